From an optimization exercise on the open Yosys and OpenROAD flow, aimed at small area, a short achievable clock period and few clock cycles; shortcuts taken in it are not production practice. In this exercise RTL edits were held to simulation tests only and were not proved equivalent to the original. The runs stand in the order in which they began. Some may have run side by side, so a run need not build on the results above it, and the first need not be the original design. Some runs may be left out. An edit can pass the tests and still lose a function that they never use. Power and IR drop assume default switching activity.

===== flow/design.v =====
module dc_translator (
    input         present,
    input  [7:0]  heads,
    input  [7:0]  spt,
    input  [15:0] bps,
    input  [15:0] cyl,
    input  [3:0]  head,
    input  [7:0]  sector,
    output        ok,
    output [31:0] lba
);
    wire [23:0] ch  = cyl * heads + {20'd0, head};
    assign lba = ch * spt + {24'd0, sector};
    assign ok  = present && (bps == 16'd512) && ({4'd0, head} <= heads) && (sector <= spt);
endmodule
module dc_sector_buffer (
    input        clk,
    input        we,
    input  [9:0] waddr,
    input  [7:0] wdata,
    input  [9:0] raddr,
    output [7:0] rdata
);
    localparam CAP = 517;
    reg [7:0] mem [0:CAP-1];
    always @(posedge clk)
        if (we)
            mem[waddr] <= wdata;
    assign rdata = mem[raddr];
endmodule
module disk_controller_top (
    input             clk,
    input             rst_n,
    input             req,
    input             we,
    input      [2:0]  addr,
    input      [7:0]  wdata,
    output reg        ready,
    output reg [7:0]  rdata,
    output reg        drq,
    output reg        attn,
    input      [1:0]  geom_present,
    input      [15:0] geom_heads,
    input      [15:0] geom_spt,
    input      [31:0] geom_bps,
    output            st_req,
    output            st_we,
    output            st_drive,
    output     [31:0] st_lba,
    output     [8:0]  st_idx,
    output     [7:0]  st_wdata,
    input             st_ack,
    input      [7:0]  st_rdata
);
    localparam A_DATA = 3'd0, A_HSEL = 3'd1, A_SSTAT = 3'd2, A_STAT = 3'd3, A_ATTN = 3'd4;
    localparam C_READ = 8'h01, C_READL = 8'h09, C_WRITE = 8'h02, C_FORMAT = 8'h04,
               C_SEEK = 8'h10, C_SELECT = 8'h20, C_RESET = 8'h80;
    localparam F_IDLE = 3'd0, F_READ = 3'd1, F_READL = 3'd2, F_WRITE = 3'd3, F_FORMAT = 3'd4;
    localparam S_IDLE  = 3'd0,   
               S_XLATE = 3'd1,   
               S_XCHK  = 3'd2,   
               S_LOAD  = 3'd3,   
               S_HDR   = 3'd4,   
               S_STORE = 3'd5,   
               S_DONE  = 3'd6;   
    localparam CAP = 10'd517;
    reg [2:0]  state;
    reg [1:0]  present;
    reg [7:0]  heads    [0:1];
    reg [7:0]  spt      [0:1];
    reg [15:0] bps      [0:1];
    reg [15:0] cur_cyl  [0:1];
    reg        sel_drive;
    reg [3:0]  sel_head;
    reg        st_ready;      
    reg        st_rnf;        
    reg        seek_done;     
    reg        select_done;   
    reg [15:0] cyl_latch;
    reg [2:0]  cif;           
    reg [9:0]  offset;
    reg        drq_next;      
    reg        op_write;      
    reg        op_format;     
    reg [8:0]  idx;           
    reg [31:0] lba_q;
    reg        ok_q;
    reg        buf_we;
    reg [9:0]  buf_waddr;
    reg [7:0]  buf_wdata;
    reg [9:0]  buf_raddr;
    wire [7:0] buf_rdata;
    dc_sector_buffer u_buf (
        .clk   (clk),
        .we    (buf_we),
        .waddr (buf_waddr),
        .wdata (buf_wdata),
        .raddr (buf_raddr),
        .rdata (buf_rdata)
    );
    wire [15:0] sel_cyl = cur_cyl[sel_drive];
    reg  [7:0]  hdr_byte;
    always @(*) begin
        case (idx[2:0])
            3'd0:    hdr_byte = sel_cyl[7:0];
            3'd1:    hdr_byte = {sel_head, 1'b0, sel_cyl[10:8]};
            default: hdr_byte = 8'h00;
        endcase
    end
    always @(*) begin
        buf_we    = 1'b0;
        buf_waddr = offset;
        buf_wdata = wdata;
        case (state)
            S_IDLE: begin
                buf_we = req && we && (addr == A_DATA);
            end
            S_LOAD: begin
                buf_we    = st_ack;
                buf_waddr = 10'd5 + {1'b0, idx};
                buf_wdata = st_rdata;
            end
            S_HDR: begin
                buf_we    = 1'b1;
                buf_waddr = {1'b0, idx};
                buf_wdata = hdr_byte;
            end
            default: ;
        endcase
    end
    always @(*) begin
        case (state)
            S_XLATE: buf_raddr = 10'd0;
            S_STORE: buf_raddr = 10'd5 + {1'b0, idx};
            default: buf_raddr = offset;
        endcase
    end
    wire        xl_ok;
    wire [31:0] xl_lba;
    dc_translator u_xlate (
        .present (present[sel_drive]),
        .heads   (heads[sel_drive]),
        .spt     (spt[sel_drive]),
        .bps     (bps[sel_drive]),
        .cyl     (sel_cyl),
        .head    (sel_head),
        .sector  (buf_rdata),
        .ok      (xl_ok),
        .lba     (xl_lba)
    );
    assign st_req   = (state == S_LOAD) || (state == S_STORE);
    assign st_we    = (state == S_STORE);
    assign st_drive = sel_drive;
    assign st_lba   = lba_q;
    assign st_idx   = idx;
    assign st_wdata = buf_rdata;
    wire [9:0] offset_inc = (offset == CAP - 10'd1) ? 10'd0 : offset + 10'd1;
    task automatic do_reset;
        begin
            present    <= geom_present;
            heads[0]   <= geom_heads[7:0];
            heads[1]   <= geom_heads[15:8];
            spt[0]     <= geom_spt[7:0];
            spt[1]     <= geom_spt[15:8];
            bps[0]     <= geom_bps[15:0];
            bps[1]     <= geom_bps[31:16];
            cur_cyl[0] <= 16'd0;
            cur_cyl[1] <= 16'd0;
            sel_drive  <= 1'b0;
            sel_head   <= 4'd0;
            st_ready   <= 1'b0;
            st_rnf     <= 1'b0;
            seek_done  <= 1'b0;
            select_done <= 1'b0;
            cyl_latch  <= 16'd0;
            cif        <= F_IDLE;
            offset     <= 10'd0;
            drq_next   <= 1'b0;
        end
    endtask
    always @(posedge clk) begin
        if (!rst_n) begin
            do_reset;
            state    <= S_IDLE;
            ready    <= 1'b0;
            rdata    <= 8'h00;
            drq      <= 1'b0;
            attn     <= 1'b0;
            op_write <= 1'b0;
            op_format <= 1'b0;
            idx      <= 9'd0;
            lba_q    <= 32'd0;
            ok_q     <= 1'b0;
        end else begin
            ready <= 1'b0;
            attn  <= 1'b0;
            case (state)
                S_IDLE: begin
                    if (req) begin
                        rdata <= 8'h00;
                        state <= S_DONE;
                        ready <= 1'b1;
                        if (!we) begin
                            case (addr)
                                A_DATA: begin
                                    rdata  <= buf_rdata;
                                    offset <= offset_inc;
                                    if (offset_inc == 10'd0)
                                        drq_next <= 1'b0;
                                end
                                A_SSTAT: rdata <= {6'd0, seek_done, select_done};
                                A_STAT:  rdata <= {st_ready, st_rnf, 6'd0};
                                default: rdata <= 8'h00;
                            endcase
                        end else begin
                            case (addr)
                                A_DATA: begin
                                    offset <= offset_inc;
                                    if (offset_inc == 10'd5 && cif == F_FORMAT)
                                        drq_next <= 1'b0;
                                    if (offset_inc == 10'd0) begin
                                        drq_next <= 1'b0;
                                        if (cif == F_WRITE || cif == F_FORMAT) begin
                                            op_write  <= 1'b1;
                                            op_format <= (cif == F_FORMAT);
                                            state     <= S_XLATE;
                                            ready     <= 1'b0;
                                        end
                                    end
                                end
                                A_HSEL: begin
                                    st_ready <= 1'b0;
                                    if (wdata[7:4] == 4'h1 || wdata[7:4] == 4'h2) begin
                                        sel_drive <= wdata[5];
                                        if (present[wdata[5]]) begin
                                            sel_head <= wdata[3:0];
                                            if ({4'd0, wdata[3:0]} <= heads[wdata[5]])
                                                st_ready <= 1'b1;
                                        end
                                    end
                                end
                                A_SSTAT: cyl_latch <= {wdata, cyl_latch[15:8]};
                                A_STAT: begin
                                    case (wdata)
                                        C_READ, C_READL: begin
                                            cif      <= (wdata == C_READ) ? F_READ : F_READL;
                                            op_write <= 1'b0;
                                            state    <= S_XLATE;
                                            ready    <= 1'b0;
                                        end
                                        C_WRITE: begin
                                            cif      <= F_WRITE;
                                            offset   <= 10'd5;
                                            drq_next <= 1'b1;
                                        end
                                        C_FORMAT: begin
                                            cif      <= F_FORMAT;
                                            drq_next <= 1'b1;
                                        end
                                        C_SEEK: begin
                                            cur_cyl[sel_drive] <= cyl_latch;
                                            seek_done <= 1'b1;
                                            offset    <= 10'd0;
                                        end
                                        C_SELECT: select_done <= 1'b1;
                                        C_RESET:  do_reset;
                                        default: ;
                                    endcase
                                end
                                A_ATTN: attn <= 1'b1;
                                default: ;
                            endcase
                        end
                    end
                end
                S_XLATE: begin
                    lba_q <= xl_lba;
                    ok_q  <= xl_ok;
                    state <= S_XCHK;
                end
                S_XCHK: begin
                    idx <= 9'd0;
                    if (!ok_q) begin
                        st_rnf <= 1'b1;
                        if (op_write)
                            cif <= F_IDLE;
                        state <= S_DONE;
                        ready <= 1'b1;
                    end else if (op_write) begin
                        state <= S_STORE;
                    end else begin
                        state <= S_LOAD;
                    end
                end
                S_LOAD: begin
                    if (st_ack) begin
                        idx <= idx + 9'd1;
                        if (idx == 9'd511) begin
                            idx <= 9'd0;
                            if (cif == F_READL) begin
                                state <= S_HDR;
                            end else begin
                                offset   <= 10'd5;
                                drq_next <= 1'b1;
                                state    <= S_DONE;
                                ready    <= 1'b1;
                            end
                        end
                    end
                end
                S_HDR: begin
                    idx <= idx + 9'd1;
                    if (idx == 9'd4) begin
                        offset   <= 10'd0;
                        drq_next <= 1'b1;
                        state    <= S_DONE;
                        ready    <= 1'b1;
                    end
                end
                S_STORE: begin
                    if (st_ack) begin
                        idx <= idx + 9'd1;
                        if (idx == 9'd511) begin
                            cif   <= F_IDLE;
                            state <= S_DONE;
                            ready <= 1'b1;
                        end
                    end
                end
                S_DONE: begin
                    drq   <= drq_next;
                    state <= S_IDLE;
                end
                default: state <= S_IDLE;
            endcase
        end
    end
endmodule

===== flow/run.sh =====
#!/bin/bash
# synth_recipe.tcl (not shown) runs the flow's synth.tcl, then flattens the netlist and writes it again
# the make line also repeats each setting of config.mk as NAME=value (left out here)
make -C /OpenROAD-flow-scripts/flow DESIGN_CONFIG=/design/flow/config.mk WORK_HOME=/design/flow/orfs CLKGATE_MAP_FILE= SYNTH_SCRIPT=/design/flow/synth_recipe.tcl finish

===== flow/config.mk =====
export PLATFORM = sky130hd
export DESIGN_NAME = disk_controller_top
export DESIGN_NICKNAME = disk_controller_top
export VERILOG_FILES = /design/flow/design.v
export SDC_FILE = /design/flow/constraint.sdc
export NUM_CORES = 8
export LEC_CHECK = 0
export CAP_MARGIN = 20
export CORE_MARGIN = 2
export CORE_UTILIZATION = 30
export SLEW_MARGIN = 20
export SYNTH_MEMORY_MAX_BITS = 8192

===== flow/constraint.sdc =====
create_clock -name core_clock -period 12.0 [get_ports {clk}]
set_input_delay 2.4000 -clock core_clock [delete_from_list [all_inputs] [get_ports {clk}]]
set_output_delay 2.4000 -clock core_clock [all_outputs]
set_load 0.01 [all_outputs]

==> notes.md, run 1 <==
Run status
The run finished with no timing, DRC or antenna violations.

Synthesis
In this run the mean area of a mapped cell was 13.2 µm². Yosys attributes the largest share of cell area to edfxtp_1 (67%), nand2_1 (5.1%), mux2i_1 (4.3%). The share of the synthesized area in the top cell type is 67.5%. The count of synthesis-stage warnings from yosys is 8.

The number of different library cells used by synthesis comes to 87. For this run, asynchronously set or reset flops after synthesis account for 0%. Summing the sequential cell areas from Yosys gives 68.5% of the chip area. Summing every instance area after synthesis gives 188000 µm².

The number of nets in the synthesized netlist is 14700. The number of synthesized register bits is 4331. The leading area contributor after synthesis is edfxtp_1.

The count of flip-flops with a built-in enable after synthesis is 4234. In the synthesized netlist, the number of instances is about 14000. The most used flip-flop cell after synthesis is edfxtp_1.

Global route
Global routing used roughly 18% of the available tracks across all layers. The maximum number of pins on one net before global-route repair is 182. The number of antenna violations at the first check in global routing is 30.

The first global-routing pass estimated about 840000 µm of wire. The aggregate global routing overflow is 0. The number of global-route vias before repair is roughly 110k.

Layout
The count of non-filler cells in the finished layout is 23000. After the last flow step, the layout net total stands at 14700. The area of the multi-input gates is roughly 52000 µm². The leading cell type in the layout, fill and taps excluded is edfxtp_1. In the layout the commonest cells are edfxtp_1 (4234), nand2_1 (2544), a211oi_1 (921), nor2_1 (864), mux2i_1 (802). The filler cell count is 60700.

The synthesis-to-layout area growth is 13.6%. The finished cells cover 214000 µm². The fraction of layout cells with a size suffix above 1 is 7.91%. Registers take 129000 µm².

Power
The power density normalized to cell area is about 220 nW/µm². The analysis attributes to cell leakage a power of 0.0720 µW. The switching power summed over all nets is 15400 µW.

The clock share of power is slightly below 30%. The internal power of the cells totals 30700 µW. The combinational share of power is roughly a third.

The relative contribution of sequential cells to total power is a little under two fifths. The worst IR drop on VDD is about 1300 µV. Net switching is between 30% and 40% of the power.

Detailed routing
The post-detailed-route via-to-cell ratio is 5.32. For this run, design rule violations remaining after detail routing come to 0. The detail route stage leaves a number of antenna-violating nets equal to 0. In this run, the number of DRC markers left after iteration 0 of detailed routing was approximately 16000. Dividing the detail-routed wire length by the instance count gives 25.6 µm. The total length of routed wires is 588000 µm. The number of iterations in the first detailed-routing pass is 9.

The final route contains 122000 vias.

Placement
The estimated wirelength of the detail-placed design is 351000 µm. OpenSTA, run right after detailed placement, puts the worst setup slack at 0.550 ns. The congestion estimate from routability-driven global placement came to about 0.87. In this run the cell area measured after placement is 200000 µm². Input and output buffers added on the ports amount to 152. After detailed placement, the design holds a cell count of 22100.

Timing
Measured against its own limit, the worst slew margin works out to 11.4%. The setup TNS after final layout is 0 ns. The minimum clock period is 11.29 ns. Setup violations remaining at the end of the flow were counted as 0. For the pin with the worst max-slew slack, the measured transition is approximately 1.3 ns. The final count of hold timing violations was 0. Static timing analysis puts the maximum clock frequency at 88.5 MHz. The max-slew violation count was 0. Dividing the final minimum period by the clock period gives 94.1%.

The worst path setup slack after routing is between 0.7 and 0.8 ns. Across the routed clock network, the largest skew measured is 0.0594 ns. Setup repair after global routing left no endpoint under its margin.

Clock tree
The clock transition time at the flip-flop clock pins of the worst setup and hold paths is 0.06 ns. The clock root buffer is clkbuf_16. The buffer count from post-CTS setup fixing is 0. The clock network latency to the later pin of the worst-skew pair is 1.01 ns. The clock sink count is 4331. The total clock buffers created by CTS is 440. The total number of H-tree levels is 5. The longest clock path from root to sink contains 4 buffers. The number of buffers added to fix hold violations after cts is 0.

The CTS tree is done. Post-CTS repair changed the size of 0 cells.

Critical path
The category of the worst setup path capture point is a register. For the worst setup path, the data required time is about 13 ns. The largest driver fanout on the critical path is 24. Data on the critical path arrives at its endpoint at 12.15 ns. On the worst path, the slowest cell contributes a delay of just under 0.8 ns.

The worst setup path is of the reg -> reg kind. The kind of start point of the critical path is a register. For the worst flop-to-flop path, the logic depth is 33. The slowest stage cell on the critical path is nor4_1.

Job
Max-cap violations in this run came to 0.

Die
The floorplan step set the die width to roughly 800 µm. The y dimension of the die is between 700 and 800 µm. The standard cell core area is around 630000 µm². The floorplan step defined a die boundary enclosing 634000 µm².

The initial cell density of the core is 30.0%. In this run the core area contains 291 standard-cell rows. 153 I/O pins were placed.

Worst hold path
The worst min-delay path category is reg -> reg. The number of stages on the worst hold path is 2.
sequential cells by signal, summed over array words and instances (netlist names), 2 cells and up, named ones only:
name and cells:
u_buf.mem 4136, state 3, idx 9, rdata 8, present 2, spt 16, lba_q 32, cif 3
offset 10, cyl_latch 16, bps 32, heads 16, cur_cyl 32, sel_head 4
critical path: cells and delay by family, from the launching register on:
family | cells | cell delay (ns)
AND/OR/NAND/NOR | 6 | 3.27
flip-flops | 1 | 0.54
AO/OA/AOI/OAI | 11 | 2.52
multiplexers | 1 | 0.75
adder cells (fa/ha/maj) | 7 | 2.66
XOR/XNOR | 1 | 0.14
buffers and inverters | 7 | 1.18
synth_stat cells (93+ instances only):
master,number
and3_1,155
fa_1,228
a311oi_1,483
nor4_1,104
o21ai_0,93
clkbuf_1,325
a21oi_1,196
nor2_1,866
ha_1,146
nand2_1,2584
mux2i_1,806
inv_1,700
nand3_1,743
dfxtp_1,97
a31oi_1,144
o22ai_1,117
edfxtp_1,4234
a211oi_1,921
buf_4,163
buf_2,409
through the flow:
step / total power (µW) / hold WS, ns / util, %
floorplan: 28900 / 0.432 / -
global placement: 32900 / 0.446 / 31.9
detailed placement: 32700 / 0.448 / 31.9
CTS: 46300 / 0.457 / 34.1
global route: 48600 / 0.478 / 34.1
finish: 46100 / 0.452 / 34.1
metal layers:
| metal | routed length, µm | track usage (%) | up-vias | part of all wire, % |
|---|---|---|---|---|
| met5 | 77 | 0 | - | 0.013 |
| met2 | 267000 | 27.5 | 6242 | 45 |
| met3 | 57900 | 3.37 | 982 | 9.8 |
| li1 | - | - | 53000 | - |
| met4 | 22800 | 6.83 | 12 | 3.9 |
| met1 | 240000 | 24.4 | 61900 | 41 |
power by group through the flow:
stage	Combinational [µW]	Clock, µW	Sequential, µW
floorplan	11100	0	17800
global placement	15400	0	17400
detailed placement	15300	0	17400
CTS	15400	13700	17100
global route	17200	14300	17100
finish	15400	13600	17100
worst paths after layout:
check | slack [ns] | end | start
min | 0.45 | lba_q[0] | lba_q[0]
min reg2reg | 0.45 | lba_q[0] | lba_q[0]
max reg2reg | 0.71 | lba_q[31] | idx[0]
max | 0.71 | lba_q[31] | idx[0]
layout make-up:
cell class / count / area share, %
sequential: 4331 / 60.3
multi-input combinational: 8179 / 24.4
clock buffer: 553 / 5.43
tap: 8350 / 4.88
timing repair buffer: 563 / 2.61
inverter: 703 / 1.24
clock inverter: 253 / 1.11
antenna: 30 / 0.0351
logic make-up (layout without fill, tap and decap cells):
logic type                 after synthesis  count (layout)  share of synthesized area (%)
other                                    0              30                              0
muxes                                  836             836                           4.51
xor gates and xnor gates                55              55                          0.256
DFF                                   4331            4331                           68.5
buffers and inverters                 1710            2072                           4.09
adders and majority gates              374             374                           3.39
and+or+nand+nor                       4741            4741                           10.7
AOI/OAI and AO/OA                     2173            2173                           8.52
Testbench counts, summed over its fixed seeds: cycles 200,120.
==> run 2, diff against run 1 <==
==> flow/design.v (replaced) <==
module dc_translator (
    input             clk,
    input             present,
    input      [7:0]  heads,
    input      [7:0]  spt,
    input             bps_ok,
    input      [15:0] cyl,
    input      [3:0]  head,
    input      [7:0]  sector,
    output reg        ok,
    output reg [31:0] lba
);
    reg [23:0] ch;
    reg [31:0] p;
    always @(posedge clk) begin
        ch  <= cyl * heads + {20'd0, head};
        p   <= ch * spt;
        lba <= p + {24'd0, sector};
        ok  <= present && bps_ok && ({4'd0, head} <= heads) && (sector <= spt);
    end
endmodule
module dc_sector_buffer #(
    parameter S  = 16,           
    parameter TW = 5             
) (
    input           clk,
    input           ins_en,      
    input  [TW-1:0] ins_tap,
    input  [7:0]    ins_data,
    input  [TW-1:0] rd_sel,
    output [7:0]    rd_data      
);
    localparam T = 512 / S;
    reg  [4095:0] ring;
    wire [4095:0] ring_d;
    genvar i;
    generate
        for (i = 0; i < 512; i = i + 1) begin : g_pos
            if ((i % S) == S - 1) begin : g_tap
                wire hit = ins_en && (ins_tap == ((i + 1) / S) % T);
                assign ring_d[8*i +: 8] = hit ? ins_data : ring[8*((i + 1) % 512) +: 8];
            end else begin : g_sh
                assign ring_d[8*i +: 8] = ring[8*(i + 1) +: 8];
            end
        end
    endgenerate
    always @(posedge clk)
        ring <= ring_d;
    wire [7:0] taps [0:T-1];
    generate
        for (i = 0; i < T; i = i + 1) begin : g_rd
            assign taps[i] = ring[8*(S*i + 1) +: 8];
        end
    endgenerate
    assign rd_data = taps[rd_sel];
endmodule
module disk_controller_top (
    input             clk,
    input             rst_n,
    input             req,
    input             we,
    input      [2:0]  addr,
    input      [7:0]  wdata,
    output reg        ready,
    output reg [7:0]  rdata,
    output reg        drq,
    output            attn,
    input      [1:0]  geom_present,
    input      [15:0] geom_heads,
    input      [15:0] geom_spt,
    input      [31:0] geom_bps,
    output            st_req,
    output            st_we,
    output            st_drive,
    output     [31:0] st_lba,
    output     [8:0]  st_idx,
    output     [7:0]  st_wdata,
    input             st_ack,
    input      [7:0]  st_rdata
);
    localparam S  = 16;           
    localparam TW = 5;            
    localparam SD = 16;           
    localparam SW = 4;            
    localparam A_DATA = 3'd0, A_HSEL = 3'd1, A_SSTAT = 3'd2, A_STAT = 3'd3, A_ATTN = 3'd4;
    localparam S_IDLE = 2'd0,     
               S_RDXL = 2'd1,     
               S_LOAD = 2'd2,     
               S_WR   = 2'd3;     
    reg [1:0] state;
    reg [1:0]  present;
    reg [7:0]  heads0, heads1, spt0, spt1;
    reg [1:0]  bps_ok;
    reg [15:0] cyl0, cyl1;
    reg        sel_drive;
    reg [3:0]  sel_head;
    reg        st_ready, st_rnf, seek_done, select_done;
    reg [15:0] cyl_latch;
    reg        cif_w;         
    reg        cif_f;         
    reg        cmd_rl;        
    reg [9:0]  off;           
    reg [7:0]  hdr0, hdr1, hdr2, hdr3, hdr4;
    reg [8:0]  pb0;           
    reg [8:0]  pos;           
    reg [8:0]  dq_pos;        
    reg [7:0]  data_q;        
    reg [8:0]  spos;          
    reg [9:0]  ntx;           
    reg [9:0]  nb;            
    reg [7:0]    sb [0:SD-1];
    reg [SW-1:0] sb_rp, sb_wp;
    reg [SW:0]   sb_cnt;
    wire [7:0]   sb_head = sb[sb_rp];
    reg        xv1, xv2, xv3;
    wire [15:0] sel_cyl = sel_drive ? cyl1 : cyl0;
    wire [7:0]  sel_heads = sel_drive ? heads1 : heads0;
    wire [7:0]  sel_spt = sel_drive ? spt1 : spt0;
    wire        xl_ok;
    wire [31:0] xl_lba;
    dc_translator u_xlate (
        .clk     (clk),
        .present (present[sel_drive]),
        .heads   (sel_heads),
        .spt     (sel_spt),
        .bps_ok  (bps_ok[sel_drive]),
        .cyl     (sel_cyl),
        .head    (sel_head),
        .sector  (hdr0),
        .ok      (xl_ok),
        .lba     (xl_lba)
    );
    wire           idle = (state == S_IDLE);
    wire           hz   = (off < 10'd5);                  
    wire           pos_al = (pos[3:0] == 4'd0);
    wire           rd_ok  = (pos == dq_pos);
    wire           acc_data = req && (addr == A_DATA);
    wire           last_w   = (off == 10'd516) && cif_w;    
    wire           h_ins    = idle && acc_data && we && !hz && pos_al;
    wire           ld_ins   = (state == S_LOAD) && (sb_cnt != 0) && (spos[3:0] == 4'd0);
    wire           wr_fetch = (state == S_WR) && !nb[9] && (spos[3:0] == 4'd1) && !sb_cnt[SW];
    wire           ins_en   = h_ins || ld_ins;
    wire [TW-1:0]  ins_tap  = idle ? pos[8:4] : spos[8:4];
    wire [7:0]     ins_data = idle ? wdata : sb_head;
    wire [TW-1:0]  rd_sel   = idle ? pos[8:4] : spos[8:4];
    wire [7:0]     ring_rd;
    dc_sector_buffer #(.S(S), .TW(TW)) u_buf (
        .clk      (clk),
        .ins_en   (ins_en),
        .ins_tap  (ins_tap),
        .ins_data (ins_data),
        .rd_sel   (rd_sel),
        .rd_data  (ring_rd)
    );
    wire is_rdcmd = (wdata[7:4] == 4'h0) && (wdata[2:0] == 3'b001);    
    wire h_first_wr = h_ins && last_w;                                  
    reg [7:0] hdr_byte;
    always @(*) begin
        case (off[2:0])
            3'd0:    hdr_byte = hdr0;
            3'd1:    hdr_byte = hdr1;
            3'd2:    hdr_byte = hdr2;
            3'd3:    hdr_byte = hdr3;
            default: hdr_byte = hdr4;
        endcase
    end
    wire [7:0] data_byte = hz ? hdr_byte : data_q;
    wire st_go = xv3 && xl_ok;
    assign st_req   = ((state == S_RDXL) && st_go) ||
                      ((state == S_LOAD) && !ntx[9] && !sb_cnt[SW]) ||
                      ((state == S_WR) && st_go && (sb_cnt != 0) && !ntx[9]);
    assign st_we    = (state == S_WR);
    assign st_drive = sel_drive;
    assign st_lba   = xl_lba;
    assign st_idx   = ntx[8:0];
    assign st_wdata = sb_head;
    wire   st_xfer  = st_req && st_ack;
    wire ld_done = ld_ins && (nb == 10'd511);
    wire wr_done = (state == S_WR) && st_xfer && (ntx == 10'd511);
    wire xl_fail = ((state == S_RDXL) || (state == S_WR)) && xv3 && !xl_ok;
    always @(*) begin
        ready = 1'b0;
        case (state)
            S_IDLE: begin
                if (addr == A_DATA)
                    ready = hz || (we ? (pos_al && !last_w) : rd_ok);
                else if (addr == A_STAT && we)
                    ready = !is_rdcmd;
                else
                    ready = 1'b1;
            end
            S_RDXL: ready = xl_fail;
            S_LOAD: ready = ld_done;
            S_WR:   ready = xl_fail || wr_done;
        endcase
    end
    always @(*) begin
        case (addr[1:0])
            2'd2:    rdata = {6'd0, seek_done, select_done};
            2'd3:    rdata = {st_ready, st_rnf, 6'd0};
            default: rdata = data_byte;
        endcase
    end
    assign attn = idle && req && we && (addr == A_ATTN);
    wire fire = idle && req && ready;       
    wire [9:0] off_inc = (off == 10'd516) ? 10'd0 : off + 10'd1;
    wire [8:0] pb0_dec = pb0 - 9'd1;
    wire chg_a = fire && we && ((addr == A_HSEL) ||
                 ((addr == A_STAT) && (wdata == 8'h10 || wdata == 8'h80)));
    wire chg_s = (fire && acc_data && we && (off == 10'd0)) || (ld_done && cmd_rl);
    reg        sb_push, sb_pop, sb_clr;
    reg [7:0]  sb_in;
    always @(*) begin
        sb_push = 1'b0;
        sb_pop  = 1'b0;
        sb_clr  = 1'b0;
        sb_in   = ring_rd;
        case (state)
            S_IDLE: begin
                if (h_first_wr) begin
                    sb_clr  = 1'b1;
                    sb_push = 1'b1;
                end
                if (req && we && addr == A_STAT && is_rdcmd)
                    sb_clr = 1'b1;
            end
            S_LOAD, S_RDXL: begin
                sb_push = st_xfer;
                sb_in   = st_rdata;
                sb_pop  = ld_ins;
            end
            S_WR: begin
                sb_push = wr_fetch;
                sb_pop  = st_xfer;
            end
        endcase
    end
    always @(posedge clk) begin
        if (sb_push)
            sb[sb_clr ? {SW{1'b0}} : sb_wp] <= sb_in;
    end
    always @(posedge clk) begin
        data_q <= ring_rd;
        dq_pos <= {rd_sel, 4'd0};
        if (!rst_n) begin
            state       <= S_IDLE;
            drq         <= 1'b0;
            present     <= geom_present;
            heads0      <= geom_heads[7:0];
            heads1      <= geom_heads[15:8];
            spt0        <= geom_spt[7:0];
            spt1        <= geom_spt[15:8];
            bps_ok[0]   <= (geom_bps[15:0] == 16'd512);
            bps_ok[1]   <= (geom_bps[31:16] == 16'd512);
            cyl0        <= 16'd0;
            cyl1        <= 16'd0;
            sel_drive   <= 1'b0;
            sel_head    <= 4'd0;
            st_ready    <= 1'b0;
            st_rnf      <= 1'b0;
            seek_done   <= 1'b0;
            select_done <= 1'b0;
            cyl_latch   <= 16'd0;
            cif_w       <= 1'b0;
            cif_f       <= 1'b0;
            cmd_rl      <= 1'b0;
            off         <= 10'd0;
            pb0         <= 9'd0;
            pos         <= 9'd0;
            spos        <= 9'd0;
            ntx         <= 10'd0;
            nb          <= 10'd0;
            sb_rp       <= {SW{1'b0}};
            sb_wp       <= {SW{1'b0}};
            sb_cnt      <= {(SW+1){1'b0}};
            xv1         <= 1'b0;
            xv2         <= 1'b0;
            xv3         <= 1'b0;
        end else begin
            pb0  <= pb0_dec;
            pos  <= pos - 9'd1;
            spos <= spos - 9'd1;
            if (sb_clr) begin
                sb_rp  <= {SW{1'b0}};
                sb_wp  <= sb_push ? {{(SW-1){1'b0}}, 1'b1} : {SW{1'b0}};
                sb_cnt <= sb_push ? {{SW{1'b0}}, 1'b1} : {(SW+1){1'b0}};
            end else begin
                if (sb_push) sb_wp <= sb_wp + 1'b1;
                if (sb_pop)  sb_rp <= sb_rp + 1'b1;
                sb_cnt <= sb_cnt + {{SW{1'b0}}, sb_push} - {{SW{1'b0}}, sb_pop};
            end
            case (state)
                S_IDLE: begin
                    if (req && acc_data && ready) begin
                        off <= off_inc;
                        if (!hz)
                            pos <= pos;                      
                        if (we && hz) begin
                            case (off[2:0])
                                3'd0: hdr0 <= wdata;
                                3'd1: hdr1 <= wdata;
                                3'd2: hdr2 <= wdata;
                                3'd3: hdr3 <= wdata;
                                default: hdr4 <= wdata;
                            endcase
                        end
                        if (off_inc == 10'd0)
                            drq <= 1'b0;
                        if (we && off_inc == 10'd5 && cif_f)
                            drq <= 1'b0;
                    end else if (h_first_wr) begin
                        off   <= 10'd0;
                        pos   <= pos;
                        state <= S_WR;
                        spos  <= pos + 9'd1;
                        ntx   <= 10'd0;
                        nb    <= 10'd1;
                    end else if (req && we && addr == A_STAT && is_rdcmd) begin
                        cif_w  <= 1'b0;
                        cif_f  <= 1'b0;
                        cmd_rl <= wdata[3];
                        ntx    <= 10'd0;
                        nb     <= 10'd0;
                        state  <= S_RDXL;
                    end else if (fire && we) begin
                        case (addr)
                            A_HSEL: begin
                                st_ready <= 1'b0;
                                if (wdata[7:4] == 4'h1 || wdata[7:4] == 4'h2) begin
                                    sel_drive <= wdata[5];
                                    if (present[wdata[5]]) begin
                                        sel_head <= wdata[3:0];
                                        if ({4'd0, wdata[3:0]} <= (wdata[5] ? heads1 : heads0))
                                            st_ready <= 1'b1;
                                    end
                                end
                            end
                            A_SSTAT: cyl_latch <= {wdata, cyl_latch[15:8]};
                            A_STAT: begin
                                case (wdata)
                                    8'h02: begin
                                        cif_w <= 1'b1;
                                        cif_f <= 1'b0;
                                        off   <= 10'd5;
                                        pos   <= pb0_dec;
                                        drq   <= 1'b1;
                                    end
                                    8'h04: begin
                                        cif_w <= 1'b1;
                                        cif_f <= 1'b1;
                                        drq   <= 1'b1;
                                    end
                                    8'h10: begin
                                        if (sel_drive) cyl1 <= cyl_latch;
                                        else           cyl0 <= cyl_latch;
                                        seek_done <= 1'b1;
                                        off <= 10'd0;
                                        pos <= pb0_dec;
                                    end
                                    8'h20: select_done <= 1'b1;
                                    8'h80: begin
                                        drq         <= 1'b0;
                                        present     <= geom_present;
                                        heads0      <= geom_heads[7:0];
                                        heads1      <= geom_heads[15:8];
                                        spt0        <= geom_spt[7:0];
                                        spt1        <= geom_spt[15:8];
                                        bps_ok[0]   <= (geom_bps[15:0] == 16'd512);
                                        bps_ok[1]   <= (geom_bps[31:16] == 16'd512);
                                        cyl0        <= 16'd0;
                                        cyl1        <= 16'd0;
                                        sel_drive   <= 1'b0;
                                        sel_head    <= 4'd0;
                                        st_ready    <= 1'b0;
                                        st_rnf      <= 1'b0;
                                        seek_done   <= 1'b0;
                                        select_done <= 1'b0;
                                        cyl_latch   <= 16'd0;
                                        cif_w       <= 1'b0;
                                        cif_f       <= 1'b0;
                                        off         <= 10'd0;
                                        pos         <= pb0_dec;
                                    end
                                    default: ;
                                endcase
                            end
                            default: ;
                        endcase
                    end
                end
                S_RDXL: begin
                    if (xl_fail) begin
                        st_rnf <= 1'b1;
                        state  <= S_IDLE;
                    end else if (st_go) begin
                        state <= S_LOAD;
                        spos  <= 9'd0;
                        pb0   <= 9'd0;
                        if (st_xfer) ntx <= ntx + 10'd1;
                    end
                end
                S_LOAD: begin
                    if (st_xfer) ntx <= ntx + 10'd1;
                    if (ld_ins) begin
                        spos <= spos;
                        nb   <= nb + 10'd1;
                    end
                    if (ld_done) begin
                        state <= S_IDLE;
                        drq   <= 1'b1;
                        pos   <= pb0_dec;
                        if (cmd_rl) begin
                            off  <= 10'd0;
                            hdr0 <= sel_cyl[7:0];
                            hdr1 <= {sel_head, 1'b0, sel_cyl[10:8]};
                            hdr2 <= 8'd0;
                            hdr3 <= 8'd0;
                            hdr4 <= 8'd0;
                        end else begin
                            off <= 10'd5;
                        end
                    end
                end
                S_WR: begin
                    if (wr_fetch) begin
                        spos <= spos;
                        nb   <= nb + 10'd1;
                    end
                    if (st_xfer) ntx <= ntx + 10'd1;
                    if (xl_fail || wr_done) begin
                        if (xl_fail) st_rnf <= 1'b1;
                        cif_w <= 1'b0;
                        cif_f <= 1'b0;
                        drq   <= 1'b0;
                        state <= S_IDLE;
                    end
                end
            endcase
            xv1 <= !chg_a;
            xv2 <= xv1 && !chg_a;
            xv3 <= xv2 && !chg_a && !chg_s;
        end
    end
endmodule
==> run 2 against run 1 <==
Against the previous run: still clean; total power is 34% lower; synthesized cell count decreased by 45%; combinational power decreased by 87%; final cell count decreased by 41%; setup slack gained 3.7 ns; sequential share of layout area is 7.7 points higher; count of clock-buffer cells in the layout increased by 8; sequential power shrank 8%; clock skew rose by 0.017 ns; critical path type is now in -> out; critical endpoint is now ready; largest power group unchanged.
==> notes.md, run 2 <==
Power
The worst IR drop on VDD is 171 µV. In this run the power density over the cells is 223 nW/µm². The combinational share of power is 6.7%.

The internal power is 23600 µW. The relative contribution of sequential cells to total power is about half. The leakage power is 0.0542 µW.

The clock share of power is 41.9%. In this run the power spent charging and discharging nets is slightly below 7000 µW. Net switching is 22.8% of the power.

Synthesis
The commonest cells after synthesis are dfxtp_1 (4338), nand2_1 (441), nor2_1 (391). The xor-xnor portion of the synthesized cell area is 0.963%. The share of synthesized area spent on multiplexers is 1.55%. The biggest area contributor in the post-synthesis netlist is dfxtp_1. The count of synthesis-stage warnings from yosys is 3. The share of the synthesized area in the top cell type is 75.2%.

In this run, synthesis produced a sequential element count of 4542. Of the synthesized area, sequential elements account for 80.5%. After synthesis, the cell types taking the most area are dfxtp_1 (75%), edfxtp_1 (5.3%), fa_1 (3.8%). Among all cell types in the netlist, the one instantiated most often is dfxtp_1.

The post-synthesis compound-gate area fraction is 4.16%. The count of flip-flops with a built-in enable after synthesis is 204. The count of cell types in the netlist is 81. Summing the areas of all and, or, nand and nor instances in the mapped netlist gives between 5 and 6% of the synthesized area. The number of nets produced by synthesis is 8289. A synthesized cell averages 14.8 µm². The most used flip-flop cell after synthesis is dfxtp_1. Synthesis handed over a netlist of 7819 instances. The dominant combinational cell family by area after synthesis is adder cells. The fraction of registers with async set or reset after synthesis is 0%. Of the total synthesized cell area, the portion taken by full adders, half adders and majority gates is about 5.6%. The cell area that synthesis handed to floorplanning was 115000 µm².

Detailed routing
The count of vias placed by the detailed router is 55300. After detailed routing, the average wire length per cell comes to about 17 µm. The routed wire length on met3 is 12600 µm. The post-detailed-route via-to-cell ratio is 4.07. In the routed design, unresolved DRC markers number 0. The total length of routed wires is 236000 µm. The detailed-routed wire length on met2 is 102000 µm. The highest layer touched by signal routing is met4.

In this run the remaining antenna-violating nets after routing total 0. The initial detailed-routing violation count is 3798. Before antenna repair, the detailed router went through 7 iterations.

For this block, wires on met1 add up to ~110000 µm.

Layout
The synthesis-to-layout area growth is 18.4%. For this run, the post-layout net count is 8710. Leaving out fill and tap cells, the most frequent cell in the layout is dfxtp_1. The fraction of layout cells with a size suffix above 1 is 9.90%. More flip-flops sit in one register than any other, and that register is u_buf.ring. The largest registers in the layout are u_buf.ring (4096), sb (128). The register with the most flip-flops in the layout has 4096 of them.

The core utilization of the finished layout is between 30% and 40%. In the layout the commonest cells are dfxtp_1 (4336), nand2_1 (440), clkbuf_16 (397), nor2_1 (375), inv_1 (335).

Die
The top-level port count is 153. The core region is about 380000 µm². The floorplan has 227 rows. The die width is between 600 and 700 µm. The initial cell density of the core is 30.2%. The die covers just under 400000 µm².

The y dimension of the die is 624 µm.

Critical path
By startpoint and endpoint, the worst setup path is classified as in -> out. The data required time of the worst path is 9.60 ns. Data arrives at the worst endpoint at 5.21 ns. The kind of start point of the critical path is a primary input. In this run the worst path has a maximum fanout of 14. The number of cell instances on the worst register-to-register path is 21.

STA classifies the critical path endpoint as an output pin.

Clock tree
The tree built by TritonCTS fans out to around 4500 sinks. The tree is rooted in a clkbuf_16. In this run the deepest clock path goes through 4 buffers.

Counting the buffers created by CTS gives 391. The number of gates resized after CTS is 0. The clock transition time at the flip-flop clock pins of the worst setup and hold paths is 0.07 ns. The clock network latency to the later pin of the worst-skew pair is 0.90 ns. The buffer count from post-CTS setup fixing is 0. In this run the number of H-tree levels came out at 5. TritonCTS built the clock tree.

For this design, the CTS-stage hold fixing added 0 buffers.

Placement
At the placement stage, the worst setup path has a slack of roughly 4.4 ns. During placement, the flow inserted port buffers numbering 152. The final RePlAce weighted congestion is 0.838. The estimated wirelength of the detail-placed design is 159000 µm.

Timing
The max-slew violation count was 0. The slew at the pin closest to its max-slew limit is 1.16 ns. The maximum clock frequency is 131 MHz. The final count of hold timing violations is 0. The relative slew slack is a little under a quarter. The post-route clock period utilization is 63.4%.

Setup violations remaining at the end of the flow were counted as 0. Setup repair after global routing left no endpoint under its margin. The worst path setup slack after routing is 4.39 ns. The clock tree skew after final layout is ~0.076 ns. After layout, the minimum clock period comes to 7.61 ns.

For the final routed database, the setup TNS stands at 0 ns.

Global route
Entering global routing, the biggest net connects 69 pins. The number of antenna violations at the first check in global routing came to 21. The number of global-route vias before repair was 56300. The overall routing resource usage is 11.9%. The total overflow left after global routing is 0. The global-route wire length before repair is between 300000 and 400000 µm.

Worst hold path
Along the worst hold path, the cell count comes to 0. The min-delay analysis places its worst path in the category reg -> reg.

Run status
The run finished with no timing, DRC or antenna violations.

Job
The number of max-cap violations is 0.
[run 2: power groups by stage]
stage	clock (µW)	sequential [µW]	combinational, µW
after global placement	0	16000	1990
after floorplan	0	16000	1010
after global routing	13600	15700	2150
after detailed placement	0	16000	2020
after CTS	13000	15700	2030
final	12800	15700	2050
[run 2: final timing paths]
check | from | to | slack (ns)
max | wdata[5] | ready | 4.39
min | u_buf.ring[207] | u_buf.ring[199] | 0.30
max reg2reg | sel_drive | u_xlate.ch[23] | 4.99
min reg2reg | u_buf.ring[207] | u_buf.ring[199] | 0.30
[run 2: cells by family (layout without fill, tap and decap cells)]
kind of cell,Yosys count,in the layout
AND/OR/NAND/NOR,1332,1332
AO/OA/AOI/OAI,769,769
flip-flops,4542,4542
other,0,10
adder cells (fa/ha/maj),380,380
XOR/XNOR,127,127
multiplexers,125,125
buffers and inverters,544,1280
[run 2: critical path, stage by stage]
cell             delay [ns]
clkdlybuf4s50_1        0.80
nor3_1                 0.66
and4_1                 0.32
and2_1                 0.17
o221ai_2               0.14
and2_1                 0.22
clkdlybuf4s50_1        0.49
[run 2: final cells by class]
class / instances / area (µm²)
inverters: 337 / 1260
clock buffers: 561 / 11400
fillers: 35800 / 246000
multi-input cells: 2733 / 20600
flip-flops and latches: 4542 / 93000
diodes: 10 / 25.0
well taps: 5038 / 6300
repair buffers: 235 / 2160
clock inverters: 147 / 1990
[run 2: routing by layer]
| metal | global-route usage (%) | up-vias |
|---|---|---|
| met5 | 0 | - |
| met4 | 3.55 | 0 |
| met3 | 2.13 | 397 |
| met2 | 18.4 | 1445 |
| met1 | 16.9 | 27200 |
| li1 | - | 26300 |
[run 2: metrics by stage]
step	instances	instance area, µm²	power, µW	hold slack (ns)
after floorplan	7819	115000	17000	0.310
after global placement	12900	123000	18000	0.310
after detailed placement	12900	123000	18100	0.312
after CTS	13600	137000	30800	0.292
after global routing	13600	137000	31500	0.303
final	13600	137000	30500	0.300
Testbench counts for the RTL of run 2, summed over its fixed seeds: cycles 133,185.
==> run 3, diff against run 2 <==
--- a/flow/design.v
+++ b/flow/design.v
@@ -2,6 +2,5 @@
     input             clk,
-    input             present,
+    input             start,
     input      [7:0]  heads,
     input      [7:0]  spt,
-    input             bps_ok,
     input      [15:0] cyl,
@@ -9,12 +8,34 @@
     input      [7:0]  sector,
-    output reg        ok,
+    output reg        valid,
     output reg [31:0] lba
 );
-    reg [23:0] ch;
     reg [31:0] p;
+    reg        p_done;
+    reg [4:0]  step;
+    reg [23:0] ch;
+    wire [2:0] bsel = 3'd7 - step[2:0];
+    wire       hbit = heads[bsel];
+    wire [2:0] ssel = 3'd0 - step[2:0];      
+    wire       sbit = spt[ssel];
+    wire [23:0] ch_sh  = (step[3] ? ch : {ch[22:0], 1'b0});
+    wire [23:0] ch_add = step[3] ? {20'd0, head} : (hbit ? {8'd0, cyl} : 24'd0);
     always @(posedge clk) begin
-        ch  <= cyl * heads + {20'd0, head};
-        p   <= ch * spt;
+        if (start) begin
+            step  <= 5'd0;
+            ch    <= 24'd0;
+            p      <= 32'd0;
+            p_done <= 1'b0;
+            valid  <= 1'b0;
+        end else if (!p_done) begin
+            step <= step + 5'd1;
+            if (step == 5'd16)
+                p_done <= 1'b1;
+            if (step <= 5'd8)
+                ch <= ch_sh + ch_add;
+            else
+                p  <= {p[30:0], 1'b0} + (sbit ? {8'd0, ch} : 32'd0);
+        end else begin
+            valid <= 1'b1;
+        end
         lba <= p + {24'd0, sector};
-        ok  <= present && bps_ok && ({4'd0, head} <= heads) && (sector <= spt);
     end
@@ -63,4 +84,4 @@
     input      [7:0]  wdata,
-    output reg        ready,
-    output reg [7:0]  rdata,
+    output            ready,
+    output     [7:0]  rdata,
     output reg        drq,
@@ -85,7 +106,20 @@
     localparam A_DATA = 3'd0, A_HSEL = 3'd1, A_SSTAT = 3'd2, A_STAT = 3'd3, A_ATTN = 3'd4;
-    localparam S_IDLE = 2'd0,     
-               S_RDXL = 2'd1,     
-               S_LOAD = 2'd2,     
-               S_WR   = 2'd3;     
-    reg [1:0] state;
+    localparam S_IDLE = 3'd0,     
+               S_RDXL = 3'd1,     
+               S_LOAD = 3'd2,     
+               S_WR   = 3'd3,     
+               S_CMD  = 3'd4;     
+    reg [2:0] state, state_n;
+    reg       idle_q;              
+    reg       rdy_w0, rdy_r0;      
+    reg       ok_q;                
+    reg [8:0] pos_n;
+    reg [9:0] off_n;
+    reg       hz_n, cif_w_n;
+    reg       cmd_q;               
+    reg       xlw_q;               
+    reg       ld_last_q;           
+    reg       wr_last_q;           
+    reg [8:0] spos_n;
+    reg [9:0] ntx_n, nb_n;
     reg [1:0]  present;
@@ -102,2 +136,3 @@
     reg [9:0]  off;           
+    reg        hz;            
     reg [7:0]  hdr0, hdr1, hdr2, hdr3, hdr4;
@@ -112,5 +147,4 @@
     reg [SW-1:0] sb_rp, sb_wp;
-    reg [SW:0]   sb_cnt;
+    reg [SW:0]   sb_cnt, sb_cnt_n;
     wire [7:0]   sb_head = sb[sb_rp];
-    reg        xv1, xv2, xv3;
     wire [15:0] sel_cyl = sel_drive ? cyl1 : cyl0;
@@ -118,10 +152,10 @@
     wire [7:0]  sel_spt = sel_drive ? spt1 : spt0;
-    wire        xl_ok;
+    wire        xl_valid;
     wire [31:0] xl_lba;
+    wire        chg_a;
     dc_translator u_xlate (
         .clk     (clk),
-        .present (present[sel_drive]),
+        .start   (!rst_n || chg_a),
         .heads   (sel_heads),
         .spt     (sel_spt),
-        .bps_ok  (bps_ok[sel_drive]),
         .cyl     (sel_cyl),
@@ -129,7 +163,8 @@
         .sector  (hdr0),
-        .ok      (xl_ok),
+        .valid   (xl_valid),
         .lba     (xl_lba)
     );
-    wire           idle = (state == S_IDLE);
-    wire           hz   = (off < 10'd5);                  
+    wire        xl_ok  = present[sel_drive] && bps_ok[sel_drive] &&
+                         ({4'd0, sel_head} <= sel_heads) && (hdr0 <= sel_spt);
+    wire           idle = idle_q;
     wire           pos_al = (pos[3:0] == 4'd0);
@@ -167,3 +202,3 @@
     wire [7:0] data_byte = hz ? hdr_byte : data_q;
-    wire st_go = xv3 && xl_ok;
+    wire st_go = xl_valid && ok_q;
     assign st_req   = ((state == S_RDXL) && st_go) ||
@@ -179,27 +214,20 @@
     wire wr_done = (state == S_WR) && st_xfer && (ntx == 10'd511);
-    wire xl_fail = ((state == S_RDXL) || (state == S_WR)) && xv3 && !xl_ok;
-    always @(*) begin
-        ready = 1'b0;
-        case (state)
-            S_IDLE: begin
-                if (addr == A_DATA)
-                    ready = hz || (we ? (pos_al && !last_w) : rd_ok);
-                else if (addr == A_STAT && we)
-                    ready = !is_rdcmd;
-                else
-                    ready = 1'b1;
-            end
-            S_RDXL: ready = xl_fail;
-            S_LOAD: ready = ld_done;
-            S_WR:   ready = xl_fail || wr_done;
-        endcase
-    end
-    always @(*) begin
-        case (addr[1:0])
-            2'd2:    rdata = {6'd0, seek_done, select_done};
-            2'd3:    rdata = {st_ready, st_rnf, 6'd0};
-            default: rdata = data_byte;
-        endcase
-    end
-    assign attn = idle && req && we && (addr == A_ATTN);
+    wire xl_fail = ((state == S_RDXL) || (state == S_WR)) && xl_valid && !ok_q;
+    dc_bus u_bus (
+        .req       (req),
+        .we        (we),
+        .addr      (addr),
+        .st_ack    (st_ack),
+        .idle      (idle_q),
+        .rdy_w0    (rdy_w0),
+        .rdy_r0    (rdy_r0),
+        .busy_rdy  (cmd_q || ld_last_q || (xlw_q && xl_valid && !ok_q)),
+        .ack_rdy   (wr_last_q && xl_valid && ok_q),
+        .data_byte (data_byte),
+        .sseek     ({seek_done, select_done}),
+        .stat      ({st_ready, st_rnf}),
+        .ready     (ready),
+        .rdata     (rdata),
+        .attn      (attn)
+    );
     wire fire = idle && req && ready;       
@@ -207,5 +235,4 @@
     wire [8:0] pb0_dec = pb0 - 9'd1;
-    wire chg_a = fire && we && ((addr == A_HSEL) ||
-                 ((addr == A_STAT) && (wdata == 8'h10 || wdata == 8'h80)));
-    wire chg_s = (fire && acc_data && we && (off == 10'd0)) || (ld_done && cmd_rl);
+    assign chg_a = (fire && we && (addr == A_HSEL)) ||
+                   ((state == S_CMD) && (wdata == 8'h10 || wdata == 8'h80));
     reg        sb_push, sb_pop, sb_clr;
@@ -245,3 +272,3 @@
         if (!rst_n) begin
-            state       <= S_IDLE;
+            state_n = S_IDLE;
             drq         <= 1'b0;
@@ -263,21 +290,25 @@
             cyl_latch   <= 16'd0;
-            cif_w       <= 1'b0;
+            cif_w_n = 1'b0;
             cif_f       <= 1'b0;
             cmd_rl      <= 1'b0;
-            off         <= 10'd0;
+            off_n = 10'd0;
+            hz_n = 1'b1;
             pb0         <= 9'd0;
-            pos         <= 9'd0;
-            spos        <= 9'd0;
-            ntx         <= 10'd0;
-            nb          <= 10'd0;
+            pos_n = 9'd0;
+            spos_n = 9'd0;
+            ntx_n = 10'd0;
+            nb_n = 10'd0;
             sb_rp       <= {SW{1'b0}};
             sb_wp       <= {SW{1'b0}};
-            sb_cnt      <= {(SW+1){1'b0}};
-            xv1         <= 1'b0;
-            xv2         <= 1'b0;
-            xv3         <= 1'b0;
+            sb_cnt_n = {(SW+1){1'b0}};
         end else begin
             pb0  <= pb0_dec;
-            pos  <= pos - 9'd1;
-            spos <= spos - 9'd1;
+            pos_n = pos - 9'd1;
+            spos_n = spos - 9'd1;
+            ntx_n  = ntx;
+            nb_n   = nb;
+            off_n   = off;
+            hz_n    = hz;
+            cif_w_n = cif_w;
+            state_n = state;
             if (sb_clr) begin
@@ -285,3 +316,3 @@
                 sb_wp  <= sb_push ? {{(SW-1){1'b0}}, 1'b1} : {SW{1'b0}};
-                sb_cnt <= sb_push ? {{SW{1'b0}}, 1'b1} : {(SW+1){1'b0}};
+                sb_cnt_n = sb_push ? {{SW{1'b0}}, 1'b1} : {(SW+1){1'b0}};
             end else begin
@@ -289,3 +320,3 @@
                 if (sb_pop)  sb_rp <= sb_rp + 1'b1;
-                sb_cnt <= sb_cnt + {{SW{1'b0}}, sb_push} - {{SW{1'b0}}, sb_pop};
+                sb_cnt_n = sb_cnt + {{SW{1'b0}}, sb_push} - {{SW{1'b0}}, sb_pop};
             end
@@ -294,5 +325,6 @@
                     if (req && acc_data && ready) begin
-                        off <= off_inc;
+                        off_n = off_inc;
+                        hz_n = (off == 10'd516) || (off < 10'd4);
                         if (!hz)
-                            pos <= pos;                      
+                            pos_n = pos;                      
                         if (we && hz) begin
@@ -311,15 +343,18 @@
                     end else if (h_first_wr) begin
-                        off   <= 10'd0;
-                        pos   <= pos;
-                        state <= S_WR;
-                        spos  <= pos + 9'd1;
-                        ntx   <= 10'd0;
-                        nb    <= 10'd1;
+                        off_n = 10'd0;
+                        hz_n = 1'b1;
+                        pos_n = pos;
+                        state_n = S_WR;
+                        spos_n = pos + 9'd1;
+                        ntx_n = 10'd0;
+                        nb_n = 10'd1;
                     end else if (req && we && addr == A_STAT && is_rdcmd) begin
-                        cif_w  <= 1'b0;
+                        cif_w_n = 1'b0;
                         cif_f  <= 1'b0;
                         cmd_rl <= wdata[3];
-                        ntx    <= 10'd0;
-                        nb     <= 10'd0;
-                        state  <= S_RDXL;
+                        ntx_n = 10'd0;
+                        nb_n = 10'd0;
+                        state_n = S_RDXL;
+                    end else if (req && we && addr == A_STAT) begin
+                        state_n = S_CMD;
                     end else if (fire && we) begin
@@ -338,50 +373,2 @@
                             A_SSTAT: cyl_latch <= {wdata, cyl_latch[15:8]};
-                            A_STAT: begin
-                                case (wdata)
-                                    8'h02: begin
-                                        cif_w <= 1'b1;
-                                        cif_f <= 1'b0;
-                                        off   <= 10'd5;
-                                        pos   <= pb0_dec;
-                                        drq   <= 1'b1;
-                                    end
-                                    8'h04: begin
-                                        cif_w <= 1'b1;
-                                        cif_f <= 1'b1;
-                                        drq   <= 1'b1;
-                                    end
-                                    8'h10: begin
-                                        if (sel_drive) cyl1 <= cyl_latch;
-                                        else           cyl0 <= cyl_latch;
-                                        seek_done <= 1'b1;
-                                        off <= 10'd0;
-                                        pos <= pb0_dec;
-                                    end
-                                    8'h20: select_done <= 1'b1;
-                                    8'h80: begin
-                                        drq         <= 1'b0;
-                                        present     <= geom_present;
-                                        heads0      <= geom_heads[7:0];
-                                        heads1      <= geom_heads[15:8];
-                                        spt0        <= geom_spt[7:0];
-                                        spt1        <= geom_spt[15:8];
-                                        bps_ok[0]   <= (geom_bps[15:0] == 16'd512);
-                                        bps_ok[1]   <= (geom_bps[31:16] == 16'd512);
-                                        cyl0        <= 16'd0;
-                                        cyl1        <= 16'd0;
-                                        sel_drive   <= 1'b0;
-                                        sel_head    <= 4'd0;
-                                        st_ready    <= 1'b0;
-                                        st_rnf      <= 1'b0;
-                                        seek_done   <= 1'b0;
-                                        select_done <= 1'b0;
-                                        cyl_latch   <= 16'd0;
-                                        cif_w       <= 1'b0;
-                                        cif_f       <= 1'b0;
-                                        off         <= 10'd0;
-                                        pos         <= pb0_dec;
-                                    end
-                                    default: ;
-                                endcase
-                            end
                             default: ;
@@ -390,2 +377,54 @@
                 end
+                S_CMD: begin
+                    state_n = S_IDLE;
+                    case (wdata)
+                        8'h02: begin
+                            cif_w_n = 1'b1;
+                            cif_f <= 1'b0;
+                            off_n = 10'd5;
+                            hz_n = 1'b0;
+                            pos_n = pb0_dec;
+                            drq   <= 1'b1;
+                        end
+                        8'h04: begin
+                            cif_w_n = 1'b1;
+                            cif_f <= 1'b1;
+                            drq   <= 1'b1;
+                        end
+                        8'h10: begin
+                            if (sel_drive) cyl1 <= cyl_latch;
+                            else           cyl0 <= cyl_latch;
+                            seek_done <= 1'b1;
+                            off_n = 10'd0;
+                            hz_n = 1'b1;
+                            pos_n = pb0_dec;
+                        end
+                        8'h20: select_done <= 1'b1;
+                        8'h80: begin
+                            drq         <= 1'b0;
+                            present     <= geom_present;
+                            heads0      <= geom_heads[7:0];
+                            heads1      <= geom_heads[15:8];
+                            spt0        <= geom_spt[7:0];
+                            spt1        <= geom_spt[15:8];
+                            bps_ok[0]   <= (geom_bps[15:0] == 16'd512);
+                            bps_ok[1]   <= (geom_bps[31:16] == 16'd512);
+                            cyl0        <= 16'd0;
+                            cyl1        <= 16'd0;
+                            sel_drive   <= 1'b0;
+                            sel_head    <= 4'd0;
+                            st_ready    <= 1'b0;
+                            st_rnf      <= 1'b0;
+                            seek_done   <= 1'b0;
+                            select_done <= 1'b0;
+                            cyl_latch   <= 16'd0;
+                            cif_w_n = 1'b0;
+                            cif_f       <= 1'b0;
+                            off_n = 10'd0;
+                            hz_n = 1'b1;
+                            pos_n = pb0_dec;
+                        end
+                        default: ;
+                    endcase
+                end
                 S_RDXL: begin
@@ -393,8 +432,8 @@
                         st_rnf <= 1'b1;
-                        state  <= S_IDLE;
+                        state_n = S_IDLE;
                     end else if (st_go) begin
-                        state <= S_LOAD;
-                        spos  <= 9'd0;
+                        state_n = S_LOAD;
+                        spos_n = 9'd0;
                         pb0   <= 9'd0;
-                        if (st_xfer) ntx <= ntx + 10'd1;
+                        if (st_xfer) ntx_n = ntx + 10'd1;
                     end
@@ -402,13 +441,14 @@
                 S_LOAD: begin
-                    if (st_xfer) ntx <= ntx + 10'd1;
+                    if (st_xfer) ntx_n = ntx + 10'd1;
                     if (ld_ins) begin
-                        spos <= spos;
-                        nb   <= nb + 10'd1;
+                        spos_n = spos;
+                        nb_n = nb + 10'd1;
                     end
                     if (ld_done) begin
-                        state <= S_IDLE;
+                        state_n = S_IDLE;
                         drq   <= 1'b1;
-                        pos   <= pb0_dec;
+                        pos_n = pb0_dec;
                         if (cmd_rl) begin
-                            off  <= 10'd0;
+                            off_n = 10'd0;
+                            hz_n = 1'b1;
                             hdr0 <= sel_cyl[7:0];
@@ -419,3 +459,4 @@
                         end else begin
-                            off <= 10'd5;
+                            off_n = 10'd5;
+                            hz_n = 1'b0;
                         end
@@ -425,12 +466,12 @@
                     if (wr_fetch) begin
-                        spos <= spos;
-                        nb   <= nb + 10'd1;
+                        spos_n = spos;
+                        nb_n = nb + 10'd1;
                     end
-                    if (st_xfer) ntx <= ntx + 10'd1;
+                    if (st_xfer) ntx_n = ntx + 10'd1;
                     if (xl_fail || wr_done) begin
                         if (xl_fail) st_rnf <= 1'b1;
-                        cif_w <= 1'b0;
+                        cif_w_n = 1'b0;
                         cif_f <= 1'b0;
                         drq   <= 1'b0;
-                        state <= S_IDLE;
+                        state_n = S_IDLE;
                     end
@@ -438,7 +479,46 @@
             endcase
-            xv1 <= !chg_a;
-            xv2 <= xv1 && !chg_a;
-            xv3 <= xv2 && !chg_a && !chg_s;
         end
+        pos     <= pos_n;
+        spos    <= spos_n;
+        ntx     <= ntx_n;
+        nb      <= nb_n;
+        sb_cnt  <= sb_cnt_n;
+        cmd_q     <= (state_n == S_CMD);
+        xlw_q     <= (state_n == S_RDXL) || (state_n == S_WR);
+        ld_last_q <= (state_n == S_LOAD) && (nb_n == 10'd511) && (spos_n[3:0] == 4'd0) && (sb_cnt_n != 0);
+        wr_last_q <= (state_n == S_WR) && (ntx_n == 10'd511) && (sb_cnt_n != 0);
+        off     <= off_n;
+        hz      <= hz_n;
+        cif_w   <= cif_w_n;
+        state   <= state_n;
+        rdy_w0  <= (state_n == S_IDLE) && (hz_n || ((pos_n[3:0] == 4'd0) && !((off_n == 10'd516) && cif_w_n)));
+        rdy_r0  <= (state_n == S_IDLE) && (hz_n || (pos_n == {rd_sel, 4'd0}));
+        idle_q  <= (state_n == S_IDLE);
+        ok_q    <= xl_ok;
     end
 endmodule
+module dc_bus (
+    input        req,
+    input        we,
+    input  [2:0] addr,
+    input        st_ack,
+    input        idle,
+    input        rdy_w0,
+    input        rdy_r0,
+    input        busy_rdy,
+    input        ack_rdy,
+    input  [7:0] data_byte,
+    input  [1:0] sseek,
+    input  [1:0] stat,
+    output       ready,
+    output [7:0] rdata,
+    output       attn
+);
+    wire a0 = (addr == 3'd0);
+    wire cw = (addr == 3'd3) && we;
+    assign ready = idle ? (a0 ? (we ? rdy_w0 : rdy_r0) : !cw)
+                        : (busy_rdy || (ack_rdy && st_ack));
+    assign rdata = !addr[1] ? data_byte :
+                   addr[0]  ? {stat, 6'd0} : {6'd0, sseek};
+    assign attn  = idle && req && we && (addr == 3'd4);
+endmodule
--- a/flow/config.mk
+++ b/flow/config.mk
@@ -9,4 +9,10 @@
 export CORE_MARGIN = 2
-export CORE_UTILIZATION = 30
+export CORE_UTILIZATION = 50
+export CTS_BUF_LIST = sky130_fd_sc_hd__clkbuf_16
+export CTS_CLUSTER_DIAMETER = 60
+export CTS_CLUSTER_SIZE = 30
+export SETUP_SLACK_MARGIN = 5
 export SLEW_MARGIN = 20
+export SYNTH_HIERARCHICAL = 1
 export SYNTH_MEMORY_MAX_BITS = 8192
+export SYNTH_MINIMUM_KEEP_SIZE = 0
==> run 3 against run 2 <==
Against the previous run: via count down 8.1%; cell area down 9.9%; fmax is 11% higher; setup slack improved by 0.76 ns; sequential power is essentially flat; critical endpoint unchanged; clock skew decreased by 0.020 ns; critical path type unchanged; clock power fell by 37%; sequential share of layout area up 7.6 points; combinational power fell by 51%.
==> notes.md, run 3 <==
Synthesis
The count of cell types in the netlist is around 120. The number of instances in the synthesized netlist is 7211. The number of synthesized register bits is 4550. Counting instances in the post-synthesis netlist gives the leading cell types as dfxtp_1 (4346), mux2_2 (333), nand2_1 (294). The count of synthesis-stage warnings from yosys is 9. The count of flip-flops with a built-in enable after synthesis is 204.

By area the synthesized netlist is led by dfxtp_1 (78%), edfxtp_1 (5.5%), mux2_2 (3.4%). The leading cell type by number of instances after synthesis is dfxtp_1. In this run the biggest area consumer among cell types represents 77.7% of the synthesized area. The cell area after synthesis is 112000 µm². The number of nets produced by synthesis is 7392. Of the synthesized area, sequential elements account for 83.2%. Counting flops with an async set or reset pin after synthesis yields a share of 0%. The leading area contributor after synthesis is dfxtp_1. In this run the mean area of a mapped cell was 15.5 µm². Among all flip-flop cells after synthesis, the most frequent one is dfxtp_1.

Die
The die outline area is 228000 µm². Once the floorplan was initialized, standard cells occupied roughly half of the core. The row count is ~170. The core region is 222000 µm².

The top-level port count is approximately 150. The die is between 400 and 500 µm wide. The die is between 400 and 500 µm tall.

Clock tree
The total number of H-tree levels is 4. Clock-pin slew was measured on the worst setup and hold paths at 0.10 ns. The clock network latency to the later pin of the worst-skew pair is 0.88 ns. The buffer count from post-CTS setup fixing is 0.

The CTS tree is done. For this design, the sink count on the clock tree is 4550. The clock passes through at most 3 buffers. The clock root buffer is clkbuf_16. In this run, CTS created clock tree buffers numbering 200.

Worst hold path
The worst min-delay path category is reg -> reg.

Power
The worst IR drop on VDD is roughly 160 µV. The leakage power is about 0.048 µW. Power spread over the standard cell area amounts to 199 nW/µm².

Placement
The estimated wirelength of the detail-placed design is 146000 µm. The count of input and output buffers is between 150 and 200. The placement-stage cell area is 117000 µm². Routability-driven placement finished with a final weighted congestion of 0.910.

Detailed routing
Routed signal wires occupy layers up through met5. Summed over all nets, wire length on met3 after detailed routing comes to 10000 µm. The length of routed wiring on met1 is 104000 µm.

In the routed design, unresolved DRC markers number 0. The first routing iteration left 3818 violations. The detailed-routed wire length on met2 is between 90000 and 100000 µm. The total length of routed wires is roughly 220000 µm.

The number of iterations in the first detailed-routing pass is 6. The count of vias placed by the detailed router is 50800. The wire length per cell after detailed routing is ~21 µm. The count of nets left with antenna violations after detail routing is 0. The post-detailed-route via-to-cell ratio is 4.85.

Layout
In the layout the commonest cells are dfxtp_1 (4343), mux2_2 (324), nand2_1 (293), nor2_1 (228), a21oi_1 (206). The register with the most flip-flops in the layout has 4096 of them. In the final design database the tool counted 7581 nets. The fraction of layout cells with a size suffix above 1 is 10.9%. After routing the design area is 123000 µm².

The register with the highest flop count is u_buf.ring. The library cell used most frequently in the layout, excluding fill and tap cells, is dfxtp_1. The largest registers in the layout are u_buf.ring (4096), sb (128). Relative to the synthesized area, the layout overhead comes to 10.0%.

Cells fill between 50 and 60% of the core in the end.

Job
Max-cap violations in this run came to 0.

Timing
Across the routed clock network, the largest skew measured is 0.0568 ns. The worst path uses 57.1% of the clock period. The final count of hold timing violations is 0. Setup violations remaining at the end of the flow were counted as 0. The relative slew slack is between 20 and 30%.

Final hold analysis gives a worst-case slack of 0.297 ns. The clock period could shrink to slightly below 7 ns. At the pin with the least slew margin, the transition time is 1.08 ns. Setup repair after global routing left no endpoint under its margin. The max-slew violation count came to 0.

For this run, the top clock speed supported by timing is 146 MHz. The setup TNS after final layout is 0 ns.

Critical path
In this run the worst path has a maximum fanout of 11. STA puts the critical path data arrival time at about 4.5 ns. The critical path class is in -> out. The kind of start point of the critical path is a primary input. The data required time of the worst path is approximately 9.6 ns. The worst setup path is captured at an output pin.

Global route
The number of global-route vias before repair is 48800. The global-route wire length before repair is 319000 µm. For this run the aggregate overflow at the end of global routing stands at 0. The overall routing resource usage is 18.9%. The number of antenna violations at the first check in global routing came to 27. The maximum number of pins on one net before global-route repair is 84.

Run status
The flow ran to the end and the layout has no timing, DRC or antenna violations.
[run 3: cell count changes after synthesis, sizes merged, moves of 38 or more]
cell / before / now
o21ai: 238 / 114
nor2: 392 / 237
and2: 168 / 48
mux2: 31 / 342
inv: 336 / 81
nand2: 441 / 295
ha: 158 / 87
nor2b: 21 / 59
fa: 222 / 4
[run 3: area by class of cell]
cell class,count,area [µm²]
flip-flops and latches,4550,93100
fillers,17700,99200
well taps,2975,3720
diodes,7,17.5
repair buffers,201,1890
multi-input cells,2364,17500
clock buffers,201,5030
inverters,83,312
clock inverters,94,1510
[run 3: cells by family after synthesis]
family / Yosys count / share of synthesized area [%]
AOI/OAI and AO/OA: 698 / 4.26
xor gates and xnor gates: 95 / 0.744
adders and majority gates: 91 / 1.04
buffers and inverters: 297 / 1.19
DFF: 4550 / 83.2
muxes: 433 / 4.77
and+or+nand+nor: 1047 / 4.77
[run 3: metrics by stage]
stage	setup WS [ns]	power, µW	instances
6_report	5.15	24500	10500
4_1_cts	5.07	24700	10500
3_3_place_gp	4.74	16700	10200
3_5_place_dp	4.75	16700	10200
2_1_floorplan	6.18	16200	7211
5_1_grt	5.05	25300	10500
[run 3: routing by layer]
metal	vias up	track usage, %
met5	-	0
met4	2	6.73
met3	362	2.88
met1	24800	26.7
met2	1191	29.6
li1	24500	-
[run 3: where the power goes]
part           internal, µW  total [µW]  switching [µW]  leakage (µW)
combinational           245         996             752       0.00762
sequential            15400       15400            43.1        0.0369
clock                  3360        8110            4740       0.00316
[run 3: modules after synthesis, one instance, submodules excluded, a selection]
module / copies in the design / area, µm² / cells inside
dc_bus: 1 / 146 / 26
disk_controller_top: 1 / 17200 / 1552
dc_translator: 1 / 6700 / 828
[run 3: path summary, 6_finish.rpt]
| check | from | to | slack (ns) | cells past startpoint |
|---|---|---|---|---|
| max | addr[0] | ready | 5.15 | 5 |
| min | u_buf.ring[1262] | u_buf.ring[1254] | 0.30 | 0 |
| max reg2reg | state[1] | ld_last_q | 6.41 | 20 |
| min reg2reg | u_buf.ring[1262] | u_buf.ring[1254] | 0.30 | 0 |
[run 3: worst max-delay path: stages]
cell and delay, ns:
clkdlybuf4s50_1 0.79, a211oi_1 0.10, a31o_1 0.23, a21oi_2 0.31, clkdlybuf4s50_1 0.62
[run 3: timing repair]
action                     in CTS  in global routing
resized for setup               0                  1
hold buffers                    0                  0
setup endpoints to repair       0                  1
Testbench counts for the RTL of run 3, summed over its fixed seeds: cycles 134,519.
==> run 4, diff against run 3 <==
==> flow/flow/run.sh (new file) <==
#!/bin/bash
# The standard layout, with a larger setup margin for timing repair (the
# clock and constraints are unchanged) and the smallest buffer on the ports.
set -euo pipefail
bash standard.sh SETUP_SLACK_MARGIN=7 "BUFFER_PORTS_ARGS=-buffer_cell sky130_fd_sc_hd__buf_1" finish > make_finish.log 2>&1
==> flow/standard.sh (new file) <==
#!/bin/bash
# synth_recipe.tcl (not shown) runs the flow's synth.tcl, then flattens the netlist and writes it again
# the make line also repeats each setting of config.mk as NAME=value (left out here)
make -C /OpenROAD-flow-scripts/flow DESIGN_CONFIG=/design/flow/config.mk WORK_HOME=/design/flow/orfs CLKGATE_MAP_FILE= SYNTH_SCRIPT=/design/flow/synth_recipe.tcl "${@:-finish}"
--- a/flow/config.mk
+++ b/flow/config.mk
@@ -13,3 +13,2 @@
 export CTS_CLUSTER_SIZE = 30
-export SETUP_SLACK_MARGIN = 5
 export SLEW_MARGIN = 20
removed: flow/run.sh
==> run 4 against run 3 <==
Against the previous run: register-to-register slack gained 0.58 ns; combinational power barely moved; sequential share of layout area is essentially flat; critical path type unchanged; still clean; setup slack better by 1.4 ns; non-clock buffer count up 31; sequential power is essentially flat; largest cell class unchanged; largest power group unchanged; via count up 0.33%; clock power hardly changed; total power is essentially flat; critical path depth did not move; utilization about the same; global-route usage grew 0.19 points.
==> notes.md, run 4 <==
Critical path
The worst endpoint data arrival time is 3.09 ns. The number of cells on the worst reg-to-reg path is 10. The category of the worst setup path capture point is an output pin. The worst register-to-register path begins at idle_q.

The kind of start point of the critical path is a primary input. The worst register-to-register path ends at sb[9][7]. By startpoint and endpoint, the worst setup path is classified as in -> out. The reg2reg setup slack is 6.99 ns.

STA puts the critical path data required time at ~9.6 ns. The largest driver fanout on the critical path is 6.

Detailed routing
In the routed layout, each cell is associated on average with a via count of 4.85. The DRC violations left is 0. Detailed routing inserted a total of 51000 vias. The count of nets left with antenna violations after detail routing is 0. The wire length per cell after detailed routing is 21.0 µm. For this run, the detailed router's first-pass iteration total came to 5. The initial detailed-routing violation count is 3914.

The total length of routed wires is 221000 µm.

Synthesis
The most common cell in the synthesized netlist is dfxtp_1. The leading area contributor after synthesis is dfxtp_1. The most used flip-flop cell after synthesis is dfxtp_1. The Yosys step of the flow raised 9 warnings. The portion of the post-synthesis area used by sequential elements is 83.2%. The number of instances in the synthesized netlist is 7211. In the post-synthesis netlist, the biggest area contributors are dfxtp_1 (78%), edfxtp_1 (5.5%), mux2_2 (3.4%).

The number of nets produced by synthesis is 7392. Sorting the synthesized cells by how often they occur yields dfxtp_1 (4346), mux2_2 (333), nand2_1 (294). The fraction of registers with async set or reset after synthesis is 0%. The number of synthesized register bits is roughly 4600. The count of flip-flops with a built-in enable after synthesis is 204.

After synthesis, the netlist uses about 120 different library cells. Dividing the synthesized area by the synthesized cell count gives 15.5 µm². The share of the synthesized area in the top cell type is 77.7%. In this run the cell area of the synthesized design comes to 112000 µm².

Layout
The leading cell type in the layout, fill and taps excluded is dfxtp_1. The final layout contains 7612 nets. In the layout the commonest cells are dfxtp_1 (4338), mux2_2 (323), nand2_1 (291), nor2_1 (225). The filler cells instantiated in the layout total 17700.

In the final layout, the registers with the most flip-flops are u_buf.ring (4096), sb (128). The synthesis-to-layout area growth is 10.0%. The register with the most flip-flops in the layout has between 4000 and 5000 of them. Cells with a size suffix above 1 make up 12.3% of the layout. The register with the highest flop count is u_buf.ring.

Timing
The final count of hold timing violations is 0. The minimum clock period is 5.49 ns. In the final timing run, aggregate negative setup slack is 0 ns. The maximum clock frequency is around 180 MHz. At the pin with the least slew margin, the transition time is 1.08 ns. The max-slew violation count was 0. Setup repair after global routing could not meet its margin everywhere. Once routing completed, OpenROAD measured the worst setup slack at approximately 6.5 ns. In this run the tightest slew margin relative to its limit is 27.4%. The final critical path takes up a little under half of the cycle. Setup violations remaining at the end of the flow were counted as 0. Across the routed clock network, the largest skew measured is 0.0531 ns.

Global route
Entering global routing, the biggest net connects 87 pins. The number of global-route vias before repair is slightly below 50000. The global-route met1 utilization is roughly 27%. The number of antenna violations at the first check in global routing was 28.

The most used routing layer in global routing is met2. Global routing consumed, on the met3 layer, under 10% of the routing resources. The overall routing resource usage is 19.1%. The global-route wire length before repair is about 320000 µm. After global routing the overflow that remains totals 0. For this run, global-route usage on met2 was measured as 29.9%.

Power
VDD sags by at most roughly 150 µV. The analysis attributes to cell leakage a power of 0.0477 µW. Power spread over the standard cell area amounts to 199 nW/µm².

Clock tree
TritonCTS built the clock tree. The H-tree was split into 4 levels. In this run, CTS created clock tree buffers numbering 199.

The buffer levels on the longest clock path is 3. The number of buffers added to fix hold violations after cts is 0. The clock sink count is 4550. The clock network latency to the later pin of the worst-skew pair is 0.89 ns. The clock root buffer is clkbuf_16. Clock-pin slew was measured on the worst setup and hold paths at 0.10 ns.

Placement
The count of input and output buffers is 152. Summed over all nets, the half-perimeter wirelength after detailed placement is between 100000 and 150000 µm. The final RePlAce weighted congestion is 0.900. The post-placement setup slack is 5.27 ns.

Worst hold path
Counting instances, the worst hold path has a depth of 0. For hold timing, the worst endpoint is u_buf.ring[1744]. The worst min-delay path category is reg -> reg. The worst hold path begins at u_buf.ring[1752].

Die
In this run the core area contains ~170 standard-cell rows. The top-level port count is 153. The floorplan step set the die width to 477 µm. The standard cell core area is 222000 µm². The die outline area is 228000 µm².

The initial cell density of the core is about half. From bottom edge to top edge, the die measures 477 µm.

Run status
The run finished with no timing, DRC or antenna violations.

Job
Max-cap violations in this run came to 0.
[run 4: changes by cell type in the layout (fill, tap and decap cells not counted), sizes merged]
cell           change
clkinv             +4
clkinvlp           -1
clkbuf             +2
clkdlybuf4s50    -150
buf              +178
diode              +9
or3b               +1
bufinv             +2
dlymetal6s2s       -1
inv                +8
[run 4: logic make-up after synthesis]
logic type                 count (synthesis)  synth area share [%]
DFF                                     4550                  83.2
and+or+nand+nor                         1047                  4.77
AOI/OAI and AO/OA                        698                  4.26
muxes                                    433                  4.77
buffers and inverters                    297                  1.19
xor gates and xnor gates                  95                 0.744
adders and majority gates                 91                  1.04
[run 4: through the flow]
stage                     std cells  instance area [µm²]  utilization (%)  hold WS [ns]  total power (µW)
after floorplan                7211               112000                -         0.310             16200
after global placement        10200               116000             52.1         0.310             16700
after detailed placement      10200               116000             52.1         0.312             16700
after CTS                     10500               123000             55.3         0.291             24700
after global routing          10500               123000             55.4         0.304             25300
final                         10500               123000             55.4         0.300             24500
[run 4: area by class of cell]
type / instances / area (µm²) / area share, %
clock inverters: 107 / 1590 / 1.29
clock buffers: 199 / 4980 / 4.05
diodes: 16 / 40.0 / 0.0325
inverters: 83 / 312 / 0.253
well taps: 2975 / 3720 / 3.02
repair buffers: 232 / 1480 / 1.20
multi-input cells: 2365 / 17800 / 14.5
flip-flops and latches: 4550 / 93200 / 75.7
[run 4: what timing repair did]
item,4_1_cts,5_1_grt
gates cloned,4,1
endpoints found under the setup margin,153,65
setup buffers,24,7
resized for setup,80,31
pin swaps,8,5
[run 4: worst max-delay path by stage]
stage	start	end	slack, ns	depth (start not counted)
CTS	addr[0]	ready	6.49	5
global route	addr[1]	ready	6.47	5
finish	addr[1]	ready	6.51	5
floorplan	addr[0]	ld_last_q	6.32	18
detailed placement	addr[1]	ld_last_q	5.27	19
global placement	addr[1]	ld_last_q	5.25	19
[run 4: worst max-delay path, cell delays in order]
cell and delay (ns):
clkbuf_16 0.13, a211oi_2 0.19, a31o_1 0.17, a21oi_4 0.07
buf_6 0.13
[run 4: where the power goes]
group | switching [µW] | leakage, µW | total [µW] | internal (µW)
Clock | 4730 | 0.00322 | 8090 | 3370
Combinational | 756 | 0.00762 | 993 | 237
Sequential | 42.8 | 0.0369 | 15400 | 15400
[run 4: routing by layer]
layer | vias up | routed length, µm
li1 | 24600 | -
met2 | 1245 | 98900
met5 | - | 15
met1 | 24900 | 104000
met3 | 336 | 10800
met4 | 2 | 7970
[run 4: Yosys stat by module, one instance, submodules excluded, excerpt]
| module | copies in the design | cells | flip-flops and latches |
|---|---|---|---|
| dc_bus | 1 | 26 | 0 |
| dc_translator | 1 | 828 | 95 |
| disk_controller_top | 1 | 1552 | 359 |
==> run 5, diff against run 4 <==
--- a/flow/design.v
+++ b/flow/design.v
@@ -3,2 +3,3 @@
     input             start,
+    input             resector,
     input      [7:0]  heads,
@@ -11,4 +12,2 @@
 );
-    reg [31:0] p;
-    reg        p_done;
     reg [4:0]  step;
@@ -21,2 +20,5 @@
     wire [23:0] ch_add = step[3] ? {20'd0, head} : (hbit ? {8'd0, cyl} : 24'd0);
+    wire        last   = step[4] && step[0];   
+    wire [31:0] p_sh   = last ? lba : {lba[30:0], 1'b0};
+    wire [31:0] p_add  = last ? {24'd0, sector} : (sbit ? {8'd0, ch} : 32'd0);
     always @(posedge clk) begin
@@ -25,17 +27,17 @@
             ch    <= 24'd0;
-            p      <= 32'd0;
-            p_done <= 1'b0;
-            valid  <= 1'b0;
-        end else if (!p_done) begin
+            lba   <= 32'd0;
+            valid <= 1'b0;
+        end else if (resector && valid) begin
+            step  <= 5'd9;
+            lba   <= 32'd0;
+            valid <= 1'b0;
+        end else if (!valid) begin
             step <= step + 5'd1;
-            if (step == 5'd16)
-                p_done <= 1'b1;
             if (step <= 5'd8)
-                ch <= ch_sh + ch_add;
+                ch  <= ch_sh + ch_add;
             else
-                p  <= {p[30:0], 1'b0} + (sbit ? {8'd0, ch} : 32'd0);
-        end else begin
-            valid <= 1'b1;
+                lba <= p_sh + p_add;
+            if (last)
+                valid <= 1'b1;
         end
-        lba <= p + {24'd0, sector};
     end
@@ -103,4 +105,2 @@
     localparam TW = 5;            
-    localparam SD = 16;           
-    localparam SW = 4;            
     localparam A_DATA = 3'd0, A_HSEL = 3'd1, A_SSTAT = 3'd2, A_STAT = 3'd3, A_ATTN = 3'd4;
@@ -122,3 +122,2 @@
     reg       wr_last_q;           
-    reg [8:0] spos_n;
     reg [9:0] ntx_n, nb_n;
@@ -140,11 +139,16 @@
     reg [8:0]  pos;           
-    reg [8:0]  dq_pos;        
     reg [7:0]  data_q;        
-    reg [8:0]  spos;          
     reg [9:0]  ntx;           
     reg [9:0]  nb;            
-    reg [7:0]    sb [0:SD-1];
-    reg [SW-1:0] sb_rp, sb_wp;
-    reg [SW:0]   sb_cnt, sb_cnt_n;
-    wire [7:0]   sb_head = sb[sb_rp];
+    reg  [7:0]  dl [1:15];
+    reg  [15:0] dv;           
+    reg  [3:0]  ld_d;         
+    integer     di;
+    always @(*) begin
+        ld_d = 4'd0;
+        for (di = 1; di < 16; di = di + 1)
+            if (dv[di]) ld_d = di[3:0];
+    end
+    wire [7:0] dl_at_ld = (ld_d == 4'd0) ? data_q : dl[ld_d];
+    wire [7:0] dl_at_ls = (pos[3:0] == 4'd0) ? data_q : dl[pos[3:0]];
     wire [15:0] sel_cyl = sel_drive ? cyl1 : cyl0;
@@ -154,3 +158,3 @@
     wire [31:0] xl_lba;
-    wire        chg_a;
+    wire        chg_a, chg_s;
     dc_translator u_xlate (
@@ -158,2 +162,3 @@
         .start   (!rst_n || chg_a),
+        .resector(chg_s),
         .heads   (sel_heads),
@@ -170,3 +175,2 @@
     wire           pos_al = (pos[3:0] == 4'd0);
-    wire           rd_ok  = (pos == dq_pos);
     wire           acc_data = req && (addr == A_DATA);
@@ -174,8 +178,9 @@
     wire           h_ins    = idle && acc_data && we && !hz && pos_al;
-    wire           ld_ins   = (state == S_LOAD) && (sb_cnt != 0) && (spos[3:0] == 4'd0);
-    wire           wr_fetch = (state == S_WR) && !nb[9] && (spos[3:0] == 4'd1) && !sb_cnt[SW];
+    wire           ld_ins   = (state == S_LOAD) && (dv != 16'd0) && (pos[3:0] == 4'd0);
     wire           ins_en   = h_ins || ld_ins;
-    wire [TW-1:0]  ins_tap  = idle ? pos[8:4] : spos[8:4];
-    wire [7:0]     ins_data = idle ? wdata : sb_head;
-    wire [TW-1:0]  rd_sel   = idle ? pos[8:4] : spos[8:4];
+    wire [TW-1:0]  ins_tap  = pos[8:4];
+    wire [7:0]     ins_data = idle ? wdata : dl_at_ld;
+    wire           s_wr     = (state == S_WR);
+    wire           sw_tap   = s_wr && (pos[3:0] == 4'd15) && !st_ack;    
+    wire [TW-1:0]  rd_sel   = sw_tap ? pos[8:4] - 1'b1 : pos[8:4];
     wire [7:0]     ring_rd;
@@ -204,4 +209,4 @@
     assign st_req   = ((state == S_RDXL) && st_go) ||
-                      ((state == S_LOAD) && !ntx[9] && !sb_cnt[SW]) ||
-                      ((state == S_WR) && st_go && (sb_cnt != 0) && !ntx[9]);
+                      ((state == S_LOAD) && !ntx[9]) ||
+                      ((state == S_WR) && st_go && !ntx[9]);
     assign st_we    = (state == S_WR);
@@ -210,3 +215,3 @@
     assign st_idx   = ntx[8:0];
-    assign st_wdata = sb_head;
+    assign st_wdata = dl_at_ls;
     wire   st_xfer  = st_req && st_ack;
@@ -235,38 +240,17 @@
     wire [8:0] pb0_dec = pb0 - 9'd1;
+    assign chg_s = (fire && acc_data && we && (off == 10'd0)) || (ld_done && cmd_rl);
     assign chg_a = (fire && we && (addr == A_HSEL)) ||
                    ((state == S_CMD) && (wdata == 8'h10 || wdata == 8'h80));
-    reg        sb_push, sb_pop, sb_clr;
-    reg [7:0]  sb_in;
-    always @(*) begin
-        sb_push = 1'b0;
-        sb_pop  = 1'b0;
-        sb_clr  = 1'b0;
-        sb_in   = ring_rd;
-        case (state)
-            S_IDLE: begin
-                if (h_first_wr) begin
-                    sb_clr  = 1'b1;
-                    sb_push = 1'b1;
-                end
-                if (req && we && addr == A_STAT && is_rdcmd)
-                    sb_clr = 1'b1;
-            end
-            S_LOAD, S_RDXL: begin
-                sb_push = st_xfer;
-                sb_in   = st_rdata;
-                sb_pop  = ld_ins;
-            end
-            S_WR: begin
-                sb_push = wr_fetch;
-                sb_pop  = st_xfer;
-            end
-        endcase
-    end
+    wire loading = ((state == S_RDXL) || (state == S_LOAD)) && !ntx[9];
+    wire [15:0] dv_n = ((state == S_RDXL) || (state == S_LOAD)) ? {dv[14:0] & ~(ld_ins ? (16'd1 << ld_d) : 16'd0), st_xfer}
+                               : 16'd0;
+    integer k;
     always @(posedge clk) begin
-        if (sb_push)
-            sb[sb_clr ? {SW{1'b0}} : sb_wp] <= sb_in;
+        dl[1] <= data_q;
+        for (k = 2; k < 16; k = k + 1)
+            dl[k] <= dl[k-1];
     end
     always @(posedge clk) begin
-        data_q <= ring_rd;
-        dq_pos <= {rd_sel, 4'd0};
+        data_q <= loading ? st_rdata : ring_rd;
+        dv     <= rst_n ? dv_n : 16'd0;
         if (!rst_n) begin
@@ -297,8 +281,4 @@
             pos_n = 9'd0;
-            spos_n = 9'd0;
             ntx_n = 10'd0;
             nb_n = 10'd0;
-            sb_rp       <= {SW{1'b0}};
-            sb_wp       <= {SW{1'b0}};
-            sb_cnt_n = {(SW+1){1'b0}};
         end else begin
@@ -306,3 +286,2 @@
             pos_n = pos - 9'd1;
-            spos_n = spos - 9'd1;
             ntx_n  = ntx;
@@ -313,11 +292,2 @@
             state_n = state;
-            if (sb_clr) begin
-                sb_rp  <= {SW{1'b0}};
-                sb_wp  <= sb_push ? {{(SW-1){1'b0}}, 1'b1} : {SW{1'b0}};
-                sb_cnt_n = sb_push ? {{SW{1'b0}}, 1'b1} : {(SW+1){1'b0}};
-            end else begin
-                if (sb_push) sb_wp <= sb_wp + 1'b1;
-                if (sb_pop)  sb_rp <= sb_rp + 1'b1;
-                sb_cnt_n = sb_cnt + {{SW{1'b0}}, sb_push} - {{SW{1'b0}}, sb_pop};
-            end
             case (state)
@@ -345,7 +315,5 @@
                         hz_n = 1'b1;
-                        pos_n = pos;
+                        pos_n = pos;             
                         state_n = S_WR;
-                        spos_n = pos + 9'd1;
                         ntx_n = 10'd0;
-                        nb_n = 10'd1;
                     end else if (req && we && addr == A_STAT && is_rdcmd) begin
@@ -435,3 +403,3 @@
                         state_n = S_LOAD;
-                        spos_n = 9'd0;
+                        pos_n = 9'd0;
                         pb0   <= 9'd0;
@@ -443,3 +411,3 @@
                     if (ld_ins) begin
-                        spos_n = spos;
+                        pos_n = pos;
                         nb_n = nb + 10'd1;
@@ -465,6 +433,8 @@
                 S_WR: begin
-                    if (wr_fetch) begin
-                        spos_n = spos;
-                        nb_n = nb + 10'd1;
-                    end
+                    if (sw_tap)
+                        pos_n = {pos[8:4] - 1'b1, 4'd0};
+                    else if (!st_xfer)
+                        pos_n = pos + 9'd1;
+                    else
+                        pos_n = pos;
                     if (st_xfer) ntx_n = ntx + 10'd1;
@@ -475,2 +445,3 @@
                         drq   <= 1'b0;
+                        pos_n = pb0_dec;
                         state_n = S_IDLE;
@@ -481,10 +452,8 @@
         pos     <= pos_n;
-        spos    <= spos_n;
         ntx     <= ntx_n;
         nb      <= nb_n;
-        sb_cnt  <= sb_cnt_n;
         cmd_q     <= (state_n == S_CMD);
         xlw_q     <= (state_n == S_RDXL) || (state_n == S_WR);
-        ld_last_q <= (state_n == S_LOAD) && (nb_n == 10'd511) && (spos_n[3:0] == 4'd0) && (sb_cnt_n != 0);
-        wr_last_q <= (state_n == S_WR) && (ntx_n == 10'd511) && (sb_cnt_n != 0);
+        ld_last_q <= (state_n == S_LOAD) && (nb_n == 10'd511) && (pos_n[3:0] == 4'd0) && (dv_n != 16'd0);
+        wr_last_q <= (state_n == S_WR) && (ntx_n == 10'd511);
         off     <= off_n;
==> flow/flow/run.sh (replaced) <==
#!/bin/bash
# Own layout flow: the standard flow (standard.sh) with
#  - the standard synthesis, whose combinational cells are then re-mapped for
#    area by Yosys/ABC (remap.sh); every register stays as synthesized, and
#    the cells in the combinational cones of the outputs are kept;
#  - a larger setup margin for timing repair (the clock period and the
#    constraints are unchanged);
#  - the smallest buffer on the ports, and no dummy loads in clock tree
#    synthesis.
# Each tool's full output goes to a log file in this folder.
set -euo pipefail
F=$(cd "$(dirname "$0")" && pwd)
ARGS=(SETUP_SLACK_MARGIN=6.5
      "BUFFER_PORTS_ARGS=-buffer_cell sky130_fd_sc_hd__buf_1"
      "CTS_ARGS=-sink_clustering_enable -repair_clock_nets -dont_use_dummy_load -sink_clustering_size 30 -sink_clustering_max_diameter 60 -buf_list sky130_fd_sc_hd__clkbuf_16")
bash standard.sh "${ARGS[@]}" synth > make_synth.log 2>&1
R=orfs/results/sky130hd/disk_controller_top/base
cp $R/1_2_yosys.v standard_synth.v
bash $F/remap.sh standard_synth.v remapped.v > remap.log 2>&1
cp remapped.v $R/1_2_yosys.v
rm -f $R/1_synth.odb $R/1_synth.sdc
bash standard.sh "${ARGS[@]}" finish > make_finish.log 2>&1
==> flow/flow/remap.sh (new file) <==
#!/bin/bash
# usage: remap.sh IN.v OUT.v
# Re-maps the combinational cells of a flat sky130hd netlist with Yosys/ABC
# for area. Registers are kept as they are (same instances, names, cells).
# The cells in the combinational cones of the outputs (the paths that end
# at an output port, which set the period) are kept as well.
set -euo pipefail
IN=$1; OUT=$2
F=$(cd "$(dirname "$0")" && pwd)
P=${FLOW_HOME:-/OpenROAD-flow-scripts/flow}/platforms/${FLOW_PLATFORM:-sky130hd}
LIB=$P/lib/sky130_fd_sc_hd__tt_025C_1v80.lib
python3 $F/splitlib.py $LIB remap_comb.lib remap_seq.lib
DU=$(sed -n '/DONT_USE_CELLS/,/^$/p' $P/config.mk | grep -o "sky130_fd_sc_hd__[a-z0-9_]*" | sed 's/^/-dont_use /' | tr '\n' ' ')
SEQ=$(grep -o "sky130_fd_sc_hd__[a-z0-9_]*" $IN | sort -u | grep -E "__(df|edf|sdf|dl)" | sed 's/^/:-/' | tr -d '\n')
cat > remap.ys <<EOY
read_liberty -lib remap_seq.lib
read_liberty -ignore_miss_func remap_comb.lib
read_verilog $IN
hierarchy -top disk_controller_top
select -set cone o:* %ci*$SEQ
setattr -set keep_hierarchy 1 @cone
flatten
opt_clean
abc -liberty $LIB $DU
opt_clean -purge
tee -o remap_stat.txt stat -liberty $LIB
select disk_controller_top
write_verilog -noattr -selected $OUT
EOY
yosys -s remap.ys
==> flow/flow/splitlib.py (new file) <==
import re,sys
src=open(sys.argv[1]).read()
# split into header and cell groups
i=src.index('cell (')
head=src[:i]
cells=[]; pos=i
while True:
    j=src.find('cell (',pos)
    if j<0: break
    # find matching brace
    k=src.index('{',j); depth=1; m=k+1
    while depth:
        c=src[m]
        if c=='{': depth+=1
        elif c=='}': depth-=1
        m+=1
    cells.append(src[j:m]); pos=m
tail='\n}\n'
comb=[c for c in cells if not re.search(r'\n\s*(ff|latch|statetable)\s*\(',c)]
seq=[c for c in cells if re.search(r'\n\s*(ff|latch|statetable)\s*\(',c)]
open(sys.argv[2],'w').write(head+'\n'.join(comb)+tail)
open(sys.argv[3],'w').write(head+'\n'.join(seq)+tail)
print(len(comb),len(seq))
==> run 5 against run 4 <==
Against the previous run: still clean on timing, DRC and antenna; count of clock-buffer cells in the layout decreased by 1; sequential share of layout area increased by 1.6 points; first-iteration DRC count increased by 7.8%; critical path depth decreased by 1; global-route usage increased by 3.5 points; clock power decreased by 12%; synthesized area decreased by 4.5%; combinational power increased by 140%; register-to-register slack got worse by 0.30 ns; clock skew increased by 0.070 ns; utilization about the same.
==> notes.md, run 5 <==
Die
The initial cell density of the core is 50.3%. The row count is 169. The top-level port count is between 150 and 200. The y dimension of the die is about 470 µm. The floorplan step set the die width to 466 µm.

The floorplan step defined a die boundary enclosing 217000 µm². The floorplan step defined a core boundary enclosing 212000 µm².

Synthesis
The number of instances in the synthesized netlist is 7393. After synthesis, the mean cell area works out to 14.5 µm². Summing every instance area after synthesis gives roughly 110000 µm². The count of synthesis-stage warnings from yosys is 18. The number of nets produced by synthesis is 7492.

Clock tree
The clock root buffer is clkbuf_16. The clock transition time at the flip-flop clock pins of the worst setup and hold paths is 0.10 ns. The total number of H-tree levels is 4. Buffers inserted during clock tree synthesis total 198. The clock passes through at most 3 buffers. Clock tree synthesis found a total of 4499 sinks. TritonCTS built the clock tree. The later pin in the worst-skew pair is clocked with a latency of 0.89 ns.

Timing
The setup TNS after final layout is 0 ns. The tightest hold path in the finished design has a slack of 0.249 ns. The slew at the pin closest to its max-slew limit is 1.09 ns. The post-route clock period utilization is 46.6%. The maximum clock frequency is 179 MHz. The max-slew violation count is 0. Setup repair after global routing could not meet its margin everywhere. The number of failing setup endpoints in the final timing report is 0. Headroom to the max-slew limit came out at 26.4%. The final count of hold timing violations came to 0. The worst path needs 5.59 ns of the cycle, external delays included. The clock tree skew after final layout is 0.123 ns.

Layout
Relative to the synthesized area, the layout overhead comes to 10.0%. The register with the most flip-flops in the final layout is u_buf.ring. The largest registers in the layout are u_buf.ring (4096), dl (120), u_xlate.lba (32).

The leading cell type in the layout, fill and taps excluded is dfxtp_1. The top cell types in the final layout, fill and taps aside, are dfxtp_1 (4412), nor2_1 (495), nand2_1 (467), a21oi_1 (335), o21ai_0 (328). The post-route netlist has 6.02% of its cells at a drive strength greater than 1. In the final design database the tool counted 7931 nets. The flip-flop count of the largest register, all copies and words added is roughly 4000.

Global route
The maximum number of pins on one net before global-route repair is 78. The overall routing resource usage is a little under a quarter. The number of antenna violations at the first check in global routing was 25. The global-route wire length before repair is 354000 µm. The number of global-route vias before repair is 51000. The aggregate global routing overflow is 0.

Job
The number of max-cap violations is 0.

Worst hold path
The worst min-delay path category is reg -> reg. The number of stages on the worst hold path is 0.

Critical path
By startpoint and endpoint, the worst setup path is classified as in -> out. The largest driver fanout on the critical path is 6. The kind of start point of the critical path is a primary input. The worst endpoint data arrival time is about 3.2 ns. The data required time of the worst path is 9.60 ns. The category of the worst setup path capture point is an output pin. The number of cells on the worst reg-to-reg path is 18.

Power
The relative contribution of sequential cells to total power is 62.1%. The internal power of the cells totals 18800 µW. Dividing total power by cell area gives a power density of ~210 nW/µm².

For this design the static power due to leakage is 0.0445 µW. The design draws 25000 µW. Per report_power, the clock group accounts for 28.4% of the total. The switching power as a share of total power is 24.6%. IR analysis of the VDD net gives a maximum drop of roughly 150 µV.

The combinational share of power is 9.6%. For this design the total switching power over the nets is between 6000 and 7000 µW.

Detailed routing
In this run the remaining antenna-violating nets after routing total 0. For this run, design rule violations remaining after detail routing come to 0. The first routing iteration left ~4200 violations.

The total length of routed wires is 249000 µm. Dividing the detail-routed via count by the number of cells gives 5.05. Dividing the detail-routed wire length by the instance count gives 23.4 µm.

The count of vias placed by the detailed router is between 50000 and 60000. Before antenna repair, the detailed router went through 7 iterations.

Placement
The count of buffers added on input and output ports is 152. The estimated wirelength of the detail-placed design is 173000 µm. The congestion estimate from routability-driven global placement came to 0.922.

Run status
The run finished with no timing, DRC or antenna violations.
## run 5: cell types whose count changed in the layout (fill, tap and decap cells not counted), moves of 128 or more
cell,delta
nor2_1,+270
a21oi_1,+131
edfxtp_1,-128
mux2_2,-316
o21ai_0,+229
nand2_1,+176
## run 5: final cells by class
cell class              instances  area (µm²)
fillers                     17400       94800
repair buffers                283        1700
clock buffers                 198        4950
inverters                      40         150
well taps                    2821        3530
multi-input cells            2810       16300
flip-flops and latches       4499       90900
diodes                         14        35.0
## run 5: timing repair
| action | 4_1_cts | 5_1_grt |
|---|---|---|
| setup endpoints to repair | 57 | 44 |
| resized for setup | 76 | 65 |
| hold buffers | 0 | 0 |
| setup buffers | 7 | 14 |
| cloned | 0 | 3 |
| pin swaps | 3 | 14 |
| hold endpoints to repair | 0 | 0 |
## run 5: per-layer routing
layer | vias to the layer above | wire length, µm | share of wire, % | track usage, %
met3 | 357 | 12000 | 4.8 | 3.02
met5 | - | 12 | 0.0048 | 0
met1 | 26300 | 114000 | 46 | 31.4
li1 | 25700 | - | - | -
met2 | 1495 | 115000 | 46 | 36.8
met4 | 2 | 7630 | 3.1 | 6.52
## run 5: path summary, 6_finish.rpt
check,start,end,slack (ns)
worst max-delay path,st_ack,ready,6.41
worst min-delay path,u_buf.ring[838],u_buf.ring[830],0.25
worst max register to register,u_xlate.step[2],u_xlate.lba[29],6.69
worst min register to register,u_buf.ring[838],u_buf.ring[830],0.25
## run 5: metrics by stage
| stage | worst slack [ns] | cell area, µm² | std cells | utilization (%) |
|---|---|---|---|---|
| after floorplan | 6.39 | 107000 | 7393 | - |
| final | 6.41 | 118000 | 10700 | 55.4 |
| after CTS | 6.44 | 117000 | 10600 | 55.2 |
| after global placement | 4.56 | 112000 | 10400 | 52.7 |
| after detailed placement | 4.78 | 112000 | 10400 | 52.7 |
| after global routing | 6.41 | 118000 | 10700 | 55.4 |
## run 5: power by group through the flow
| stage | combinational, µW | sequential (µW) | clock [µW] |
|---|---|---|---|
| floorplan | 1110 | 15700 | 0 |
| global placement | 2240 | 15800 | 0 |
| detailed placement | 2230 | 15800 | 0 |
| CTS | 2290 | 15500 | 7270 |
| global route | 2500 | 15500 | 7810 |
| finish | 2390 | 15500 | 7090 |
## run 5: critical path, stage by stage
cell,delay [ns]
buf_2,0.16
a211oi_2,0.41
a21oi_4,0.07
buf_6,0.15
Testbench counts for the RTL of run 5, summed over its fixed seeds: cycles 134,519.
==> run 6, diff against run 5 <==
--- a/flow/design.v
+++ b/flow/design.v
@@ -110,3 +110,4 @@
                S_WR   = 3'd3,     
-               S_CMD  = 3'd4;     
+               S_CMD  = 3'd4,     
+               S_WDONE = 3'd5;    
     reg [2:0] state, state_n;
@@ -121,3 +122,2 @@
     reg       ld_last_q;           
-    reg       wr_last_q;           
     reg [9:0] ntx_n, nb_n;
@@ -220,2 +220,3 @@
     wire xl_fail = ((state == S_RDXL) || (state == S_WR)) && xl_valid && !ok_q;
+    wire busy_rdy = cmd_q || ld_last_q || (xlw_q && xl_valid && !ok_q);
     dc_bus u_bus (
@@ -224,8 +225,7 @@
         .addr      (addr),
-        .st_ack    (st_ack),
         .idle      (idle_q),
-        .rdy_w0    (rdy_w0),
-        .rdy_r0    (rdy_r0),
-        .busy_rdy  (cmd_q || ld_last_q || (xlw_q && xl_valid && !ok_q)),
-        .ack_rdy   (wr_last_q && xl_valid && ok_q),
+        .f_w0      (idle_q ? rdy_w0 : busy_rdy),
+        .f_r0      (idle_q ? rdy_r0 : busy_rdy),
+        .f_cmd     (!idle_q && busy_rdy),
+        .f_oth     (idle_q || busy_rdy),
         .data_byte (data_byte),
@@ -440,4 +440,4 @@
                     if (st_xfer) ntx_n = ntx + 10'd1;
-                    if (xl_fail || wr_done) begin
-                        if (xl_fail) st_rnf <= 1'b1;
+                    if (xl_fail) begin
+                        st_rnf <= 1'b1;
                         cif_w_n = 1'b0;
@@ -447,4 +447,13 @@
                         state_n = S_IDLE;
+                    end else if (wr_done) begin
+                        pos_n = pb0_dec;
+                        state_n = S_WDONE;
                     end
                 end
+                S_WDONE: begin
+                    cif_w_n = 1'b0;
+                    cif_f <= 1'b0;
+                    drq   <= 1'b0;
+                    state_n = S_IDLE;
+                end
             endcase
@@ -454,6 +463,5 @@
         nb      <= nb_n;
-        cmd_q     <= (state_n == S_CMD);
+        cmd_q     <= (state_n == S_CMD) || (state_n == S_WDONE);
         xlw_q     <= (state_n == S_RDXL) || (state_n == S_WR);
         ld_last_q <= (state_n == S_LOAD) && (nb_n == 10'd511) && (pos_n[3:0] == 4'd0) && (dv_n != 16'd0);
-        wr_last_q <= (state_n == S_WR) && (ntx_n == 10'd511);
         off     <= off_n;
@@ -472,8 +480,7 @@
     input  [2:0] addr,
-    input        st_ack,
     input        idle,
-    input        rdy_w0,
-    input        rdy_r0,
-    input        busy_rdy,
-    input        ack_rdy,
+    input        f_w0,        
+    input        f_r0,        
+    input        f_cmd,       
+    input        f_oth,       
     input  [7:0] data_byte,
@@ -487,4 +494,3 @@
     wire cw = (addr == 3'd3) && we;
-    assign ready = idle ? (a0 ? (we ? rdy_w0 : rdy_r0) : !cw)
-                        : (busy_rdy || (ack_rdy && st_ack));
+    assign ready = a0 ? (we ? f_w0 : f_r0) : (cw ? f_cmd : f_oth);
     assign rdata = !addr[1] ? data_byte :
--- a/flow/flow/run.sh
+++ b/flow/flow/run.sh
@@ -14,3 +14,3 @@
       "BUFFER_PORTS_ARGS=-buffer_cell sky130_fd_sc_hd__buf_1"
-      "CTS_ARGS=-sink_clustering_enable -repair_clock_nets -dont_use_dummy_load -sink_clustering_size 30 -sink_clustering_max_diameter 60 -buf_list sky130_fd_sc_hd__clkbuf_16")
+      "CTS_ARGS=-sink_clustering_enable -repair_clock_nets -dont_use_dummy_load -sink_clustering_size 30 -sink_clustering_max_diameter 80 -buf_list sky130_fd_sc_hd__clkbuf_16")
 bash standard.sh "${ARGS[@]}" synth > make_synth.log 2>&1
--- a/flow/config.mk
+++ b/flow/config.mk
@@ -11,3 +11,3 @@
 export CTS_BUF_LIST = sky130_fd_sc_hd__clkbuf_16
-export CTS_CLUSTER_DIAMETER = 60
+export CTS_CLUSTER_DIAMETER = 80
 export CTS_CLUSTER_SIZE = 30
==> run 6 against run 5 <==
Against the previous run: clock skew down 0.0067 ns; still clean on timing, DRC and antenna; largest power group unchanged; largest cell class unchanged; setup slack improved by 0.053 ns; synthesized area shrank 0.21%; highest routed layer is now met4; non-clock buffer count shrank 2; critical endpoint unchanged.
==> notes.md, run 6 <==
Detailed routing
The initial detailed-routing violation count is 4375. After detailed routing, the number of remaining DRC violations is 0. Dividing the detail-routed via count by the number of cells gives 4.97. The number of iterations in the first detailed-routing pass is 28. Summing over every cut layer, the via total after detailed routing is about 53000. The wire length per cell after detailed routing is 22.0 µm. The count of nets left with antenna violations after detail routing is 0. The total length of routed wires is 233000 µm.

Placement
The final RePlAce weighted congestion is 0.916. At the placement stage, the worst setup path has a slack of 4.85 ns. The estimated wirelength of the detail-placed design is 161000 µm. The count of input and output buffers is 152. The total instance count after detailed placement is 10400.

Layout
The area of the multi-input gates is between 15000 and 20000 µm². The register with the most flip-flops in the layout has 4096 of them. The synthesis-to-layout area growth is 9.59%.

The footprint of the flip-flops and latches is a little over 90000 µm². More flip-flops sit in one register than any other, and that register is u_buf.ring. In the final layout, the registers with the most flip-flops are u_buf.ring (4096), dl (120), u_xlate.lba (32). The top cell types in the final layout, fill and taps aside, are dfxtp_1 (4412), nand2_1 (500), nor2_1 (466), o21ai_0 (357), a21oi_1 (310). The count of non-filler cells in the finished layout is 10600. The fraction of layout cells with a size suffix above 1 is 5.70%.

The leading cell type in the layout, fill and taps excluded is dfxtp_1. Counting the fill cells in the layout gives 17300. The number of nets in the layout is 7875.

Critical path
The destination of the worst register-to-register timing path is u_buf.ring[3708]. The worst endpoint data arrival time is ~3.1 ns. For the worst flop-to-flop path, the logic depth is 17. The reg2reg setup slack is 6.57 ns.

The category of the worst setup path capture point is an output pin. The kind of start point of the critical path is a primary input. The worst register-to-register path begins at dv[2]. The critical path class is in -> out. The largest driver fanout on the critical path is 8. Data on the critical path is required at its endpoint by 9.60 ns.

Run status
The flow ran to the end and the layout has no timing, DRC or antenna violations.

Power
Combinational cells account for 5.0% of the total power. The worst IR drop on VDD is 150 µV. The share of total power dissipated in the clock network is 29.0%. The internal power is 18200 µW.

The relative contribution of sequential cells to total power is 66.0%. Summed over all cells, the static leakage comes to 0.0444 µW. For this design the ratio of total power to cell area is 200 nW/µm².

For this design the total switching power over the nets is between 5000 and 6000 µW. The switching power as a share of total power is 21.9%. Summing internal, switching and leakage power gives 23300 µW.

Worst hold path
The worst hold path passes through 0 cells. The capture endpoint of the worst hold path is u_buf.ring[3689]. In this run the most critical hold path is launched from u_buf.ring[3697].

In this run the worst hold path is classified as reg -> reg.

Die
During I/O placement, the number of pins put on the boundary was roughly 150. The die width is between 400 and 500 µm. In this run the core area contains 169 standard-cell rows. Measured along the y axis, the die boundary spans 466 µm. The initial utilization of the core area, before any placement, comes to 50.3%. The die covers 217000 µm². The region available for standard cell placement spans 212000 µm².

Synthesis
During synthesis, Yosys emitted a total of 18 warnings. In this run the mean area of a mapped cell was 14.5 µm². The number of nets produced by synthesis is 7459. The cell area after synthesis is between 100000 and 150000 µm². The number of instances in the synthesized netlist is around 7400.

Timing
The setup TNS after final layout is 0 ns. The max-slew violation count is 0. The minimum hold slack is 0.225 ns. After layout, the worst path uses 46.1% of the clock period. The maximum clock frequency is 181 MHz. Counting I/O delays and the setup requirement, the final critical path takes 5.53 ns.

The final count of hold timing violations is 0. The slew at the pin closest to its max-slew limit is 1.22 ns. The worst path setup slack after routing is 6.47 ns. The number of failing setup endpoints in the final timing report is 0. The relative slew slack is 18.1%. Setup repair after global routing could not meet its margin everywhere. Between clock sinks in the finished design, the worst skew comes to 0.117 ns.

Global route
The most used routing layer in global routing is met2. The first global-routing pass estimated ~340000 µm of wire. The fraction of met2 tracks used by global routing is 33.8%. The number of global-route vias before repair is 50000. The fraction of met3 tracks used by global routing is 2.71%. The overall routing resource usage is 21.1%. The global-route met1 utilization is 30.0%. The number of antenna violations at the first check in global routing is 23. Global routing finished with a remaining overflow of 0. Entering global routing, the biggest net connects 51 pins.

Clock tree
The CTS tree is done. The clock passes through at most 3 buffers. The H-tree was split into 4 levels. After clock tree synthesis, the clock-pin slew on the worst setup and hold paths is around 0.10 ns. Clock tree synthesis selected as its root buffer the cell clkbuf_16.

The total clock buffers created by CTS is 180. The clock sink count is 4498. The clock network latency to the later pin of the worst-skew pair is 0.88 ns. The number of buffers added to fix hold violations after cts is 0.

Job
The number of max-cap violations is 0.
run 6: worst max path at each step:
stage / start / end / slack, ns / cells past startpoint
2_1_floorplan: we / rdy_r0 / 6.52 / 17
5_1_grt: addr[0] / ready / 6.40 / 5
6_report: addr[0] / ready / 6.47 / 5
4_1_cts: u_xlate.step[0] / u_xlate.lba[27] / 6.44 / 19
3_5_place_dp: we / rdy_r0 / 4.85 / 17
3_3_place_gp: addr[1] / rdy_r0 / 4.97 / 18
run 6: power by group through the flow:
stage / registers (µW) / clock network, µW / logic [µW]
after global routing: 15400 / 7490 / 1230
final: 15400 / 6770 / 1170
after floorplan: 15600 / 0 / 573
after global placement: 15700 / 0 / 1090
after detailed placement: 15700 / 0 / 1080
after CTS: 15400 / 6970 / 1140
run 6: critical path: stages:
cell and delay [ns]:
buf_12 0.11, and4bb_1 0.20, o21ai_2 0.11, o211a_1 0.20
buf_6 0.11
run 6: timing repair:
action	in CTS	in global routing
endpoints found under the setup margin	49	43
gates resized for setup	87	65
pin swaps	11	16
gates cloned	1	1
setup buffers	18	14
run 6: per-stage QoR:
stage               area, µm²  util (%)
finish                 117000      55.1
global route           117000      55.1
CTS                    116000      54.9
detailed placement     111000      52.5
global placement       111000      52.5
floorplan              107000         -
run 6: routing by layer:
metal / part of all wire (%) / wire [µm]
met5: 0 / 0
met4: 3.0 / 7100
met3: 4.5 / 10600
met2: 45 / 105000
met1: 47 / 110000
run 6: layout make-up:
cell class | count | share of cell area, %
antenna | 12 | 0.0257
clock buffer | 180 | 3.86
inverter | 44 | 0.145
multi-input combinational | 2771 | 13.7
sequential | 4498 | 77.7
tap | 2821 | 3.02
timing repair buffer | 281 | 1.47
Testbench counts for the RTL of run 6, summed over its fixed seeds: cycles 134,554.
==> run 7, diff against run 6 <==
--- a/flow/config.mk
+++ b/flow/config.mk
@@ -8,4 +8,3 @@
 export CAP_MARGIN = 20
-export CORE_MARGIN = 2
-export CORE_UTILIZATION = 50
+export CORE_AREA = 2 2 464.24 464.24
 export CTS_BUF_LIST = sky130_fd_sc_hd__clkbuf_16
@@ -13,2 +12,3 @@
 export CTS_CLUSTER_SIZE = 30
+export DIE_AREA = 0 0 466.24 466.24
 export SLEW_MARGIN = 20
==> run 7 against run 6 <==
Against the previous run: global-route usage is 0.30 points higher; worst hold slack better by 0.036 ns; via count grew 0.15%; setup slack worse by 0.033 ns; total power grew 0.26%.
==> notes.md, run 7 <==
Run status
The flow ran to the end and the layout has no timing, DRC or antenna violations.

Global route
The number of global-route vias before repair is 50200. The global-route wire length before repair is 339000 µm. The overall routing resource usage is ~21%. The number of antenna violations at the first check in global routing is 25.

The maximum number of pins on one net before global-route repair is 64. The total overflow left after global routing is 0.

Clock tree
Buffers inserted to repair hold after CTS numbered 0. In this run the clock root is driven by a clkbuf_16. The total clock buffers created by CTS is approximately 180.

The clock sink count is roughly 4500. The longest clock path from root to sink contains 3 buffers. The clock network latency to the later pin of the worst-skew pair is 0.88 ns.

Clock-pin slew was measured on the worst setup and hold paths at 0.10 ns. TritonCTS built the clock tree. The total number of H-tree levels is 4.

Layout
In the final layout, the share of cells above drive strength 1 is 5.48%. The register with the highest flop count is u_buf.ring. The filler cell count is 17400. The flip-flop count of the largest register, all copies and words added is 4096.

In the final layout, the registers with the most flip-flops are u_buf.ring (4096), dl (120), u_xlate.lba (32). The synthesis-to-layout area growth is 9.61%. The leading cell type in the layout, fill and taps excluded is dfxtp_1. The area of the multi-input gates is 16000 µm². The top cell types in the final layout, fill and taps aside, are dfxtp_1 (4411), nand2_1 (500), nor2_1 (464), o21ai_0 (352), a21oi_1 (310). The number of nets in the layout is just under 8000. Registers take 90800 µm².

Critical path
The kind of cell adding the most delay to the critical path is compound AO/OA/AOI/OAI gates. The number of buffers and inverters on the critical path is 2. In this run the worst path has a maximum fanout of 7. The data required time of the worst path is roughly 9.6 ns.

The number of cell instances on the worst register-to-register path is 19. The kind of start point of the critical path is a primary input. The worst setup path is of the in -> out kind. The slowest stage cell on the critical path is o211a_1. The worst endpoint data arrival time is 3.17 ns. The worst setup path is captured at an output pin. The signal on the critical path passes through buf_12 > and4bb_1 > o21ai_1 > o211a_1 > buf_6. The delay contributed by the slowest stage of the critical path is around 0.22 ns.

The critical path crosses 5 cells after its start point.

Die
In this run the count of I/O pins placed on the die edge is 153. The die width is 466 µm. Row generation in the floorplan step produced between 150 and 200 rows. The y dimension of the die is 466 µm. The floorplan step defined a die boundary enclosing 217000 µm². The standard cell core area is 212000 µm².

The initial cell density of the core is 50.2%.

Timing
The worst path in the final design needs a cycle of 5.57 ns, including I/O delays and setup. The max-slew violation count was 0. The final critical path takes up 46.4% of the cycle. Across all hold checks on the routed design, the worst slack comes to 0.261 ns. The final count of hold timing violations is 0. Setup repair after global routing could not meet its margin everywhere. The clock tree skew after final layout is 0.107 ns. The relative slew slack is 19.6%. The maximum clock frequency is ~180 MHz. The number of failing setup endpoints in the final timing report is 0.

In the final timing run, aggregate negative setup slack is 0 ns. The slew at the pin closest to its max-slew limit is 1.20 ns.

Power
Across the VDD grid, the largest voltage drop is 167 µV. For this design the ratio of total power to cell area is 200 nW/µm². In this run the static leakage power is 0.0444 µW.

Worst hold path
Along the worst hold path, the cell count comes to 0. The worst hold path belongs to the class reg -> reg.

Detailed routing
The count of nets left with antenna violations after detail routing is 0. The first routing iteration left 4348 violations. The first detailed-routing pass ran for 7 iterations. After detailed routing, the average wire length per cell comes to 22.3 µm. The routed layout has 52800 vias.

The DRC violations left is 0. The post-detailed-route via-to-cell ratio is approximately 5. After detailed routing, the total wire length is 237000 µm.

Synthesis
The number of instances in the synthesized netlist is 7360. After synthesis, the mean cell area works out to 14.5 µm². The count of synthesis-stage warnings from yosys is 18. The number of nets produced by synthesis is 7459. After synthesis the cells add up to 107000 µm².

Placement
The final RePlAce weighted congestion is 0.917. The estimated wirelength of the detail-placed design is 163000 µm. The count of input and output buffers is around 150.

Job
The tool flagged a number of max-cap violations equal to 0.
run 7: timing repair:
item / in CTS / in global routing
endpoints found under the setup margin: 97 / 45
pin swaps: 14 / 14
gates cloned: 1 / 1
gates resized for setup: 87 / 70
setup buffers: 21 / 7
run 7: area by class of cell:
cell class	instances	area share, %
flip-flops and latches	4498	77.7
multi-input cells	2771	13.7
clock buffers	183	3.92
well taps	2821	3.02
repair buffers	271	1.40
inverters	44	0.145
diodes	22	0.0471
run 7: final timing paths:
path                    start          endpoint  slack (ns)
max                   addr[0]             ready        6.43
max reg2reg         sel_drive    u_xlate.ch[23]        6.65
min          u_buf.ring[1337]  u_buf.ring[1329]        0.26
min reg2reg  u_buf.ring[1337]  u_buf.ring[1329]        0.26
run 7: report_power, final:
| part | switching, µW | internal, µW |
|---|---|---|
| clock | 4090 | 2740 |
| sequential | 232 | 15200 |
| combinational | 816 | 357 |
run 7: routing by layer:
metal	vias up	routed length (µm)	global-route usage, %
met5	-	0	0
met4	0	7610	6.92
met3	355	10200	2.57
met2	1358	106000	34.0
met1	25600	112000	30.6
li1	25500	-	-
run 7: stage by stage:
step	instance area, µm²	total power, µW	setup slack (ns)	util (%)	cells
5_1_grt	117000	24200	6.38	55.0	10600
2_1_floorplan	107000	16200	6.52	-	7360
3_5_place_dp	111000	16800	4.98	52.5	10400
6_report	117000	23400	6.43	55.0	10600
4_1_cts	116000	23600	6.44	54.9	10600
3_3_place_gp	111000	16800	4.93	52.5	10400

[afterwards: timing with drivers on the ports]
How much do the figures lean on ideal ports? The routed layouts below were timed once more, with nothing changed but the port constraints. Step 1 (the two cells are an assumption about what drives the block):
set clk [get_ports {clk}]
set_driving_cell -lib_cell sky130_fd_sc_hd__clkbuf_16 $clk
set_driving_cell -lib_cell sky130_fd_sc_hd__buf_2 [delete_from_list [all_inputs] $clk]
Step 2 adds t to the input delays and takes it off the output delays; t is the mean of the earliest and latest rising clock arrival at the registers after step 1. Input paths then give back, and output paths get back, about the clock's delay inside the block. Three values: ideal, step 1, step 2; two values: the first two.
| run | t, ns | setup slack, ns | clock arrival spread, ns | worst data-port slew with drivers (ns) |
|---|---|---|---|---|
| run 1 | 1.134 | 0.706 / 0.706 / 0.706 | 0.084 / 0.083 | 0.16 |
| run 2 | 0.961 | 4.391 / 4.348 / 4.360 | 0.076 / 0.076 | 0.21 |
| run 3 | 0.945 | 5.149 / 5.121 / 4.707 | 0.059 / 0.059 | 0.07 |
| run 4 | 0.954 | 6.509 / 6.460 / 5.816 | 0.055 / 0.056 | 0.07 |
| run 5 | 0.919 | 6.413 / 6.338 / 5.719 | 0.123 / 0.124 | 0.10 |
| run 6 | 0.904 | 6.466 / 6.416 / 5.702 | 0.122 / 0.122 | 0.06 |
| run 7 | 0.913 | 6.433 / 6.384 / 5.726 | 0.107 / 0.107 | 0.06 |
After both steps setup and hold are still met in every run listed. The setup slack of run 6, which loses most, moves by -0.050 ns with the drivers and by -0.764 ns with both steps.
